Context: an optimization exercise on an open-source flow, tuned for small area, a short achievable clock period and few clock cycles. The choices shown serve that exercise and are no tape-out recipe.
In this exercise RTL edits were held to simulation tests only and were not proved equivalent to the original.
Runs are listed by start time; runs that overlapped did not see each other's results, and the first one shown may already differ from the original design.
The series may have gaps, and a smaller design here may also do less where the tests do not look.
Power figures rest on the tool's default switching activity, not on a simulated workload.

$ cat flow/design.v
module bfs (
    input             clk,
    input             rst,
    input             cmd_valid,
    output            cmd_ready,
    input      [31:0] cmd_data,
    output reg        out_valid,
    input             out_ready,
    output reg  [3:0] out_tag,
    output reg        out_last,
    output reg [31:0] out_data
);
    localparam [7:0] OP_FEED    = 8'h01;
    localparam [7:0] OP_DRESET  = 8'h02;
    localparam [7:0] OP_HAPPEND = 8'h03;
    localparam [7:0] OP_HREAD   = 8'h04;
    localparam [7:0] OP_ECSUM   = 8'h05;
    localparam [7:0] OP_ENCODE  = 8'h06;
    localparam [7:0] OP_DBNC    = 8'h07;
    localparam [3:0] T_DESYNC   = 4'd1;
    localparam [3:0] T_CSUMERR  = 4'd2;
    localparam [3:0] T_ANOMALY  = 4'd3;
    localparam [3:0] T_OVERREQ  = 4'd4;
    localparam [3:0] T_ENCINV   = 4'd5;
    localparam [3:0] T_ILLEGAL  = 4'd6;
    localparam [3:0] T_PACKET   = 4'd8;
    localparam [3:0] T_TX       = 4'd9;
    localparam [3:0] T_CSUM     = 4'd10;
    localparam [3:0] T_HIST     = 4'd11;
    localparam [3:0] T_CODE     = 4'd12;
    localparam [3:0] S_IDLE = 4'd0;    
    localparam [3:0] S_ONE  = 4'd1;    
    localparam [3:0] S_COLL = 4'd2;    
    localparam [3:0] S_ENC  = 4'd3;    
    localparam [3:0] S_TX   = 4'd4;    
    localparam [3:0] S_HIST = 4'd5;    
    localparam [3:0] S_CONS = 4'd6;    
    localparam [3:0] S_PKT  = 4'd7;    
    localparam [3:0] S_WIN  = 4'd8;    
    localparam [3:0] S_CONT = 4'd9;    
    function in_wl;
        input [7:0] b;
        in_wl = (b == 8'h00) || (b == 8'h3F) || (b == 8'h50) ||
                (b == 8'h68) || (b == 8'h80) || (b == 8'hBF);
    endfunction
    function in_ds;
        input [15:0] c;
        in_ds = (c == 16'h3210) || (c == 16'h3211);
    endfunction
    reg  [3:0]  state;
    reg  [3:0]  em_next;
    reg  [3:0]  em_tag;
    reg  [31:0] em_data;
    reg         em_last;
    reg  [6:0]  P;
    reg  [7:0]  SRC;
    reg  [7:0]  LEN;
    reg  [7:0]  DST;
    reg  [7:0]  PAY [0:123];
    reg         CLEAN;
    reg  [7:0]  acc;            
    reg  [7:0]  live_x;
    reg         from_stk;
    reg  [7:0]  stk [0:127];    
    reg  [7:0]  sp;
    reg  [7:0]  wrp;            
    reg  [7:0]  wcnt;           
    reg  [6:0]  pidx;           
    reg  [7:0]  HB [0:254];
    reg  [7:0]  HW;
    reg         DBV;
    reg  [15:0] DBC;
    reg  [7:0]  op_r;
    reg  [7:0]  enc_s;
    reg  [7:0]  enc_l;
    reg  [7:0]  enc_d;
    reg  [7:0]  enc_n;
    reg  [6:0]  enc_t;
    reg  [6:0]  enc_k;
    reg  [7:0]  enc_acc;
    reg         enc_ill;
    reg  [31:0] enc_ilw;
    reg  [31:0] encw [0:63];
    reg  [8:0]  tidx;
    reg  [7:0]  h_cnt;
    reg  [7:0]  h_idx;
    reg  [7:0]  h_rp;
    reg         h_hdr;
    wire        can_emit = !out_valid || out_ready;
    assign      cmd_ready = (state == S_IDLE) || (state == S_COLL);
    wire [7:0]  c_op = cmd_data[31:24];
    wire [7:0]  c_a  = cmd_data[23:16];
    wire [15:0] c_d  = cmd_data[15:0];
    wire [7:0]  c_n  = (c_a > 8'd2) ? (c_a - 8'd2) : 8'd0;
    wire [8:0]  c_t9 = {1'b0, c_n} + 9'd3;
    wire [6:0]  c_t  = c_t9[8:2];
    wire [7:0]  hw_inc = (HW == 8'd254) ? 8'd0 : HW + 8'd1;
    wire [8:0]  hr_start = ({1'b0, HW} >= {1'b0, c_d[7:0]}) ?
                           ({1'b0, HW} - {1'b0, c_d[7:0]}) :
                           ({1'b0, HW} + 9'd255 - {1'b0, c_d[7:0]});
    wire [7:0]  cx = from_stk ? stk[sp - 8'd1] : live_x;
    wire [7:0]  sp_after = from_stk ? sp - 8'd1 : sp;
    wire [6:0]  pay_i = P - 7'd3;
    wire [7:0]  last_lanes = enc_n - {enc_k[5:0], 2'b00};    
    wire        lane_bad = ((last_lanes <= 8'd1) && (cmd_data[15:8]  != 8'h00)) ||
                           ((last_lanes <= 8'd2) && (cmd_data[23:16] != 8'h00)) ||
                           ((last_lanes <= 8'd3) && (cmd_data[31:24] != 8'h00));
    wire [8:0]  tj = tidx - 9'd3;
    wire [31:0] tword = encw[tj[7:2]];
    reg  [7:0]  tbyte;
    always @(*) begin
        if (tidx == 9'd0)                    tbyte = enc_s;
        else if (tidx == 9'd1)               tbyte = enc_l;
        else if (tidx == 9'd2)               tbyte = enc_d;
        else if (tidx == {1'b0, enc_n} + 9'd3) tbyte = enc_acc;
        else begin
            case (tj[1:0])
                2'd0: tbyte = tword[7:0];
                2'd1: tbyte = tword[15:8];
                2'd2: tbyte = tword[23:16];
                default: tbyte = tword[31:24];
            endcase
        end
    end
    always @(posedge clk) begin
        if (rst) begin
            state     <= S_IDLE;
            out_valid <= 1'b0;
            P         <= 7'd0;
            CLEAN     <= 1'b0;
            HW        <= 8'd0;
            DBV       <= 1'b0;
            sp        <= 8'd0;
        end else begin
            if (out_ready)
                out_valid <= 1'b0;
            case (state)
            S_IDLE: begin
                if (cmd_valid) begin
                    op_r <= c_op;
                    case (c_op)
                    OP_FEED: begin
                        if (c_a != 8'd0 || c_d[15:8] != 8'd0) begin
                            em_tag <= T_ILLEGAL; em_data <= cmd_data; em_last <= 1'b1;
                            em_next <= S_IDLE; state <= S_ONE;
                        end else begin
                            live_x   <= c_d[7:0];
                            from_stk <= 1'b0;
                            state    <= S_CONS;
                        end
                    end
                    OP_DRESET: begin
                        if (c_a != 8'd0 || c_d != 16'd0) begin
                            em_tag <= T_ILLEGAL; em_data <= cmd_data; em_last <= 1'b1;
                            em_next <= S_IDLE; state <= S_ONE;
                        end else begin
                            P  <= 7'd0;
                            HW <= 8'd0;
                        end
                    end
                    OP_HAPPEND: begin
                        if (c_a != 8'd0 || c_d[15:8] != 8'd0) begin
                            em_tag <= T_ILLEGAL; em_data <= cmd_data; em_last <= 1'b1;
                            em_next <= S_IDLE; state <= S_ONE;
                        end else begin
                            HB[HW] <= c_d[7:0];
                            HW     <= hw_inc;
                        end
                    end
                    OP_HREAD: begin
                        if (c_a != 8'd0) begin
                            em_tag <= T_ILLEGAL; em_data <= cmd_data; em_last <= 1'b1;
                            em_next <= S_IDLE; state <= S_ONE;
                        end else if (c_d > 16'd255) begin
                            em_tag <= T_OVERREQ; em_data <= {16'd0, c_d}; em_last <= 1'b1;
                            h_cnt <= 8'd0; h_idx <= 8'd0; h_hdr <= 1'b0;
                            em_next <= S_HIST; state <= S_ONE;
                        end else begin
                            h_cnt <= c_d[7:0]; h_idx <= 8'd0; h_hdr <= 1'b0;
                            h_rp  <= hr_start[7:0];
                            state <= S_HIST;
                        end
                    end
                    OP_ECSUM, OP_ENCODE: begin
                        enc_s   <= c_d[15:8];
                        enc_l   <= c_a;
                        enc_d   <= c_d[7:0];
                        enc_n   <= c_n;
                        enc_t   <= c_t;
                        enc_k   <= 7'd0;
                        enc_acc <= c_d[15:8] ^ c_a ^ c_d[7:0];
                        enc_ill <= 1'b0;
                        state   <= (c_t == 7'd0) ? S_ENC : S_COLL;
                    end
                    OP_DBNC: begin
                        if (c_a != 8'd0) begin
                            em_tag <= T_ILLEGAL; em_data <= cmd_data; em_last <= 1'b1;
                            em_next <= S_IDLE; state <= S_ONE;
                        end else if (in_ds(c_d) && DBV && DBC == c_d) begin
                            DBV <= 1'b0;
                        end else begin
                            DBV <= in_ds(c_d);
                            if (in_ds(c_d))
                                DBC <= c_d;
                            em_tag <= T_CODE; em_data <= {16'd0, c_d}; em_last <= 1'b1;
                            em_next <= S_IDLE; state <= S_ONE;
                        end
                    end
                    default: begin
                        em_tag <= T_ILLEGAL; em_data <= cmd_data; em_last <= 1'b1;
                        em_next <= S_IDLE; state <= S_ONE;
                    end
                    endcase
                end
            end
            S_ONE: begin
                if (can_emit) begin
                    out_valid <= 1'b1;
                    out_tag   <= em_tag;
                    out_data  <= em_data;
                    out_last  <= em_last;
                    state     <= em_next;
                end
            end
            S_COLL: begin
                if (cmd_valid) begin
                    encw[enc_k[5:0]] <= cmd_data;
                    enc_acc <= enc_acc ^ cmd_data[7:0] ^ cmd_data[15:8] ^
                               cmd_data[23:16] ^ cmd_data[31:24];
                    enc_k   <= enc_k + 7'd1;
                    if (enc_k + 7'd1 == enc_t) begin
                        enc_ill <= lane_bad;
                        enc_ilw <= cmd_data;
                        state   <= S_ENC;
                    end
                end
            end
            S_ENC: begin
                if (enc_ill) begin
                    em_tag <= T_ILLEGAL; em_data <= enc_ilw; em_last <= 1'b1;
                    em_next <= S_IDLE; state <= S_ONE;
                end else if (op_r == OP_ECSUM) begin
                    em_tag <= T_CSUM; em_data <= {24'd0, enc_acc}; em_last <= 1'b1;
                    em_next <= S_IDLE; state <= S_ONE;
                end else if (enc_l < 8'd2) begin
                    em_tag <= T_ENCINV; em_data <= {24'd0, enc_l}; em_last <= 1'b1;
                    em_next <= S_IDLE; state <= S_ONE;
                end else begin
                    tidx  <= 9'd0;
                    state <= S_TX;
                end
            end
            S_TX: begin
                if (can_emit) begin
                    out_valid <= 1'b1;
                    out_tag   <= T_TX;
                    out_data  <= {24'd0, tbyte};
                    out_last  <= (tidx == {1'b0, enc_l} + 9'd1);
                    tidx      <= tidx + 9'd1;
                    if (tidx == {1'b0, enc_l} + 9'd1)
                        state <= S_IDLE;
                end
            end
            S_HIST: begin
                if (can_emit) begin
                    out_valid <= 1'b1;
                    out_tag   <= T_HIST;
                    if (!h_hdr) begin
                        out_data <= {24'd0, h_cnt};
                        out_last <= (h_cnt == 8'd0);
                        h_hdr    <= 1'b1;
                        if (h_cnt == 8'd0)
                            state <= S_IDLE;
                    end else begin
                        out_data <= {24'd0, HB[h_rp]};
                        out_last <= (h_idx + 8'd1 == h_cnt);
                        h_rp     <= (h_rp == 8'd254) ? 8'd0 : h_rp + 8'd1;
                        h_idx    <= h_idx + 8'd1;
                        if (h_idx + 8'd1 == h_cnt)
                            state <= S_IDLE;
                    end
                end
            end
            S_CONS: begin
                if (can_emit) begin
                    HB[HW] <= cx;
                    HW     <= hw_inc;
                    sp     <= sp_after;
                    state  <= (sp_after != 8'd0) ? S_CONS : S_IDLE;
                    from_stk <= 1'b1;
                    if (P == 7'd0) begin
                        if (in_wl(cx)) begin
                            SRC <= cx;
                            acc <= cx;
                            P   <= 7'd1;
                        end else begin
                            CLEAN     <= 1'b0;
                            out_valid <= 1'b1;
                            out_last  <= 1'b1;
                            if (CLEAN) begin
                                out_tag  <= T_ANOMALY;
                                out_data <= {24'd0, cx};
                                em_tag   <= T_DESYNC;
                                em_data  <= {24'd0, cx};
                                em_last  <= 1'b1;
                                em_next  <= S_CONT;
                                state    <= S_ONE;
                            end else begin
                                out_tag  <= T_DESYNC;
                                out_data <= {24'd0, cx};
                            end
                        end
                    end else if (P == 7'd1) begin
                        if (cx >= 8'd2 && cx <= 8'd126) begin
                            LEN <= cx;
                            acc <= acc ^ cx;
                            P   <= 7'd2;
                        end else begin
                            CLEAN     <= 1'b0;
                            P         <= 7'd0;
                            out_valid <= 1'b1;
                            out_last  <= 1'b1;
                            out_tag   <= T_DESYNC;
                            out_data  <= {16'd0, 8'd1, cx};
                        end
                    end else if (P == 7'd2) begin
                        if (in_wl(cx)) begin
                            DST <= cx;
                            acc <= acc ^ cx;
                            P   <= 7'd3;
                        end else begin
                            CLEAN     <= 1'b0;
                            P         <= 7'd0;
                            out_valid <= 1'b1;
                            out_last  <= 1'b1;
                            out_tag   <= T_DESYNC;
                            out_data  <= {16'd0, 8'd2, cx};
                        end
                    end else if ({1'b0, pay_i} < LEN - 8'd2) begin
                        PAY[pay_i] <= cx;
                        acc <= acc ^ cx;
                        P   <= P + 7'd1;
                    end else if (cx == acc) begin
                        P         <= 7'd0;
                        CLEAN     <= 1'b1;
                        out_valid <= 1'b1;
                        out_tag   <= T_PACKET;
                        out_data  <= {8'd0, SRC, DST, LEN - 8'd2};
                        out_last  <= (LEN == 8'd2);
                        pidx      <= 7'd0;
                        if (LEN != 8'd2)
                            state <= S_PKT;
                    end else begin
                        P         <= 7'd0;
                        CLEAN     <= 1'b0;
                        out_valid <= 1'b1;
                        out_tag   <= T_CSUMERR;
                        out_data  <= {8'd0, LEN, acc, cx};
                        out_last  <= 1'b1;
                        wrp       <= HW;
                        wcnt      <= LEN;
                        state     <= S_WIN;
                    end
                end
            end
            S_PKT: begin
                if (can_emit) begin
                    out_valid <= 1'b1;
                    out_tag   <= T_PACKET;
                    out_data  <= {24'd0, PAY[pidx]};
                    out_last  <= ({1'b0, pidx} + 8'd3 == LEN);
                    pidx      <= pidx + 7'd1;
                    if ({1'b0, pidx} + 8'd3 == LEN)
                        state <= S_CONT;
                end
            end
            S_WIN: begin
                stk[sp[6:0]] <= HB[wrp];
                sp   <= sp + 8'd1;
                wrp  <= (wrp == 8'd0) ? 8'd254 : wrp - 8'd1;
                wcnt <= wcnt - 8'd1;
                if (wcnt == 8'd1) begin
                    from_stk <= 1'b1;
                    state    <= S_CONS;
                end
            end
            S_CONT: begin
                from_stk <= 1'b1;
                state    <= (sp != 8'd0) ? S_CONS : S_IDLE;
            end
            default: state <= S_IDLE;
            endcase
        end
    end
endmodule
$ cat flow/run.sh
#!/bin/bash
# synth_recipe.tcl (not shown) runs the flow's synth.tcl, then flattens the netlist and writes it again
# the make line also repeats each setting of config.mk as NAME=value (left out here)
make -C /OpenROAD-flow-scripts/flow DESIGN_CONFIG=/design/flow/config.mk WORK_HOME=/design/flow/orfs CLKGATE_MAP_FILE= SYNTH_SCRIPT=/design/flow/synth_recipe.tcl finish
$ cat flow/config.mk
export PLATFORM = sky130hd
export DESIGN_NAME = bfs
export DESIGN_NICKNAME = bfs
export VERILOG_FILES = /design/flow/design.v
export SDC_FILE = /design/flow/constraint.sdc
export NUM_CORES = 4
export LEC_CHECK = 0
export CAP_MARGIN = 20
export CORE_MARGIN = 2
export CORE_UTILIZATION = 25
export PLACE_DENSITY = 0.4
export SLEW_MARGIN = 20
$ cat flow/constraint.sdc
create_clock -name core_clock -period 10.0 [get_ports {clk}]
set_input_delay 2.0000 -clock core_clock [delete_from_list [all_inputs] [get_ports {clk}]]
set_output_delay 2.0000 -clock core_clock [all_outputs]
set_load 0.01 [all_outputs]
==> impl_metrics.ini, run 1 <==
[setup_path]
r2r_setup_slack_ns = 2.44
cp.required_ns = 10.71
start_kind = flip-flop
crit_path_max_fanout = 42
slowest_delay_ns = 0.95
cp_cell_sequence = inv_1 -> ha_4 -> buf_4 -> mux4_2 -> mux2i_1 -> a21oi_1 -> a2111oi_0 -> o21bai_1 -> nand2_2 -> inv_4 -> o211ai_1 -> a2bb2oi_2 -> o21ai_2 -> nand2_1 -> and4_2
slowest_stage = and4_2
r2r_start = sp[0]
worstRegToRegCells = 15
crit_arrival_ns = 8.27
criticalPathCategory = flip-flop to flip-flop
path_buf_inv = 3
crit_family = compound AO/OA/AOI/OAI gates
worstReg2RegEnd = em_data[1]
crit_path_end_kind = flip-flop

[timing]
hold_viol = 0
drv_slew = 0
tns_ns = 0
finalCritPeriodShare_pct = 75.6
rsz0062_at_grt = no
fmax_mhz = 132
maxSlewHeadroom_pct = 13.5
layout_setup_ws_ns = 2.44
final-setup-viol-count = 0
tightest_slew_ns = 1.29
skew_ns = 0.148
period_minus_slack_ns = 7.56

[synth]
synth_ff_type = edfxtp_1
netlist_area_sq_um = 271000
yosys.area_share.simple_pct = 3.53
ys_ff_latch = 6442
yosysSeqAreaShare_pct = 71.3
synth_compound_area_share_pct = 2.36
synth_nets = 13500
synth_xor_area_share_pct = 0.647
ys_async_sr_fraction_pct = 0
synth-edff-count = 6389
synth_cell_types = 107
synth_comb_area_leader = multiplexers
synth_fa_ha_area_share_pct = 0.267
synthMuxAreaShare_pct = 20.5
avgSynthCellArea_sq_um = 20.2
syn_inst = 13400
yosys_warnings = 1

[placement]
place_area_sq_um = 292000
gp_congestion = 0.827
dp_slack_ns = 1.88
dp.final_hpwl_um = 579000
io_buffers = 74

[floorplanning]
start_util_pct = 25.1
dieHeight_um = 1040
die_area_sq_um = 1090000
fp-row-count = 382
die_w_um = 1040
io_pins = 75
core_area_sq_um = 1080000

[route]
dr.pass1.iters = 8
drt_iter0_markers = 15700
routed_wl_um = 938000
via_per_inst = 4.92
vias = 142000
ant_nets = 0
wire_per_inst_um = 32.5
drcViolationCount = 0

[worst_hold_path]
whs_endpoint = out_data[3]
whs_path_depth = 1
hp-start = em_data[3]
hp-class = flip-flop to flip-flop

[pwr]
p_leak_nw = 95.4
peakVddDrop_mv = 0.156
powerDensity_nw_per_um2 = 211

[clocking]
clock_latency_ns = 1.15
clockBufferDepth = 5
ctsHoldBuffers = 0
cts_tree = built
cts.repair.resized = 0
cts_max_level = 6
cts_num_sinks = 6442
clk_pin_slew_ns = 0.06
cts-root-buf = clkbuf_16
cts_setup_buffers = 0
cts_inserted_buffers = 728

[grt]
grt_pass1_vias = 143000
overflow = 0
grt_max_degree = 121
grt_pass1_wl_um = 1280000
track_usage_pct = 16.7
antenna_found_initial = 74

[cells_and_area]
ff_latch_area_sq_um = 193000
nFillCells = 106000
multi_input_area_sq_um = 75200
layout-drive-gt1-share_pct = 28.3
area_delta_synth_final_pct = 16.1
final_cell_area_sq_um = 314000
layout.nets = 13900

[flow_run]
maxCapViolCount = 0

[outcome]
status = finished clean
kinds of logic after synthesis:
| kind of cell | Yosys count |
|---|---|
| AOI/OAI and AO/OA | 918 |
| and+or+nand+nor | 2188 |
| adders and majority gates | 56 |
| buffers and inverters | 936 |
| muxes | 2677 |
| xor gates and xnor gates | 197 |
| DFF | 6442 |
cells in the final DEF (no fill, tap or decap), drive strengths merged, types with 69 or more instances in the layout:
cell    count
a21oi     202
edfxtp   6389
inv        99
xnor2     128
nor2      788
nor3       99
xor2       69
buf       530
nand3     191
clkinv    298
mux4     2298
o21ai     177
mux2i     335
nand2     796
clkbuf    895
cell usage after synthesis (all sizes together), types with 55 or more instances:
master / number / share of area, %
mux2i: 335 / 1.2
a21oi: 202 / 0.37
buf: 374 / 0.63
xor2: 69 / 0.23
nor2: 788 / 1.1
o221ai: 55 / 0.18
inv: 74 / 0.10
o21ai: 177 / 0.33
nor2b: 58 / 0.13
edfxtp: 6389 / 71
nor3: 99 / 0.19
nand2: 796 / 1.1
nand3: 191 / 0.35
a31oi: 60 / 0.14
mux4: 2298 / 19
clkbuf: 486 / 0.67
xnor2: 128 / 0.42
final cells by class:
cell class | instances | area share (%)
sequential | 6442 | 61.4
clock buffer | 895 | 6.06
multi-input combinational | 6036 | 23.9
inverter | 76 | 0.0971
clock inverter | 384 | 1.09
tap | 14400 | 5.73
antenna | 25 | 0.0199
timing repair buffer | 572 | 1.69
stage by stage:
step	cells	hold slack, ns	utilization (%)	total power, mW
6_report	28800	0.518	29.1	66.4
5_1_grt	28800	0.513	29.1	68.5
4_1_cts	28800	0.497	29.1	67.2
3_5_place_dp	27500	0.508	27.0	41.0
3_3_place_gp	27500	0.497	27.0	41.0
2_1_floorplan	13400	0.459	-	36.8
per-layer routing:
layer | routed length [um] | track usage (%) | vias up | share of wire (%)
met4 | 24100 | 4.25 | 2 | 2.6
met1 | 425000 | 24.1 | 78800 | 45
met3 | 51600 | 2.56 | 1054 | 5.5
met2 | 437000 | 26.6 | 4569 | 47
met5 | 13 | 0 | - | 0.0014
li1 | - | - | 57300 | -
state kept, by name, indices dropped and copies added, names as in the netlist, 9 cells and up, named ones only:
signal,flops
DBC,16
enc_ilw,32
encw,2048
tidx,9
HB,2040
stk,1024
PAY,992
out_data,32
em_data,32
worst max path at each step:
stage,start,to,slack [ns],cells after the start
detailed placement,cmd_data[13],HB[24][0],1.88,12
global route,sp[0],em_data[1],2.09,15
finish,sp[0],em_data[1],2.44,15
CTS,sp[0],DST[3],2.45,14
floorplan,sp[0],HB[0][6],-1.38,15
global placement,cmd_data[13],HB[184][5],1.43,12
power breakdown:
group	internal (mW)	switching (mW)
combinational	2.75	6.20
sequential	31.1	0.224
clock	14.8	11.3
worst register-to-register path, delay by kind of cell (launching register included):
kind                     cells  cell delay, ns
adder cells (fa/ha/maj)      1            0.79
buffers and inverters        3            1.33
AO/OA/AOI/OAI                6            1.84
multiplexers                 2            0.92
flip-flops                   1            0.70
AND/OR/NAND/NOR              3            1.56
Testbench counts, summed over its fixed seeds: cycles 363,202.
==> inputs of run 2 (changes only) <==
==> flow/design.v (replaced) <==
module bfs (
    input             clk,
    input             rst,
    input             cmd_valid,
    output            cmd_ready,
    input      [31:0] cmd_data,
    output reg        out_valid,
    input             out_ready,
    output reg  [3:0] out_tag,
    output reg        out_last,
    output reg [31:0] out_data
);
    localparam [3:0] T_DESYNC   = 4'd1;
    localparam [3:0] T_CSUMERR  = 4'd2;
    localparam [3:0] T_ANOMALY  = 4'd3;
    localparam [3:0] T_OVERREQ  = 4'd4;
    localparam [3:0] T_ENCINV   = 4'd5;
    localparam [3:0] T_ILLEGAL  = 4'd6;
    localparam [3:0] T_PACKET   = 4'd8;
    localparam [3:0] T_TX       = 4'd9;
    localparam [3:0] T_CSUM     = 4'd10;
    localparam [3:0] T_HIST     = 4'd11;
    localparam [3:0] T_CODE     = 4'd12;
    localparam integer S_IDLE = 0;    
    localparam integer S_RD0  = 1;    
    localparam integer S_RD   = 2;    
    localparam integer S_SEG  = 3;    
    localparam integer S_POP  = 4;    
    localparam integer S_STK  = 5;    
    localparam integer S_FB0  = 6;    
    localparam integer S_FBR  = 7;    
    localparam integer S_FBW  = 8;    
    localparam integer S_COLL = 9;    
    localparam integer NS     = 10;
    localparam integer QW = 3;        
    localparam integer QN = 1 << QW;
    function in_wl;
        input [7:0] b;
        in_wl = (b == 8'h00) || (b == 8'h3F) || (b == 8'h50) ||
                (b == 8'h68) || (b == 8'h80) || (b == 8'hBF);
    endfunction
    function [2:0] wl_idx;
        input [7:0] b;
        wl_idx = (b == 8'h3F) ? 3'd1 : (b == 8'h50) ? 3'd2 : (b == 8'h68) ? 3'd3 :
                 (b == 8'h80) ? 3'd4 : (b == 8'hBF) ? 3'd5 : 3'd0;
    endfunction
    function [7:0] wl_val;
        input [2:0] i;
        case (i)
        3'd1:    wl_val = 8'h3F;
        3'd2:    wl_val = 8'h50;
        3'd3:    wl_val = 8'h68;
        3'd4:    wl_val = 8'h80;
        3'd5:    wl_val = 8'hBF;
        default: wl_val = 8'h00;
        endcase
    endfunction
    function in_len;
        input [7:0] b;
        in_len = (b >= 8'd2) && (b <= 8'd126);
    endfunction
    function [7:0] sub255;
        input [7:0] a;
        input [8:0] b;
        reg   [9:0] t;
        begin
            t = {2'b00, a} - {1'b0, b};
            sub255 = t[9] ? (t[7:0] + 8'd255) : t[7:0];
        end
    endfunction
    function [7:0] add255;
        input [7:0] a;
        input [7:0] b;
        reg   [8:0] t;
        begin
            t = {1'b0, a} + {1'b0, b};
            add255 = (t >= 9'd255) ? (t - 9'd255) : t[7:0];
        end
    endfunction
    function [7:0] inc255;
        input [7:0] a;
        inc255 = (a == 8'd254) ? 8'd0 : a + 8'd1;
    endfunction
    reg [7:0] HB  [0:254];    
    reg [7:0] PAY [0:127];    
    reg [7:0] CB0 [0:63];
    reg [7:0] CB1 [0:62];
    reg [7:0] CB2 [0:62];
    reg [7:0] CB3 [0:62];
    reg        sk_v, crdy;
    reg [31:0] sk_d;
    reg        d_v;
    reg [31:0] d_w;
    reg        f_feed, f_dres, f_happ, f_hrd, f_hov, f_hz, f_cod, f_enc, f_dbn,
               f_ds0, f_ds1, f_ill, f_wl, f_len, f_nz1, f_nz2, f_nz3;
    reg [7:0]  f_x4;
    reg [2:0]  f_wli;
    reg        tk;                        
    assign cmd_ready = crdy;
    wire        fire = cmd_valid && crdy;
    wire [31:0] iw   = sk_v ? sk_d : cmd_data;
    wire        dload = !d_v || tk;
    reg rst_r;
    always @(posedge clk) rst_r <= rst;
    always @(posedge clk) begin
        if (rst) begin
            d_v  <= 1'b0;
            sk_v <= 1'b0;
            crdy <= 1'b0;
        end else if (rst_r) begin
            d_v  <= 1'b0;
            sk_v <= 1'b0;
            crdy <= 1'b1;
        end else begin
            if (dload) begin
                d_v  <= sk_v || fire;
                sk_v <= 1'b0;
                crdy <= 1'b1;
            end else if (fire) begin
                sk_v <= 1'b1;
                crdy <= 1'b0;
            end else begin
                crdy <= !sk_v;
            end
        end
        if (!sk_v)
            sk_d <= cmd_data;
        if (dload) begin
            d_w    <= iw;
            f_feed <= iw[31:24] == 8'h01 && iw[23:8] == 16'd0;
            f_dres <= iw[31:24] == 8'h02 && iw[23:0] == 24'd0;
            f_happ <= iw[31:24] == 8'h03 && iw[23:8] == 16'd0;
            f_hrd  <= iw[31:24] == 8'h04 && iw[23:16] == 8'd0;
            f_hov  <= iw[15:8] != 8'd0;
            f_hz   <= iw[7:0] == 8'd0;
            f_cod  <= iw[31:24] == 8'h05 || iw[31:24] == 8'h06;
            f_enc  <= iw[31:24] == 8'h06;
            f_dbn  <= iw[31:24] == 8'h07 && iw[23:16] == 8'd0;
            f_ds0  <= iw[15:0] == 16'h3210;
            f_ds1  <= iw[15:0] == 16'h3211;
            f_ill  <= !((iw[31:24] == 8'h01 && iw[23:8] == 16'd0) ||
                        (iw[31:24] == 8'h02 && iw[23:0] == 24'd0) ||
                        (iw[31:24] == 8'h03 && iw[23:8] == 16'd0) ||
                        (iw[31:24] == 8'h04 && iw[23:16] == 8'd0) ||
                        iw[31:24] == 8'h05 || iw[31:24] == 8'h06 ||
                        (iw[31:24] == 8'h07 && iw[23:16] == 8'd0));
            f_wl   <= in_wl(iw[7:0]);
            f_wli  <= wl_idx(iw[7:0]);
            f_len  <= in_len(iw[7:0]);
            f_nz1  <= iw[15:8]  != 8'd0;
            f_nz2  <= iw[23:16] != 8'd0;
            f_nz3  <= iw[31:24] != 8'd0;
            f_x4   <= iw[7:0] ^ iw[15:8] ^ iw[23:16] ^ iw[31:24];
        end
    end
    reg        e_v;
    reg [3:0]  e_tag;
    reg        e_last;
    reg [23:0] e_data;
    reg [3:0]  q_tag  [0:QN-1];
    reg        q_last [0:QN-1];
    reg [23:0] q_data [0:QN-1];
    reg [QW:0] q_wp, q_rp;                
    wire       q_empty = (q_wp == q_rp);
    reg        room;                      
    reg        pop;
    localparam [2:0] O_NONE = 3'd0, O_PKT = 3'd1, O_TXL = 3'd2, O_TXD = 3'd3,
                     O_TXB = 3'd4, O_TXC = 3'd5, O_HRD = 3'd6, O_HIST = 3'd7;
    reg [2:0]  o_st;
    reg [7:0]  o_idx;         
    reg [7:0]  cba;           
    reg [7:0]  o_rem;         
    reg        ill_busy;      
    reg [31:0] ill_w;
    reg        tx_busy;       
    reg        pb_d;          
    reg        hist_busy;     
    reg [7:0]  hra;           
    reg [7:0]  hpf;           
    reg        rd_d;          
    reg [7:0]  hz;            
    reg        hz0;
    wire       hport = (o_st == O_HRD) || (o_st == O_HIST);
    wire       adv = !out_valid || out_ready;
    reg [NS-1:0] st;
    reg [3:0]  P;             
    reg        pz;            
    reg [6:0]  pleft;         
    reg [6:0]  pi;            
    reg [6:0]  pw;            
    reg [6:0]  pfree;         
    reg [7:0]  avail;         
    reg        av0;           
    reg        ab_pend;       
    reg [6:0]  ab_n;
    reg [2:0]  SRC, DST;      
    reg [7:0]  LEN, acc;
    reg        CLEAN;
    reg [7:0]  HW;
    reg [7:0]  ra;            
    reg [7:0]  pf;            
    reg [7:0]  cnt;           
    reg [8:0]  D;             
    reg        rd_rw;         
    reg [7:0]  sp, spm1;      
    reg        sp_nz;
    reg        ev2_pend;      
    reg        ev2_hist;
    reg [7:0]  ev2_x;
    reg        DBV, DBC1;     
    reg        c_enc;
    reg [7:0]  c_s, c_l, c_d, c_acc;
    reg [5:0]  c_k, c_tm1;
    reg [2:0]  c_z;           
    wire [7:0] hw_inc = inc255(HW);
    wire [7:0] ra_inc = inc255(ra);
    wire        live   = st[S_IDLE];
    wire [7:0]  x      = live ? d_w[7:0] : pf;
    wire        wl_x   = live ? f_wl  : in_wl(pf);
    wire        len_x  = live ? f_len : in_len(pf);
    wire [2:0]  wli_x  = live ? f_wli : wl_idx(pf);
    wire        is_pay = P[3] && !pz;
    wire        ck_ok  = (x == acc);
    wire        rej_ck = P[3] && pz && !ck_ok;
    wire        good   = P[3] && pz && ck_ok;
    wire        hold   = !room || ev2_pend;
    wire        hb_full = hist_busy && hz0;
    wire        byte_ok = !hold && !(is_pay && av0) && !hb_full;
    reg         consume;
    wire        pay_wr = consume && is_pay;
    wire        cnt_is1  = (cnt == 8'd1);
    wire        dplus_ok = (D + {1'b0, LEN}) <= 9'd255;
    reg        ev;
    reg [3:0]  ev_tag;
    reg        ev_last;
    reg [23:0] ev_data;
    wire       coll_bad = (c_z[0] && f_nz1) || (c_z[1] && f_nz2) || (c_z[2] && f_nz3);
    always @(*) begin
        tk      = 1'b0;
        consume = 1'b0;
        ev      = 1'b0;
        ev_tag  = T_ILLEGAL;
        ev_last = 1'b1;
        ev_data = d_w[23:0];
        if (ev2_pend) begin
            if (room) begin
                ev      = 1'b1;
                ev_tag  = ev2_hist ? T_HIST : T_DESYNC;
                ev_data = ev2_hist ? 24'd0 : {16'd0, ev2_x};
            end
        end else begin
            if (st[S_IDLE] && d_v) begin
                if (f_feed) begin
                    if (byte_ok) begin
                        tk = 1'b1; consume = 1'b1;
                    end
                end else if (f_cod) begin
                    if (room && !tx_busy) tk = 1'b1;
                end else if (f_ill) begin
                    if (room && !ill_busy) tk = 1'b1;
                end else if (f_hrd || f_dres) begin
                    if (room && !hist_busy) tk = 1'b1;
                end else if (f_happ) begin
                    if (room && !hb_full) tk = 1'b1;
                end else if (room) begin
                    tk = 1'b1;
                end
            end
            if ((st[S_SEG] && !hport || st[S_STK]) && byte_ok)
                consume = 1'b1;
            if (st[S_COLL] && d_v && room && !(c_k == c_tm1 && coll_bad && ill_busy))
                tk = 1'b1;
            if (consume) begin
                if (P[0] && !wl_x) begin
                    ev      = 1'b1;
                    ev_tag  = CLEAN ? T_ANOMALY : T_DESYNC;
                    ev_data = {16'd0, x};
                end else if ((P[1] && !len_x) || (P[2] && !wl_x)) begin
                    ev      = 1'b1;
                    ev_tag  = T_DESYNC;
                    ev_data = {8'd0, 6'd0, P[2], P[1], x};
                end else if (rej_ck) begin
                    ev      = 1'b1;
                    ev_tag  = T_CSUMERR;
                    ev_data = {LEN, acc, x};
                end else if (good) begin
                    ev      = 1'b1;
                    ev_tag  = T_PACKET;
                    ev_last = (LEN == 8'd2);
                    ev_data = {pfree, 4'd0, SRC, DST, LEN[6:0] - 7'd2};
                end
            end else if (st[S_IDLE] && tk) begin
                if (f_ill) begin
                    ev = 1'b1;
                end else if (f_hrd) begin
                    ev = 1'b1;
                    if (f_hov) begin
                        ev_tag  = T_OVERREQ;
                        ev_data = {8'd0, d_w[15:0]};
                    end else begin
                        ev_tag  = T_HIST;
                        ev_data = {8'd0, sub255(HW, {1'b0, d_w[7:0]}), d_w[7:0]};
                        ev_last = f_hz;
                    end
                end else if (f_cod) begin
                    if (d_w[23:16] <= 8'd2) begin
                        ev = 1'b1;
                        if (!f_enc) begin
                            ev_tag  = T_CSUM;
                            ev_data = {16'd0, d_w[15:8] ^ d_w[23:16] ^ d_w[7:0]};
                        end else if (d_w[23:16] != 8'd2) begin
                            ev_tag  = T_ENCINV;
                            ev_data = {16'd0, d_w[23:16]};
                        end else begin
                            ev_tag  = T_TX;
                            ev_last = 1'b0;
                        end
                    end
                end else if (f_dbn) begin
                    if (!(DBV && ((f_ds0 && !DBC1) || (f_ds1 && DBC1)))) begin
                        ev      = 1'b1;
                        ev_tag  = T_CODE;
                        ev_data = {8'd0, d_w[15:0]};
                    end
                end
            end else if (st[S_COLL] && tk && c_k == c_tm1) begin
                ev = 1'b1;
                if (coll_bad) begin
                    ev_tag  = T_ILLEGAL;
                end else if (!c_enc) begin
                    ev_tag  = T_CSUM;
                    ev_data = {16'd0, c_acc ^ f_x4};
                end else begin
                    ev_tag  = T_TX;
                    ev_last = 1'b0;
                end
            end
        end
    end
    wire [7:0] cn  = (d_w[23:16] > 8'd2) ? (d_w[23:16] - 8'd2) : 8'd0;
    wire [8:0] ct9 = {1'b0, cn} + 9'd3;
    wire [6:0] ct  = ct9[8:2];
    always @(posedge clk) begin
        e_v <= 1'b0;
        if (ev) begin
            e_v    <= 1'b1;
            e_tag  <= ev_tag;
            e_last <= ev_last;
            e_data <= ev_data;
        end
        if (rst_r) begin
            st       <= {{(NS-1){1'b0}}, 1'b1};
            P        <= 4'b0001;
            CLEAN    <= 1'b0;
            HW       <= 8'd0;
            DBV      <= 1'b0;
            sp       <= 8'd0;
            spm1     <= 8'hFF;
            sp_nz    <= 1'b0;
            pfree    <= 7'd0;
            ev2_pend <= 1'b0;
            ab_pend  <= 1'b0;
            e_v      <= 1'b0;
        end else if (ev2_pend) begin
            if (room) ev2_pend <= 1'b0;
        end else begin
            ab_pend <= 1'b0;
            if (consume) begin
                HW     <= hw_inc;
                if (P[0]) begin
                    if (wl_x) begin
                        SRC <= wli_x; acc <= x; P <= 4'b0010;
                    end else begin
                        CLEAN <= 1'b0;
                        if (CLEAN) begin
                            ev2_pend <= 1'b1;
                            ev2_hist <= 1'b0;
                            ev2_x    <= x;
                        end
                    end
                end
                if (P[1]) begin
                    if (len_x) begin
                        LEN <= x; acc <= acc ^ x; P <= 4'b0100;
                        pleft <= x[6:0] - 7'd2;
                        pz    <= (x == 8'd2);
                    end else begin
                        CLEAN <= 1'b0; P <= 4'b0001;
                    end
                end
                if (P[2]) begin
                    if (wl_x) begin
                        DST <= wli_x; acc <= acc ^ x; P <= 4'b1000;
                        pi <= 7'd0; pw <= pfree;
                    end else begin
                        CLEAN <= 1'b0; P <= 4'b0001;
                    end
                end
                if (P[3]) begin
                    if (!pz) begin
                        pw    <= pw + 7'd1;
                        pi    <= pi + 7'd1;
                        pleft <= pleft - 7'd1;
                        pz    <= (pleft == 7'd1);
                        acc   <= acc ^ x;
                    end else if (ck_ok) begin
                        P <= 4'b0001; CLEAN <= 1'b1; pfree <= pw;
                    end else begin
                        P <= 4'b0001; CLEAN <= 1'b0;
                        ab_pend <= 1'b1; ab_n <= pi;
                    end
                end
            end
            if (st[S_IDLE] && tk) begin
                if (f_feed) begin
                    if (rej_ck) begin
                        rd_rw <= 1'b0;
                        st <= (1 << S_RD0);
                    end
                end else if (f_dres) begin
                    if (P[3]) begin ab_pend <= 1'b1; ab_n <= pi; end
                    P  <= 4'b0001;
                    HW <= 8'd0;
                end else if (f_happ) begin
                    HW     <= hw_inc;
                end else if (f_hrd) begin
                    if (f_hov) begin
                        ev2_pend <= 1'b1;
                        ev2_hist <= 1'b1;
                    end
                end else if (f_cod) begin
                    c_enc <= f_enc;
                    c_s   <= d_w[15:8];
                    c_l   <= d_w[23:16];
                    c_d   <= d_w[7:0];
                    c_acc <= d_w[15:8] ^ d_w[23:16] ^ d_w[7:0];
                    c_k   <= 6'd0;
                    c_tm1 <= ct[5:0] - 6'd1;
                    c_z   <= (cn[1:0] == 2'd1) ? 3'b111 :
                             (cn[1:0] == 2'd2) ? 3'b110 :
                             (cn[1:0] == 2'd3) ? 3'b100 : 3'b000;
                    if (ct != 7'd0) st <= (1 << S_COLL);
                end else if (f_dbn) begin
                    if (DBV && ((f_ds0 && !DBC1) || (f_ds1 && DBC1))) begin
                        DBV <= 1'b0;
                    end else begin
                        DBV <= f_ds0 || f_ds1;
                        if (f_ds0 || f_ds1) DBC1 <= f_ds1;
                    end
                end
            end
            if (st[S_RD0]) begin
                ra  <= rd_rw ? sub255(ra, {1'b0, LEN}) : sub255(HW, {1'b0, LEN});
                cnt <= rd_rw ? cnt + LEN : LEN;
                D   <= rd_rw ? D + {1'b0, LEN} : {1'b0, LEN};
                st  <= (1 << S_RD);
            end
            if (st[S_RD] && !hport) begin
                pf <= hb_rd;
                ra <= ra_inc;
                st <= (1 << S_SEG);
            end
            if (st[S_SEG] && consume) begin
                pf  <= hb_rd;
                cnt <= cnt - 8'd1;
                if (!rej_ck) ra <= ra_inc;
                if (rej_ck) begin
                    if (cnt_is1) begin
                        rd_rw <= 1'b0;
                        st    <= (1 << S_RD0);
                    end else if (dplus_ok) begin
                        rd_rw <= 1'b1;
                        st    <= (1 << S_RD0);
                    end else begin
                        st <= (1 << S_FB0);
                    end
                end else if (cnt_is1) begin
                    st <= sp_nz ? (1 << S_POP) : (1 << S_IDLE);
                end
            end
            if (st[S_POP]) begin
                pf   <= cb_rd;
                sp   <= spm1;
                spm1 <= spm1 - 8'd1;
                sp_nz <= (spm1 != 8'd0);
                st   <= (1 << S_STK);
            end
            if (st[S_STK] && consume) begin
                if (rej_ck) begin
                    rd_rw <= 1'b0;
                    st    <= (1 << S_RD0);
                end else begin
                    st <= sp_nz ? (1 << S_POP) : (1 << S_IDLE);
                end
            end
            if (st[S_FB0]) begin
                ra <= add255(ra, cnt - 8'd1);
                st <= (1 << S_FBR);
            end
            if (st[S_FBR] && !hport) begin
                pf <= hb_rd;
                st <= (1 << S_FBW);
            end
            if (st[S_FBW] && !tx_busy) begin
                sp     <= sp + 8'd1;
                spm1   <= sp;
                sp_nz  <= 1'b1;
                ra     <= (ra == 8'd0) ? 8'd254 : ra - 8'd1;
                cnt    <= cnt - 8'd1;
                if (cnt_is1) begin
                    rd_rw <= 1'b0;
                    st    <= (1 << S_RD0);
                end else begin
                    st <= (1 << S_FBR);
                end
            end
            if (st[S_COLL] && tk) begin
                c_acc <= c_acc ^ f_x4;
                c_k   <= c_k + 6'd1;
                if (c_k == c_tm1) st <= (1 << S_IDLE);
            end
        end
    end
    wire hb_we  = consume || (st[S_IDLE] && tk && f_happ);
    wire pay_we = consume && is_pay;
    wire cb_push = st[S_FBW] && !tx_busy && !ev2_pend;
    wire cb_coll = st[S_COLL] && tk && c_enc;
    wire [5:0] cb_wi = cb_push ? sp[7:2] : c_k;
    wire [3:0] cb_we = cb_push ? (4'b0001 << sp[1:0]) :
                       cb_coll ? ((c_k == 6'd63) ? 4'b0001 : 4'b1111) : 4'b0000;
    wire [31:0] cb_wd = cb_push ? {4{pf}} : d_w;
    always @(posedge clk) begin
        if (hb_we)    HB[HW]   <= x;
        if (pay_we)   PAY[pw]  <= x;
        if (cb_we[0]) CB0[cb_wi] <= cb_wd[7:0];
        if (cb_we[1]) CB1[cb_wi] <= cb_wd[15:8];
        if (cb_we[2]) CB2[cb_wi] <= cb_wd[23:16];
        if (cb_we[3]) CB3[cb_wi] <= cb_wd[31:24];
    end
    wire hist_set = st[S_IDLE] && tk && f_hrd && !f_hov && !f_hz && !ev2_pend && !rst_r;
    always @(posedge clk) begin
        if (hist_set) begin
            hz  <= 8'd255 - d_w[7:0];
            hz0 <= (d_w[7:0] == 8'd255);
        end else if (hb_we && !rd_d) begin
            hz  <= hz - 8'd1;
            hz0 <= (hz == 8'd1);
        end else if (!hb_we && rd_d) begin
            hz  <= hz + 8'd1;
            hz0 <= 1'b0;
        end
    end
    always @(posedge clk) begin
        if (rst_r) begin
            avail <= 8'd128;
            av0   <= 1'b0;
        end else if (ab_pend) begin
            avail <= avail + {1'b0, ab_n} + {7'd0, pb_d};
            av0   <= (avail + {1'b0, ab_n} + {7'd0, pb_d}) == 8'd0;
        end else if (pay_wr && !pb_d) begin
            avail <= avail - 8'd1;
            av0   <= (avail == 8'd1);
        end else if (!pay_wr && pb_d) begin
            avail <= avail + 8'd1;
            av0   <= 1'b0;
        end
    end
    wire [3:0]  h_tag  = q_tag[q_rp[QW-1:0]];
    wire        h_last = q_last[q_rp[QW-1:0]];
    wire [23:0] h_data = q_data[q_rp[QW-1:0]];
    wire [QW:0] q_cnt  = q_wp - q_rp;
    wire        h_pkt  = (h_tag == T_PACKET) && !h_last;
    wire        h_tx   = (h_tag == T_TX);
    always @(posedge clk) begin
        if (e_v) begin
            q_tag[q_wp[QW-1:0]]  <= e_tag;
            q_last[q_wp[QW-1:0]] <= e_last;
            q_data[q_wp[QW-1:0]] <= e_data;
        end
        if (rst_r) begin
            q_wp <= 0;
            q_rp <= 0;
            room <= 1'b1;
        end else begin
            if (e_v) q_wp <= q_wp + 1'b1;
            if (pop) q_rp <= q_rp + 1'b1;
            room <= ({1'b0, q_cnt} + e_v) <= QN - 2;
        end
    end
    wire [7:0] pay_rd = PAY[o_idx[6:0]];
    wire [7:0] hb_rd  = HB[hport ? hra : ra];
    wire [7:0] cb_ra  = cba;
    wire       stk_pop = st[S_POP] && !ev2_pend && !rst_r;
    reg  [7:0] cb_rd;
    always @(*) begin
        case (cb_ra[1:0])
        2'd0:    cb_rd = CB0[cb_ra[7:2]];
        2'd1:    cb_rd = CB1[cb_ra[7:2]];
        2'd2:    cb_rd = CB2[cb_ra[7:2]];
        default: cb_rd = CB3[cb_ra[7:2]];
        endcase
    end
    always @(*) begin
        pop = adv && (o_st == O_NONE) && !q_empty;
    end
    always @(posedge clk) begin
        if (rst_r) begin
            out_valid <= 1'b0;
            o_st      <= O_NONE;
            tx_busy   <= 1'b0;
            ill_busy  <= 1'b0;
            hist_busy <= 1'b0;
            rd_d      <= 1'b0;
            pb_d      <= 1'b0;
        end else begin
            pb_d <= adv && (o_st == O_PKT);
            rd_d <= (o_st == O_HRD) || (adv && o_st == O_HIST);
            if (hist_set) hist_busy <= 1'b1;
            if (o_st == O_HRD) begin
                hpf  <= hb_rd;
                hra  <= inc255(hra);
                o_st <= O_HIST;
            end
            if (ev && ev_tag == T_TX) tx_busy <= 1'b1;
            if (ev && ev_tag == T_ILLEGAL) begin
                ill_busy <= 1'b1;
                ill_w    <= d_w;
            end
            if (pop && h_tag == T_ILLEGAL) ill_busy <= 1'b0;
            if (cb_push) cba <= sp;
            if (stk_pop) cba <= spm1 - 8'd1;
            if (pop && h_tx) cba <= 8'd0;
            if (adv) begin
                case (o_st)
                O_NONE: begin
                    out_valid <= !q_empty;
                    out_tag   <= h_tag;
                    out_last  <= h_last;
                    if (h_tag == T_ILLEGAL)
                        out_data <= ill_w;
                    else if (h_tx)
                        out_data <= {24'd0, c_s};
                    else if (h_tag == T_HIST)
                        out_data <= {24'd0, h_data[7:0]};
                    else if (h_tag == T_PACKET)
                        out_data <= {8'd0, wl_val(h_data[12:10]), wl_val(h_data[9:7]),
                                     1'b0, h_data[6:0]};
                    else
                        out_data <= {8'd0, h_data};
                    o_idx <= h_pkt ? {1'b0, h_data[23:17]} : 8'd0;
                    o_rem <= h_tx ? c_l - 8'd2 :
                             (h_tag == T_HIST) ? h_data[7:0] : {1'b0, h_data[6:0]};
                    hra   <= h_data[15:8];
                    if (!q_empty) begin
                        if (h_pkt) o_st <= O_PKT;
                        if (h_tx)  o_st <= O_TXL;
                        if (h_tag == T_HIST && !h_last) o_st <= O_HRD;
                    end
                end
                O_PKT: begin
                    out_valid <= 1'b1;
                    out_tag   <= T_PACKET;
                    out_data  <= {24'd0, pay_rd};
                    out_last  <= (o_rem == 8'd1);
                    o_idx     <= o_idx + 8'd1;
                    o_rem     <= o_rem - 8'd1;
                    if (o_rem == 8'd1) o_st <= O_NONE;
                end
                O_TXL: begin
                    out_valid <= 1'b1;
                    out_tag   <= T_TX;
                    out_data  <= {24'd0, c_l};
                    out_last  <= 1'b0;
                    o_st      <= O_TXD;
                end
                O_TXD: begin
                    out_valid <= 1'b1;
                    out_tag   <= T_TX;
                    out_data  <= {24'd0, c_d};
                    out_last  <= 1'b0;
                    o_st      <= (o_rem == 8'd0) ? O_TXC : O_TXB;
                end
                O_TXB: begin
                    out_valid <= 1'b1;
                    out_tag   <= T_TX;
                    out_data  <= {24'd0, cb_rd};
                    out_last  <= 1'b0;
                    cba       <= cba + 8'd1;
                    o_rem     <= o_rem - 8'd1;
                    if (o_rem == 8'd1) o_st <= O_TXC;
                end
                O_HRD: begin
                    out_valid <= 1'b0;
                end
                O_HIST: begin
                    out_valid <= 1'b1;
                    out_tag   <= T_HIST;
                    out_data  <= {24'd0, hpf};
                    out_last  <= (o_rem == 8'd1);
                    hpf       <= hb_rd;
                    hra       <= inc255(hra);
                    o_rem     <= o_rem - 8'd1;
                    if (o_rem == 8'd1) begin
                        o_st      <= O_NONE;
                        hist_busy <= 1'b0;
                    end
                end
                default: begin   
                    out_valid <= 1'b1;
                    out_tag   <= T_TX;
                    out_data  <= {24'd0, c_acc};
                    out_last  <= 1'b1;
                    o_st      <= O_NONE;
                    tx_busy   <= 1'b0;
                end
                endcase
            end
        end
        if (rst)
            out_valid <= 1'b0;
    end
endmodule
--- a/flow/config.mk
+++ b/flow/config.mk
@@ -8,5 +8,6 @@
 export CAP_MARGIN = 20
 export CORE_MARGIN = 2
-export CORE_UTILIZATION = 25
-export PLACE_DENSITY = 0.4
+export CORE_UTILIZATION = 40
+export PLACE_DENSITY = 0.55
+export SETUP_SLACK_MARGIN = 5
 export SLEW_MARGIN = 20
==> impl_metrics.ini, run 2 <==
[pwr]
p_leak_nw = 84.9
powerDensity_nw_per_um2 = 207
peakVddDrop_mv = 0.201
power_mw = 55.7

[cells_and_area]
layout_common_cells = 5668 x edfxtp_1, 1505 x nand2_1, 1091 x mux4_2
area_delta_synth_final_pct = 13.8
ff_latch_area_sq_um = 173000
layout_commonest_cell = edfxtp_1
layout.nets = 14500
final_cell_count_no_fill = 22600
final_cell_area_sq_um = 269000
largest_reg_flops = 2040
layout-drive-gt1-share_pct = 19.3
nFillCells = 50400
multi_input_area_sq_um = 60000

[grt]
antenna_found_initial = 40
overflow = 0
track_usage_pct = 22.8
grt_pass1_vias = 130000
grt_max_degree = 201
grt_pass1_wl_um = 985000

[timing]
period_minus_slack_ns = 4.95
skew_ns = 0.0958
final-setup-viol-count = 0
maxSlewHeadroom_pct = 16.7
tns_ns = 0
finalCritPeriodShare_pct = 49.5
hold_viol = 0
rsz0062_at_grt = no
tightest_slew_ns = 1.25
drv_slew = 0
fmax_mhz = 202

[setup_path]
slowest_stage = or4_1
crit_path_end_kind = flip-flop
cp.depth = 13
crit_arrival_ns = 5.74
slowest_delay_ns = 0.58
path_buf_inv = 4
cp.required_ns = 10.80
start_kind = flip-flop
criticalPathCategory = flip-flop to flip-flop
cp_cell_sequence = and3_1 -> buf_4 -> nor2_4 -> buf_6 -> buf_16 -> mux4_2 -> and2_0 -> a211oi_2 -> o32ai_1 -> or4_1 -> o211ai_1 -> buf_12 -> o21ai_1
worstRegToRegCells = 13
crit_path_max_fanout = 29
crit_family = simple AND/OR/NAND/NOR gates

[placement]
place_area_sq_um = 248000
dpl.cell_count = 21500
io_buffers = 74
gp_congestion = 0.893
dp.final_hpwl_um = 429000

[synth]
ys_async_sr_fraction_pct = 0
synth_ff_type = edfxtp_1
ys_ff_latch = 5798
yosysTopAreaCell = edfxtp_1
syn_inst = 13900
synth_nets = 14000
synth_cell_types = 114
ys_top_cells_by_area = edfxtp_1 72%, mux4_2 10%, nand2_1 2.5%
netlist_area_sq_um = 236000
synth-edff-count = 5668
yosysSeqAreaShare_pct = 73.1
yosysMostFrequentCell = edfxtp_1
synth_top_cell_area_share_pct = 72.0
yosys_warnings = 1
synthTopCellsByCount = 5668 x edfxtp_1, 1544 x nand2_1, 1091 x mux4_2
avgSynthCellArea_sq_um = 17.0

[route]
drcViolationCount = 0
dr.pass1.iters = 6
via_per_inst = 5.85
ant_nets = 0
wire_per_inst_um = 30.8
routed_wl_um = 696000
vias = 132000
drt_iter0_markers = 15900

[clocking]
cts_tree = built
ctsHoldBuffers = 0
cts_max_level = 6
clockBufferDepth = 4
cts-root-buf = clkbuf_16
cts_inserted_buffers = 622
clk_pin_slew_ns = 0.06
clock_latency_ns = 1.09
cts_num_sinks = 5798

[floorplanning]
die_w_um = 773
fp-row-count = 282
die_area_sq_um = 597000
dieHeight_um = 773
start_util_pct = 40.1
io_pins = 75
core_area_sq_um = 589000

[worst_hold_path]
whs_path_depth = 2
hp-class = flip-flop to flip-flop

[flow_run]
maxCapViolCount = 0

[outcome]
status = finished clean
run 2: layout make-up:
class                           instances  area share, %
Antenna cell                            7        0.00651
Clock buffer                          763           6.04
Clock inverter                        365           1.39
Inverter                              162          0.238
Multi-Input combinational cell       7070           22.3
Sequential cell                      5798           64.3
Tap cell                             7810           3.63
Timing Repair Buffer                  646           2.09
run 2: path summary, 6_finish.rpt:
path                              from    end  slack (ns)
worst min-delay path             CLEAN  CLEAN        0.48
worst max-delay path            hra[0]  pf[7]        5.05
worst max register to register  hra[0]  pf[7]        5.05
worst min register to register   CLEAN  CLEAN        0.48
run 2: metrics by stage:
stage | hold WS [ns] | setup WS, ns | utilization (%)
5_1_grt | 0.498 | 5.00 | 45.6
3_3_place_gp | 0.463 | 3.98 | 42.1
3_5_place_dp | 0.459 | 3.90 | 42.1
4_1_cts | 0.475 | 4.95 | 45.6
6_report | 0.475 | 5.05 | 45.6
2_1_floorplan | 0.426 | 5.08 | -
run 2: cell families (layout without fill, tap and decap cells):
logic type / after synthesis / in the layout / synth area share, %
buf+inv: 1005 / 1936 / 1.92
mux: 1497 / 1497 / 12.2
flops: 5798 / 5798 / 73.1
compound gates: 1517 / 1518 / 4.31
simple gates: 3720 / 3723 / 7.04
other cells: 0 / 7 / 0
xor+xnor: 218 / 218 / 0.814
fa+ha+maj: 114 / 114 / 0.632
run 2: repair_timing:
item | in CTS | in global routing
gates cloned | 5 | 3
pin swaps | 5 | 8
setup buffers | 5 | 6
gates resized for setup | 55 | 32
hold endpoints to repair | 0 | 0
setup endpoints to repair | 864 | 430
run 2: per-layer routing:
metal / part of all wire [%] / track usage, % / vias up
li1: - / - / 56100
met1: 41 / 31.8 / 69500
met2: 47 / 36.5 / 5662
met3: 8.1 / 4.05 / 1081
met4: 3.6 / 7.26 / 12
met5: 0.012 / 0 / -
run 2: tightest hold or removal path, stage by stage, from the launching register on:
cell and delay [ns]:
dfxtp_1 0.32, nand2_1 0.06, a21oi_1 0.05
run 2: report_power, final:
| group | leakage (nW) | internal (mW) | switching, mW |
|---|---|---|---|
| logic | 23.0 | 2.10 | 3.40 |
| registers | 52.2 | 27.0 | 0.391 |
| clock network | 9.73 | 13.0 | 9.81 |
Testbench counts for the RTL of run 2, summed over its fixed seeds: cycles 152,957.
==> inputs of run 3 (changes only) <==
--- a/flow/design.v
+++ b/flow/design.v
@@ -32,5 +32,7 @@
     localparam integer S_FBW  = 8;    
     localparam integer S_COLL = 9;    
-    localparam integer NS     = 10;
+    localparam integer S_RD2  = 10;   
+    localparam integer S_POP2 = 11;   
+    localparam integer NS     = 12;
     localparam integer QW = 3;        
     localparam integer QN = 1 << QW;
@@ -69,4 +71,13 @@
         end
     endfunction
+    function [7:0] addm2;
+        input [7:0] a;
+        input [7:0] b;
+        reg   [9:0] t;
+        begin
+            t = {2'b00, a} + {2'b00, b} + 10'd253;
+            addm2 = (t >= 10'd510) ? (t - 10'd510) : (t >= 10'd255) ? (t - 10'd255) : t[7:0];
+        end
+    endfunction
     function [7:0] add255;
         input [7:0] a;
@@ -93,8 +104,8 @@
     reg [31:0] d_w;
     reg        f_feed, f_dres, f_happ, f_hrd, f_hov, f_hz, f_cod, f_enc, f_dbn,
-               f_ds0, f_ds1, f_ill, f_wl, f_len, f_nz1, f_nz2, f_nz3;
+               f_ds0, f_ds1, f_ill, f_wl, f_len, f_nz1, f_nz2, f_nz3, f_ale2, f_alt2;
     reg [7:0]  f_x4;
     reg [2:0]  f_wli;
-    reg        tk;                        
+    wire       tk;                        
     assign cmd_ready = crdy;
     wire        fire = cmd_valid && crdy;
@@ -145,4 +156,6 @@
                         iw[31:24] == 8'h05 || iw[31:24] == 8'h06 ||
                         (iw[31:24] == 8'h07 && iw[23:16] == 8'd0));
+            f_ale2 <= iw[23:16] <= 8'd2;
+            f_alt2 <= iw[23:16] <  8'd2;
             f_wl   <= in_wl(iw[7:0]);
             f_wli  <= wl_idx(iw[7:0]);
@@ -164,10 +177,21 @@
     wire       q_empty = (q_wp == q_rp);
     reg        room;                      
-    reg        pop;
-    localparam [2:0] O_NONE = 3'd0, O_PKT = 3'd1, O_TXL = 3'd2, O_TXD = 3'd3,
-                     O_TXB = 3'd4, O_TXC = 3'd5, O_HRD = 3'd6, O_HIST = 3'd7;
-    reg [2:0]  o_st;
-    reg [7:0]  o_idx;         
-    reg [7:0]  cba;           
+    wire       pop;
+    wire [3:0]  h_tag  = q_tag[q_rp[QW-1:0]];
+    wire        h_last = q_last[q_rp[QW-1:0]];
+    wire [23:0] h_data = q_data[q_rp[QW-1:0]];
+    wire [QW:0] q_cnt  = q_wp - q_rp;
+    wire        h_pkt  = (h_tag == T_PACKET) && !h_last;
+    wire        h_tx   = (h_tag == T_TX);
+    wire        h_hist = (h_tag == T_HIST) && !h_last;
+    localparam [3:0] O_NONE = 4'd0, O_PKT = 4'd1, O_TXL = 4'd2, O_TXD = 4'd3,
+                     O_TXB = 4'd4, O_TXC = 4'd5, O_HRD = 4'd6, O_HIST = 4'd7,
+                     O_HRD2 = 4'd8;
+    reg [3:0]  o_st;
+    reg [6:0]  o_idx;         
+    reg [6:0]  o_nx;          
+    reg [7:0]  ppf;           
+    reg [7:0]  cnx;           
+    reg [7:0]  cpf;           
     reg [7:0]  o_rem;         
     reg        ill_busy;      
@@ -176,10 +200,8 @@
     reg        pb_d;          
     reg        hist_busy;     
-    reg [7:0]  hra;           
     reg [7:0]  hpf;           
     reg        rd_d;          
     reg [7:0]  hz;            
     reg        hz0;
-    wire       hport = (o_st == O_HRD) || (o_st == O_HIST);
     wire       adv = !out_valid || out_ready;
     reg [NS-1:0] st;
@@ -211,8 +233,15 @@
     reg        c_enc;
     reg [7:0]  c_s, c_l, c_d, c_acc;
-    reg [5:0]  c_k, c_tm1;
+    reg [5:0]  c_k;           
+    reg [5:0]  c_left;        
+    reg        c_last;        
     reg [2:0]  c_z;           
     wire [7:0] hw_inc = inc255(HW);
     wire [7:0] ra_inc = inc255(ra);
+    wire [7:0] hbq;
+    wire [7:0] cbq;
+    reg  [7:0] hq, cq;
+    reg        hq_v, cq_v;
+    reg  [1:0] ts;            
     wire        live   = st[S_IDLE];
     wire [7:0]  x      = live ? d_w[7:0] : pf;
@@ -224,125 +253,74 @@
     wire        rej_ck = P[3] && pz && !ck_ok;
     wire        good   = P[3] && pz && ck_ok;
-    wire        hold   = !room || ev2_pend;
-    wire        hb_full = hist_busy && hz0;
-    wire        byte_ok = !hold && !(is_pay && av0) && !hb_full;
-    reg         consume;
-    wire        pay_wr = consume && is_pay;
+    wire        rej0   = P[0] && !wl_x;
+    wire        rejh   = (P[1] && !len_x) || (P[2] && !wl_x);
     wire        cnt_is1  = (cnt == 8'd1);
     wire        dplus_ok = (D + {1'b0, LEN}) <= 9'd255;
-    reg        ev;
-    reg [3:0]  ev_tag;
-    reg        ev_last;
-    reg [23:0] ev_data;
-    wire       coll_bad = (c_z[0] && f_nz1) || (c_z[1] && f_nz2) || (c_z[2] && f_nz3);
-    always @(*) begin
-        tk      = 1'b0;
-        consume = 1'b0;
-        ev      = 1'b0;
-        ev_tag  = T_ILLEGAL;
-        ev_last = 1'b1;
-        ev_data = d_w[23:0];
-        if (ev2_pend) begin
-            if (room) begin
-                ev      = 1'b1;
-                ev_tag  = ev2_hist ? T_HIST : T_DESYNC;
-                ev_data = ev2_hist ? 24'd0 : {16'd0, ev2_x};
-            end
-        end else begin
-            if (st[S_IDLE] && d_v) begin
-                if (f_feed) begin
-                    if (byte_ok) begin
-                        tk = 1'b1; consume = 1'b1;
-                    end
-                end else if (f_cod) begin
-                    if (room && !tx_busy) tk = 1'b1;
-                end else if (f_ill) begin
-                    if (room && !ill_busy) tk = 1'b1;
-                end else if (f_hrd || f_dres) begin
-                    if (room && !hist_busy) tk = 1'b1;
-                end else if (f_happ) begin
-                    if (room && !hb_full) tk = 1'b1;
-                end else if (room) begin
-                    tk = 1'b1;
-                end
-            end
-            if ((st[S_SEG] && !hport || st[S_STK]) && byte_ok)
-                consume = 1'b1;
-            if (st[S_COLL] && d_v && room && !(c_k == c_tm1 && coll_bad && ill_busy))
-                tk = 1'b1;
-            if (consume) begin
-                if (P[0] && !wl_x) begin
-                    ev      = 1'b1;
-                    ev_tag  = CLEAN ? T_ANOMALY : T_DESYNC;
-                    ev_data = {16'd0, x};
-                end else if ((P[1] && !len_x) || (P[2] && !wl_x)) begin
-                    ev      = 1'b1;
-                    ev_tag  = T_DESYNC;
-                    ev_data = {8'd0, 6'd0, P[2], P[1], x};
-                end else if (rej_ck) begin
-                    ev      = 1'b1;
-                    ev_tag  = T_CSUMERR;
-                    ev_data = {LEN, acc, x};
-                end else if (good) begin
-                    ev      = 1'b1;
-                    ev_tag  = T_PACKET;
-                    ev_last = (LEN == 8'd2);
-                    ev_data = {pfree, 4'd0, SRC, DST, LEN[6:0] - 7'd2};
-                end
-            end else if (st[S_IDLE] && tk) begin
-                if (f_ill) begin
-                    ev = 1'b1;
-                end else if (f_hrd) begin
-                    ev = 1'b1;
-                    if (f_hov) begin
-                        ev_tag  = T_OVERREQ;
-                        ev_data = {8'd0, d_w[15:0]};
-                    end else begin
-                        ev_tag  = T_HIST;
-                        ev_data = {8'd0, sub255(HW, {1'b0, d_w[7:0]}), d_w[7:0]};
-                        ev_last = f_hz;
-                    end
-                end else if (f_cod) begin
-                    if (d_w[23:16] <= 8'd2) begin
-                        ev = 1'b1;
-                        if (!f_enc) begin
-                            ev_tag  = T_CSUM;
-                            ev_data = {16'd0, d_w[15:8] ^ d_w[23:16] ^ d_w[7:0]};
-                        end else if (d_w[23:16] != 8'd2) begin
-                            ev_tag  = T_ENCINV;
-                            ev_data = {16'd0, d_w[23:16]};
-                        end else begin
-                            ev_tag  = T_TX;
-                            ev_last = 1'b0;
-                        end
-                    end
-                end else if (f_dbn) begin
-                    if (!(DBV && ((f_ds0 && !DBC1) || (f_ds1 && DBC1)))) begin
-                        ev      = 1'b1;
-                        ev_tag  = T_CODE;
-                        ev_data = {8'd0, d_w[15:0]};
-                    end
-                end
-            end else if (st[S_COLL] && tk && c_k == c_tm1) begin
-                ev = 1'b1;
-                if (coll_bad) begin
-                    ev_tag  = T_ILLEGAL;
-                end else if (!c_enc) begin
-                    ev_tag  = T_CSUM;
-                    ev_data = {16'd0, c_acc ^ f_x4};
-                end else begin
-                    ev_tag  = T_TX;
-                    ev_last = 1'b0;
-                end
-            end
-        end
-    end
+    wire eg      = !ev2_pend;
+    wire hb_full = hist_busy && hz0;
+    wire idle_v  = st[S_IDLE] && d_v && eg;
+    wire bok     = room && !(is_pay && av0) && !hb_full;
+    wire feed_go = idle_v && f_feed && bok;
+    wire seg_go  = st[S_SEG] && eg && bok;
+    wire stk_go  = st[S_STK] && eg && bok;
+    wire consume = feed_go || seg_go || stk_go;
+    wire cmd_go  = idle_v && room &&
+                   ((f_cod && !tx_busy) || (f_ill && !ill_busy) ||
+                    ((f_hrd || f_dres) && !hist_busy) ||
+                    (f_happ && !hb_full) || f_dbn);
+    wire coll_bad = (c_z[0] && f_nz1) || (c_z[1] && f_nz2) || (c_z[2] && f_nz3);
+    wire coll_go = st[S_COLL] && d_v && eg && room && !(c_last && coll_bad && ill_busy);
+    assign tk = feed_go || cmd_go || coll_go;
+    wire dbsup   = DBV && ((f_ds0 && !DBC1) || (f_ds1 && DBC1));
+    wire k_ev2   = ev2_pend && room;
+    wire k_rej0  = consume && rej0;
+    wire k_rejh  = consume && rejh;
+    wire k_rejc  = consume && rej_ck;
+    wire k_good  = consume && good;
+    wire k_ill   = cmd_go && f_ill;
+    wire k_hrd   = cmd_go && f_hrd;
+    wire k_cod   = cmd_go && f_cod && f_ale2;
+    wire k_dbn   = cmd_go && f_dbn && !dbsup;
+    wire k_coll  = coll_go && c_last;
+    wire ev = k_ev2 || k_rej0 || k_rejh || k_rejc || k_good ||
+              k_ill || k_hrd || k_cod || k_dbn || k_coll;
+    wire [7:0] cs0   = d_w[15:8] ^ d_w[23:16] ^ d_w[7:0];
+    wire [7:0] c_fin = c_acc ^ f_x4;
+    wire [7:0] hs    = sub255(HW, {1'b0, d_w[7:0]});
+    wire [3:0] t_cod  = !f_enc ? T_CSUM : f_alt2 ? T_ENCINV : T_TX;
+    wire [3:0] t_coll = coll_bad ? T_ILLEGAL : !c_enc ? T_CSUM : T_TX;
+    wire [3:0] ev_tag =
+        ({4{k_ev2}}  & (ev2_hist ? T_HIST : T_DESYNC)) |
+        ({4{k_rej0}} & (CLEAN ? T_ANOMALY : T_DESYNC)) |
+        ({4{k_rejh}} & T_DESYNC) |
+        ({4{k_rejc}} & T_CSUMERR) |
+        ({4{k_good}} & T_PACKET) |
+        ({4{k_ill}}  & T_ILLEGAL) |
+        ({4{k_hrd}}  & (f_hov ? T_OVERREQ : T_HIST)) |
+        ({4{k_cod}}  & t_cod) |
+        ({4{k_dbn}}  & T_CODE) |
+        ({4{k_coll}} & t_coll);
+    wire ev_last = !((k_good && LEN != 8'd2) ||
+                     (k_hrd && !f_hov && !f_hz) ||
+                     (k_cod && f_enc && !f_alt2) ||
+                     (k_coll && !coll_bad && c_enc));
+    wire [23:0] ev_data =
+        ({24{k_ev2 && !ev2_hist}}     & {16'd0, ev2_x}) |
+        ({24{k_rej0}}                 & {16'd0, x}) |
+        ({24{k_rejh}}                 & {14'd0, P[2], P[1], x}) |
+        ({24{k_rejc}}                 & {LEN, acc, x}) |
+        ({24{k_good}}                 & {11'd0, SRC, DST, LEN[6:0] - 7'd2}) |
+        ({24{k_hrd && f_hov}}         & {8'd0, d_w[15:0]}) |
+        ({24{k_hrd && !f_hov}}        & {8'd0, hs, d_w[7:0]}) |
+        ({24{k_cod && !f_enc}}        & {16'd0, cs0}) |
+        ({24{k_cod && f_enc}}         & {16'd0, d_w[23:16]}) |
+        ({24{k_dbn}}                  & {8'd0, d_w[15:0]}) |
+        ({24{k_coll && !coll_bad}}    & {16'd0, c_fin});
     wire [7:0] cn  = (d_w[23:16] > 8'd2) ? (d_w[23:16] - 8'd2) : 8'd0;
     wire [8:0] ct9 = {1'b0, cn} + 9'd3;
     wire [6:0] ct  = ct9[8:2];
     always @(posedge clk) begin
-        e_v <= 1'b0;
+        e_v <= ev;
         if (ev) begin
-            e_v    <= 1'b1;
             e_tag  <= ev_tag;
             e_last <= ev_last;
@@ -412,35 +390,36 @@
                 end
             end
-            if (st[S_IDLE] && tk) begin
-                if (f_feed) begin
-                    if (rej_ck) begin
-                        rd_rw <= 1'b0;
-                        st <= (1 << S_RD0);
-                    end
-                end else if (f_dres) begin
+            if (feed_go && rej_ck) begin
+                rd_rw <= 1'b0;
+                st <= (1 << S_RD0);
+            end
+            if (cmd_go) begin
+                if (f_dres) begin
                     if (P[3]) begin ab_pend <= 1'b1; ab_n <= pi; end
                     P  <= 4'b0001;
                     HW <= 8'd0;
-                end else if (f_happ) begin
-                    HW     <= hw_inc;
-                end else if (f_hrd) begin
-                    if (f_hov) begin
-                        ev2_pend <= 1'b1;
-                        ev2_hist <= 1'b1;
-                    end
-                end else if (f_cod) begin
-                    c_enc <= f_enc;
-                    c_s   <= d_w[15:8];
-                    c_l   <= d_w[23:16];
-                    c_d   <= d_w[7:0];
-                    c_acc <= d_w[15:8] ^ d_w[23:16] ^ d_w[7:0];
-                    c_k   <= 6'd0;
-                    c_tm1 <= ct[5:0] - 6'd1;
-                    c_z   <= (cn[1:0] == 2'd1) ? 3'b111 :
-                             (cn[1:0] == 2'd2) ? 3'b110 :
-                             (cn[1:0] == 2'd3) ? 3'b100 : 3'b000;
-                    if (ct != 7'd0) st <= (1 << S_COLL);
-                end else if (f_dbn) begin
-                    if (DBV && ((f_ds0 && !DBC1) || (f_ds1 && DBC1))) begin
+                end
+                if (f_happ)
+                    HW <= hw_inc;
+                if (f_hrd && f_hov) begin
+                    ev2_pend <= 1'b1;
+                    ev2_hist <= 1'b1;
+                end
+                if (f_cod) begin
+                    c_enc  <= f_enc;
+                    c_s    <= d_w[15:8];
+                    c_l    <= d_w[23:16];
+                    c_d    <= d_w[7:0];
+                    c_acc  <= cs0;
+                    c_k    <= 6'd0;
+                    c_left <= ct[5:0] - 6'd1;
+                    c_last <= (ct == 7'd1);
+                    c_z    <= (cn[1:0] == 2'd1) ? 3'b111 :
+                              (cn[1:0] == 2'd2) ? 3'b110 :
+                              (cn[1:0] == 2'd3) ? 3'b100 : 3'b000;
+                    if (!f_ale2) st <= (1 << S_COLL);
+                end
+                if (f_dbn) begin
+                    if (dbsup) begin
                         DBV <= 1'b0;
                     end else begin
@@ -450,17 +429,21 @@
                 end
             end
-            if (st[S_RD0]) begin
-                ra  <= rd_rw ? sub255(ra, {1'b0, LEN}) : sub255(HW, {1'b0, LEN});
+            if (st[S_RD0] && !hist_busy) begin
+                ra  <= rd_rw ? sub255(ra, {1'b0, LEN} + 9'd1) : sub255(HW, {1'b0, LEN});
                 cnt <= rd_rw ? cnt + LEN : LEN;
                 D   <= rd_rw ? D + {1'b0, LEN} : {1'b0, LEN};
                 st  <= (1 << S_RD);
             end
-            if (st[S_RD] && !hport) begin
-                pf <= hb_rd;
+            if (st[S_RD]) begin
+                ra <= ra_inc;
+                st <= (1 << S_RD2);
+            end
+            if (st[S_RD2]) begin
+                pf <= hbq;
                 ra <= ra_inc;
                 st <= (1 << S_SEG);
             end
-            if (st[S_SEG] && consume) begin
-                pf  <= hb_rd;
+            if (seg_go) begin
+                pf  <= hq_v ? hq : hbq;
                 cnt <= cnt - 8'd1;
                 if (!rej_ck) ra <= ra_inc;
@@ -479,12 +462,14 @@
                 end
             end
-            if (st[S_POP]) begin
-                pf   <= cb_rd;
-                sp   <= spm1;
-                spm1 <= spm1 - 8'd1;
+            if (st[S_POP])
+                st    <= (1 << S_POP2);
+            if (st[S_POP2]) begin
+                pf    <= cbq;
+                sp    <= spm1;
+                spm1  <= spm1 - 8'd1;
                 sp_nz <= (spm1 != 8'd0);
-                st   <= (1 << S_STK);
+                st    <= (1 << S_STK);
             end
-            if (st[S_STK] && consume) begin
+            if (stk_go) begin
                 if (rej_ck) begin
                     rd_rw <= 1'b0;
@@ -495,11 +480,9 @@
             end
             if (st[S_FB0]) begin
-                ra <= add255(ra, cnt - 8'd1);
+                ra <= addm2(ra, cnt);
                 st <= (1 << S_FBR);
             end
-            if (st[S_FBR] && !hport) begin
-                pf <= hb_rd;
+            if (st[S_FBR])
                 st <= (1 << S_FBW);
-            end
             if (st[S_FBW] && !tx_busy) begin
                 sp     <= sp + 8'd1;
@@ -515,28 +498,47 @@
                 end
             end
-            if (st[S_COLL] && tk) begin
-                c_acc <= c_acc ^ f_x4;
-                c_k   <= c_k + 6'd1;
-                if (c_k == c_tm1) st <= (1 << S_IDLE);
+            if (coll_go) begin
+                c_acc  <= c_fin;
+                c_k    <= c_k + 6'd1;
+                c_left <= c_left - 6'd1;
+                c_last <= (c_left == 6'd1);
+                if (c_last) st <= (1 << S_IDLE);
             end
         end
+        if (pop && h_hist)
+            ra <= h_data[15:8];
+        if (o_st == O_HRD || o_st == O_HRD2 || (adv && o_st == O_HIST))
+            ra <= ra_inc;
     end
-    wire hb_we  = consume || (st[S_IDLE] && tk && f_happ);
-    wire pay_we = consume && is_pay;
-    wire cb_push = st[S_FBW] && !tx_busy && !ev2_pend;
-    wire cb_coll = st[S_COLL] && tk && c_enc;
-    wire [5:0] cb_wi = cb_push ? sp[7:2] : c_k;
-    wire [3:0] cb_we = cb_push ? (4'b0001 << sp[1:0]) :
-                       cb_coll ? ((c_k == 6'd63) ? 4'b0001 : 4'b1111) : 4'b0000;
-    wire [31:0] cb_wd = cb_push ? {4{pf}} : d_w;
-    always @(posedge clk) begin
-        if (hb_we)    HB[HW]   <= x;
-        if (pay_we)   PAY[pw]  <= x;
-        if (cb_we[0]) CB0[cb_wi] <= cb_wd[7:0];
-        if (cb_we[1]) CB1[cb_wi] <= cb_wd[15:8];
-        if (cb_we[2]) CB2[cb_wi] <= cb_wd[23:16];
-        if (cb_we[3]) CB3[cb_wi] <= cb_wd[31:24];
+    wire hb_we   = consume || (cmd_go && f_happ);
+    wire pay_we  = consume && is_pay;
+    wire cb_push = st[S_FBW] && !tx_busy && eg;
+    wire cb_coll = coll_go && c_enc;
+    wire stk_pop = st[S_POP2] && eg && !rst_r;
+    reg        hb_we_r, pay_we_r;
+    reg [7:0]  hb_wa_r, hb_wd_r, pay_wd_r;
+    reg [6:0]  pay_wa_r;
+    reg [3:0]  cb_we_r;
+    reg [5:0]  cb_wi_r;
+    reg [31:0] cb_wd_r;
+    always @(posedge clk) begin
+        hb_we_r  <= hb_we;
+        hb_wa_r  <= HW;
+        hb_wd_r  <= x;
+        pay_we_r <= pay_we;
+        pay_wa_r <= pw;
+        pay_wd_r <= x;
+        cb_we_r  <= cb_push ? (4'b0001 << sp[1:0]) :
+                    cb_coll ? ((c_k == 6'd63) ? 4'b0001 : 4'b1111) : 4'b0000;
+        cb_wi_r  <= cb_push ? sp[7:2] : c_k;
+        cb_wd_r  <= cb_push ? {4{hbq}} : d_w;
+        if (hb_we_r)    HB[hb_wa_r]   <= hb_wd_r;
+        if (pay_we_r)   PAY[pay_wa_r] <= pay_wd_r;
+        if (cb_we_r[0]) CB0[cb_wi_r]  <= cb_wd_r[7:0];
+        if (cb_we_r[1]) CB1[cb_wi_r]  <= cb_wd_r[15:8];
+        if (cb_we_r[2]) CB2[cb_wi_r]  <= cb_wd_r[23:16];
+        if (cb_we_r[3]) CB3[cb_wi_r]  <= cb_wd_r[31:24];
     end
-    wire hist_set = st[S_IDLE] && tk && f_hrd && !f_hov && !f_hz && !ev2_pend && !rst_r;
+    wire hist_set = k_hrd && !f_hov && !f_hz && !rst_r;
     always @(posedge clk) begin
         if (hist_set) begin
@@ -558,18 +560,12 @@
             avail <= avail + {1'b0, ab_n} + {7'd0, pb_d};
             av0   <= (avail + {1'b0, ab_n} + {7'd0, pb_d}) == 8'd0;
-        end else if (pay_wr && !pb_d) begin
+        end else if (pay_we && !pb_d) begin
             avail <= avail - 8'd1;
             av0   <= (avail == 8'd1);
-        end else if (!pay_wr && pb_d) begin
+        end else if (!pay_we && pb_d) begin
             avail <= avail + 8'd1;
             av0   <= 1'b0;
         end
     end
-    wire [3:0]  h_tag  = q_tag[q_rp[QW-1:0]];
-    wire        h_last = q_last[q_rp[QW-1:0]];
-    wire [23:0] h_data = q_data[q_rp[QW-1:0]];
-    wire [QW:0] q_cnt  = q_wp - q_rp;
-    wire        h_pkt  = (h_tag == T_PACKET) && !h_last;
-    wire        h_tx   = (h_tag == T_TX);
     always @(posedge clk) begin
         if (e_v) begin
@@ -588,19 +584,62 @@
         end
     end
-    wire [7:0] pay_rd = PAY[o_idx[6:0]];
-    wire [7:0] hb_rd  = HB[hport ? hra : ra];
-    wire [7:0] cb_ra  = cba;
-    wire       stk_pop = st[S_POP] && !ev2_pend && !rst_r;
-    reg  [7:0] cb_rd;
-    always @(*) begin
-        case (cb_ra[1:0])
-        2'd0:    cb_rd = CB0[cb_ra[7:2]];
-        2'd1:    cb_rd = CB1[cb_ra[7:2]];
-        2'd2:    cb_rd = CB2[cb_ra[7:2]];
-        default: cb_rd = CB3[cb_ra[7:2]];
-        endcase
+    reg [7:0] hg [0:15];      
+    reg [3:0] rh;
+    reg [7:0] cg [0:15];      
+    reg [7:0] cnd;
+    integer gi;
+    always @(posedge clk) begin
+        for (gi = 0; gi < 16; gi = gi + 1) begin
+            hg[gi] <= (gi == 15 && ra[3:0] == 4'd15) ? 8'd0 : HB[{gi[3:0], ra[3:0]}];
+        end
+        for (gi = 0; gi < 4; gi = gi + 1) begin
+            cg[gi]      <= CB0[{gi[1:0], cnx[5:2]}];
+            cg[4 + gi]  <= (gi == 3 && cnx[5:2] == 4'd15) ? 8'd0 : CB1[{gi[1:0], cnx[5:2]}];
+            cg[8 + gi]  <= (gi == 3 && cnx[5:2] == 4'd15) ? 8'd0 : CB2[{gi[1:0], cnx[5:2]}];
+            cg[12 + gi] <= (gi == 3 && cnx[5:2] == 4'd15) ? 8'd0 : CB3[{gi[1:0], cnx[5:2]}];
+        end
+        rh  <= ra[7:4];
+        cnd <= cnx;
     end
-    always @(*) begin
-        pop = adv && (o_st == O_NONE) && !q_empty;
+    assign hbq = hg[rh];
+    assign cbq = cg[{cnd[1:0], cnd[7:6]}];
+    wire hs_take  = seg_go || (adv && o_st == O_HIST);
+    wire hs_stall = (st[S_SEG] && !seg_go) || (o_st == O_HIST && !adv);
+    always @(posedge clk) begin
+        if ((st[S_RD0] && !hist_busy) || o_st == O_HRD2 || hs_take)
+            hq_v <= 1'b0;
+        else if (hs_stall && !hq_v) begin
+            hq   <= hbq;
+            hq_v <= 1'b1;
+        end
+    end
+    wire tx_take  = adv && o_st == O_TXB;
+    wire tx_on    = (o_st == O_TXL) || (o_st == O_TXD) || (o_st == O_TXB);
+    always @(posedge clk) begin
+        if (rst_r)
+            ts <= 2'd0;
+        else if (pop && h_tx)
+            ts <= 2'd2;
+        else if (ts != 2'd0)
+            ts <= ts - 2'd1;
+        if (ts == 2'd1 || tx_take)
+            cq_v <= 1'b0;
+        else if (ts == 2'd0 && tx_on && !cq_v) begin
+            cq   <= cbq;
+            cq_v <= 1'b1;
+        end
+    end
+    assign pop = adv && (o_st == O_NONE) && !q_empty;
+    wire pay_beat = adv && (o_st == O_PKT);
+    always @(posedge clk) begin
+        if (rst_r) begin
+            o_idx <= 7'd0;
+            o_nx  <= 7'd1;
+        end else if (pay_beat) begin
+            o_idx <= o_nx;
+            o_nx  <= o_nx + 7'd1;
+        end
+        ppf <= (pay_beat && !(pay_we_r && pay_wa_r == o_nx)) ? PAY[o_nx] :
+               (pay_beat || (pay_we_r && pay_wa_r == o_idx)) ? pay_wd_r : ppf;
     end
     always @(posedge clk) begin
@@ -614,12 +653,7 @@
             pb_d      <= 1'b0;
         end else begin
-            pb_d <= adv && (o_st == O_PKT);
-            rd_d <= (o_st == O_HRD) || (adv && o_st == O_HIST);
+            pb_d <= pay_beat;
+            rd_d <= (o_st == O_HRD2) || (adv && o_st == O_HIST);
             if (hist_set) hist_busy <= 1'b1;
-            if (o_st == O_HRD) begin
-                hpf  <= hb_rd;
-                hra  <= inc255(hra);
-                o_st <= O_HIST;
-            end
             if (ev && ev_tag == T_TX) tx_busy <= 1'b1;
             if (ev && ev_tag == T_ILLEGAL) begin
@@ -628,7 +662,18 @@
             end
             if (pop && h_tag == T_ILLEGAL) ill_busy <= 1'b0;
-            if (cb_push) cba <= sp;
-            if (stk_pop) cba <= spm1 - 8'd1;
-            if (pop && h_tx) cba <= 8'd0;
+            if (cb_push) cnx <= sp;
+            if (stk_pop) cnx <= spm1 - 8'd1;
+            if (o_st == O_HRD)
+                o_st <= O_HRD2;
+            if (o_st == O_HRD2) begin
+                hpf  <= hbq;
+                o_st <= O_HIST;
+            end
+            if (ts == 2'd2)
+                cnx <= cnx + 8'd1;
+            if (ts == 2'd1) begin
+                cpf <= cbq;
+                cnx <= cnx + 8'd1;
+            end
             if (adv) begin
                 case (o_st)
@@ -648,12 +693,11 @@
                     else
                         out_data <= {8'd0, h_data};
-                    o_idx <= h_pkt ? {1'b0, h_data[23:17]} : 8'd0;
                     o_rem <= h_tx ? c_l - 8'd2 :
                              (h_tag == T_HIST) ? h_data[7:0] : {1'b0, h_data[6:0]};
-                    hra   <= h_data[15:8];
+                    if (pop && h_tx) cnx <= 8'd0;
                     if (!q_empty) begin
-                        if (h_pkt) o_st <= O_PKT;
-                        if (h_tx)  o_st <= O_TXL;
-                        if (h_tag == T_HIST && !h_last) o_st <= O_HRD;
+                        if (h_pkt)  o_st <= O_PKT;
+                        if (h_tx)   o_st <= O_TXL;
+                        if (h_hist) o_st <= O_HRD;
                     end
                 end
@@ -661,7 +705,6 @@
                     out_valid <= 1'b1;
                     out_tag   <= T_PACKET;
-                    out_data  <= {24'd0, pay_rd};
+                    out_data  <= {24'd0, ppf};
                     out_last  <= (o_rem == 8'd1);
-                    o_idx     <= o_idx + 8'd1;
                     o_rem     <= o_rem - 8'd1;
                     if (o_rem == 8'd1) o_st <= O_NONE;
@@ -684,20 +727,28 @@
                     out_valid <= 1'b1;
                     out_tag   <= T_TX;
-                    out_data  <= {24'd0, cb_rd};
+                    out_data  <= {24'd0, cpf};
                     out_last  <= 1'b0;
-                    cba       <= cba + 8'd1;
+                    cpf       <= cq_v ? cq : cbq;
+                    cnx       <= cnx + 8'd1;
                     o_rem     <= o_rem - 8'd1;
                     if (o_rem == 8'd1) o_st <= O_TXC;
                 end
-                O_HRD: begin
+                O_TXC: begin
+                    out_valid <= 1'b1;
+                    out_tag   <= T_TX;
+                    out_data  <= {24'd0, c_acc};
+                    out_last  <= 1'b1;
+                    o_st      <= O_NONE;
+                    tx_busy   <= 1'b0;
+                end
+                O_HRD, O_HRD2: begin
                     out_valid <= 1'b0;
                 end
-                O_HIST: begin
+                default: begin   
                     out_valid <= 1'b1;
                     out_tag   <= T_HIST;
                     out_data  <= {24'd0, hpf};
                     out_last  <= (o_rem == 8'd1);
-                    hpf       <= hb_rd;
-                    hra       <= inc255(hra);
+                    hpf       <= hq_v ? hq : hbq;
                     o_rem     <= o_rem - 8'd1;
                     if (o_rem == 8'd1) begin
@@ -706,12 +757,4 @@
                     end
                 end
-                default: begin   
-                    out_valid <= 1'b1;
-                    out_tag   <= T_TX;
-                    out_data  <= {24'd0, c_acc};
-                    out_last  <= 1'b1;
-                    o_st      <= O_NONE;
-                    tx_busy   <= 1'b0;
-                end
                 endcase
             end
--- a/flow/config.mk
+++ b/flow/config.mk
@@ -8,6 +8,6 @@
 export CAP_MARGIN = 20
 export CORE_MARGIN = 2
-export CORE_UTILIZATION = 40
-export PLACE_DENSITY = 0.55
+export CORE_UTILIZATION = 55
+export PLACE_DENSITY = 0.65
 export SETUP_SLACK_MARGIN = 5
 export SLEW_MARGIN = 20
==> impl_metrics.ini, run 3 <==
[route]
drcViolationCount = 0
dr.pass1.iters = 9
wire_per_inst_um = 31.4
via_per_inst = 6.42
drt_iter0_markers = 15100
vias = 121000
ant_nets = 0
routed_wl_um = 589000

[synth]
netlist_area_sq_um = 242000
yosys_warnings = 3
synth_xor_area_share_pct = 0.872
synthMuxAreaShare_pct = 16.1
synth-edff-count = 5688
syn_inst = 12200
synth_cell_types = 110
yosysTopAreaCell = edfxtp_1
ys_ff_latch = 6164
ys_top_cells_by_area = edfxtp_1 71%, mux4_2 15%, dfxtp_1 3.9%
synth_ff_type = edfxtp_1
yosysMostFrequentCell = edfxtp_1
synth_comb_area_leader = multiplexers
synthTopCellsByCount = 5688 x edfxtp_1, 1637 x mux4_2, 983 x nor2_1
synth_top_cell_area_share_pct = 70.7
synth_fa_ha_area_share_pct = 0.655
avgSynthCellArea_sq_um = 19.8
synth_compound_area_share_pct = 2.53
yosys.area_share.simple_pct = 3.84
ys_async_sr_fraction_pct = 0
synth_nets = 12400
yosysSeqAreaShare_pct = 74.7

[cells_and_area]
final_cell_count_no_fill = 18800
largest_reg_flops = 2040
layout-drive-gt1-share_pct = 22.3
area_delta_synth_final_pct = 11.4
layout.nets = 12600
nFillCells = 30100
layout_common_cells = 5688 x edfxtp_1, 1637 x mux4_2, 970 x nor2_1
layout_commonest_cell = edfxtp_1

[clocking]
cts_tree = built
ctsHoldBuffers = 0
clk_pin_slew_ns = 0.06
clockBufferDepth = 4
cts_max_level = 6
cts_num_sinks = 6164
clock_latency_ns = 1.06
cts_inserted_buffers = 617
cts-root-buf = clkbuf_16

[setup_path]
startpoint = ra[1]
crit_arrival_ns = 5.71
criticalPathCategory = flip-flop to flip-flop
r2r_setup_slack_ns = 5.19
crit_path_end_kind = flip-flop
crit_path_max_fanout = 140
worstReg2RegEnd = hg[4][3]
cp.required_ns = 10.90
worstRegToRegCells = 6
r2r_start = ra[1]
crit_end = hg[4][3]
start_kind = flip-flop

[grt]
antenna_found_initial = 33
grt_pass1_vias = 120000
grt_max_degree = 202
track_usage_pct = 26.4
overflow = 0
grt_busiest_layer = met2
grt.met2_usage_pct = 41.6
grt_pass1_wl_um = 854000
grt_util_met1_pct = 38.1
grt.met3_usage_pct = 4.64

[placement]
dpl.cell_count = 17600
io_buffers = 74
gp_congestion = 0.948
dp.final_hpwl_um = 363000

[pwr]
peakVddDrop_mv = 0.167
powerDensity_nw_per_um2 = 210
p_leak_nw = 84.8

[timing]
rsz0062_at_grt = no
period_minus_slack_ns = 4.81
tightest_slew_ns = 1.23
fmax_mhz = 208
maxSlewHeadroom_pct = 17.5
drv_slew = 0
final-setup-viol-count = 0
finalCritPeriodShare_pct = 48.1
skew_ns = 0.0366
tns_ns = 0
hold_viol = 0

[worst_hold_path]
hp-class = flip-flop to flip-flop
whs_path_depth = 0

[floorplanning]
io_pins = 75
core_area_sq_um = 438000
start_util_pct = 55.2
die_w_um = 667
fp-row-count = 243
dieHeight_um = 667
die_area_sq_um = 444000

[outcome]
status = finished clean

[flow_run]
maxCapViolCount = 0
## run 3: cell types whose count changed in the layout (fill, tap and decap cells not counted), sizes merged, moves of 80 or more
cell / delta
a32oi: -141
buf: -361
clkbuf: +87
dfxtp: +346
mux2i: -194
mux4: +546
nand2: -1028
nand3: -328
nand4: -130
nor2: +197
nor3: -299
o21ai: -80
## run 3: what timing repair did
action	4_1_cts	5_1_grt
hold endpoints to repair	0	0
resized for setup	2	4
setup endpoints to repair	17	25
pin swaps	0	0
cloned	1	1
setup buffers	0	1
## run 3: report_power, final
group / leakage, nW / switching (mW) / internal [mW]
clock network: 9.68 / 9.68 / 13.0
registers: 55.3 / 0.522 / 28.6
logic: 19.9 / 2.65 / 2.08
total: 84.8 / 12.9 / 43.7
## run 3: worst min path at each step
stage	start	endpoint	slack, ns
global route	HW[0]	hb_wa_r[0]	0.44
floorplan	HW[0]	hb_wa_r[0]	0.38
detailed placement	HW[0]	hb_wa_r[0]	0.42
finish	HW[0]	hb_wa_r[0]	0.43
CTS	HW[0]	hb_wa_r[0]	0.43
global placement	HW[0]	hb_wa_r[0]	0.41
## run 3: critical path, stage by stage, from the launching register on
cell	delay, ns
edfxtp_1	0.40
buf_4	0.71
buf_12	0.66
buf_6	0.67
buf_4	0.83
mux4_2	0.45
mux4_2	0.48
## run 3: cell type report
class | instances | area, sq um | area share, %
clock inverter | 283 | 2730 | 1.02
clock buffer | 851 | 17100 | 6.37
antenna | 15 | 37.5 | 0.0140
sequential | 6164 | 180000 | 67.1
multi-input combinational | 5233 | 58200 | 21.6
inverter | 188 | 713 | 0.265
timing repair buffer | 283 | 2630 | 0.977
tap | 5757 | 7200 | 2.68
## run 3: routing by layer
metal / routed length (um) / up-vias
met5: 47 / -
met3: 49500 / 979
met2: 282000 / 5535
li1: - / 50300
met1: 237000 / 63700
met4: 20500 / 8
## run 3: cells by family (layout without fill, tap and decap cells)
logic type / count (synthesis) / count (layout)
flops: 6164 / 6164
buf+inv: 823 / 1605
compound gates: 954 / 954
fa+ha+maj: 121 / 121
mux: 1828 / 1828
other cells: 0 / 15
simple gates: 2091 / 2091
xor+xnor: 239 / 239
## run 3: per-stage QoR
stage | worst slack [ns] | total power, mW | cell area, sq um | hold WS (ns) | utilization (%)
2_1_floorplan | 5.07 | 32.6 | 242000 | 0.385 | -
3_3_place_gp | 4.65 | 34.4 | 249000 | 0.411 | 56.9
3_5_place_dp | 4.58 | 34.4 | 249000 | 0.415 | 56.9
4_1_cts | 5.04 | 56.9 | 269000 | 0.429 | 61.5
5_1_grt | 5.14 | 58.2 | 269000 | 0.442 | 61.5
6_report | 5.19 | 56.6 | 269000 | 0.430 | 61.5
Testbench counts for the RTL of run 3, summed over its fixed seeds: cycles 153,450.
==> inputs of run 4 (changes only) <==
--- a/flow/design.v
+++ b/flow/design.v
@@ -34,6 +34,8 @@
     localparam integer S_RD2  = 10;   
     localparam integer S_POP2 = 11;   
-    localparam integer NS     = 12;
-    localparam integer QW = 3;        
+    localparam integer S_RD1  = 12;   
+    localparam integer S_FB1  = 13;   
+    localparam integer NS     = 14;
+    localparam integer QW = 4;        
     localparam integer QN = 1 << QW;
     function in_wl;
@@ -170,8 +172,8 @@
     reg [3:0]  e_tag;
     reg        e_last;
-    reg [23:0] e_data;
+    reg [22:0] e_data;
     reg [3:0]  q_tag  [0:QN-1];
     reg        q_last [0:QN-1];
-    reg [23:0] q_data [0:QN-1];
+    reg [22:0] q_data [0:QN-1];
     reg [QW:0] q_wp, q_rp;                
     wire       q_empty = (q_wp == q_rp);
@@ -180,5 +182,5 @@
     wire [3:0]  h_tag  = q_tag[q_rp[QW-1:0]];
     wire        h_last = q_last[q_rp[QW-1:0]];
-    wire [23:0] h_data = q_data[q_rp[QW-1:0]];
+    wire [22:0] h_data = q_data[q_rp[QW-1:0]];
     wire [QW:0] q_cnt  = q_wp - q_rp;
     wire        h_pkt  = (h_tag == T_PACKET) && !h_last;
@@ -187,10 +189,12 @@
     localparam [3:0] O_NONE = 4'd0, O_PKT = 4'd1, O_TXL = 4'd2, O_TXD = 4'd3,
                      O_TXB = 4'd4, O_TXC = 4'd5, O_HRD = 4'd6, O_HIST = 4'd7,
-                     O_HRD2 = 4'd8;
+                     O_HRD2 = 4'd8, O_HRD1 = 4'd9;
     reg [3:0]  o_st;
     reg [6:0]  o_idx;         
     reg [6:0]  o_nx;          
+    reg [15:0] onx_oh;        
     reg [7:0]  ppf;           
     reg [7:0]  cnx;           
+    reg [15:0] cnx_oh;        
     reg [7:0]  cpf;           
     reg [7:0]  o_rem;         
@@ -221,4 +225,7 @@
     reg [7:0]  HW;
     reg [7:0]  ra;            
+    reg [15:0] ra_oh;         
+    reg [7:0]  rd_a;          
+    reg [7:0]  hs_r;          
     reg [7:0]  pf;            
     reg [7:0]  cnt;           
@@ -305,9 +312,9 @@
                      (k_cod && f_enc && !f_alt2) ||
                      (k_coll && !coll_bad && c_enc));
-    wire [23:0] ev_data =
+    wire [23:0] ev_data_w =
         ({24{k_ev2 && !ev2_hist}}     & {16'd0, ev2_x}) |
         ({24{k_rej0}}                 & {16'd0, x}) |
         ({24{k_rejh}}                 & {14'd0, P[2], P[1], x}) |
-        ({24{k_rejc}}                 & {LEN, acc, x}) |
+        ({24{k_rejc}}                 & {1'b0, LEN[6:0], acc, x}) |
         ({24{k_good}}                 & {11'd0, SRC, DST, LEN[6:0] - 7'd2}) |
         ({24{k_hrd && f_hov}}         & {8'd0, d_w[15:0]}) |
@@ -325,5 +332,5 @@
             e_tag  <= ev_tag;
             e_last <= ev_last;
-            e_data <= ev_data;
+            e_data <= ev_data_w[22:0];
         end
         if (rst_r) begin
@@ -430,16 +437,15 @@
             end
             if (st[S_RD0] && !hist_busy) begin
-                ra  <= rd_rw ? sub255(ra, {1'b0, LEN} + 9'd1) : sub255(HW, {1'b0, LEN});
+                rd_a <= rd_rw ? sub255(ra, {1'b0, LEN} + 9'd1) : sub255(HW, {1'b0, LEN});
                 cnt <= rd_rw ? cnt + LEN : LEN;
                 D   <= rd_rw ? D + {1'b0, LEN} : {1'b0, LEN};
-                st  <= (1 << S_RD);
+                st  <= (1 << S_RD1);
             end
-            if (st[S_RD]) begin
-                ra <= ra_inc;
+            if (st[S_RD1])
+                st <= (1 << S_RD);
+            if (st[S_RD])
                 st <= (1 << S_RD2);
-            end
             if (st[S_RD2]) begin
                 pf <= hbq;
-                ra <= ra_inc;
                 st <= (1 << S_SEG);
             end
@@ -447,5 +453,4 @@
                 pf  <= hq_v ? hq : hbq;
                 cnt <= cnt - 8'd1;
-                if (!rej_ck) ra <= ra_inc;
                 if (rej_ck) begin
                     if (cnt_is1) begin
@@ -480,5 +485,8 @@
             end
             if (st[S_FB0]) begin
-                ra <= addm2(ra, cnt);
+                rd_a <= addm2(ra, cnt);
+                st <= (1 << S_FB1);
+            end
+            if (st[S_FB1]) begin
                 st <= (1 << S_FBR);
             end
@@ -489,5 +497,4 @@
                 spm1   <= sp;
                 sp_nz  <= 1'b1;
-                ra     <= (ra == 8'd0) ? 8'd254 : ra - 8'd1;
                 cnt    <= cnt - 8'd1;
                 if (cnt_is1) begin
@@ -507,7 +514,15 @@
         end
         if (pop && h_hist)
-            ra <= h_data[15:8];
-        if (o_st == O_HRD || o_st == O_HRD2 || (adv && o_st == O_HIST))
-            ra <= ra_inc;
+            hs_r <= h_data[15:8];
+    end
+    wire       e_ok = !rst_r && eg;
+    wire [7:0] ra_n = (e_ok && (st[S_RD1] || st[S_FB1])) ? rd_a :
+                      (e_ok && st[S_FBW] && !tx_busy) ? ((ra == 8'd0) ? 8'd254 : ra - 8'd1) :
+                      (o_st == O_HRD) ? hs_r :
+                      ((e_ok && (st[S_RD] || st[S_RD2])) || (seg_go && !rej_ck) ||
+                       o_st == O_HRD1 || o_st == O_HRD2 || (adv && o_st == O_HIST)) ? ra_inc : ra;
+    always @(posedge clk) begin
+        ra    <= ra_n;
+        ra_oh <= 16'd1 << ra_n[3:0];
     end
     wire hb_we   = consume || (cmd_go && f_happ);
@@ -585,17 +600,51 @@
     end
     reg [7:0] hg [0:15];      
+    function [7:0] hb_grp;
+        input [3:0] k;
+        integer j;
+        begin
+            hb_grp = 8'd0;
+            for (j = 0; j < 16; j = j + 1)
+                if (!(k == 4'd15 && j == 15))
+                    hb_grp = hb_grp | ({8{ra_oh[j]}} & HB[{k, j[3:0]}]);
+        end
+    endfunction
     reg [3:0] rh;
     reg [7:0] cg [0:15];      
+    function [7:0] cb_grp;
+        input [1:0] l;
+        input [1:0] g;
+        integer j;
+        begin
+            cb_grp = 8'd0;
+            for (j = 0; j < 16; j = j + 1)
+                if (l == 2'd0)
+                    cb_grp = cb_grp | ({8{cnx_oh[j]}} & CB0[{g, j[3:0]}]);
+                else if (!(g == 2'd3 && j == 15))
+                    cb_grp = cb_grp | ({8{cnx_oh[j]}} &
+                             ((l == 2'd1) ? CB1[{g, j[3:0]}] :
+                              (l == 2'd2) ? CB2[{g, j[3:0]}] : CB3[{g, j[3:0]}]));
+        end
+    endfunction
+    wire [7:0] cnx_n = rst_r ? cnx :
+                       (pop && h_tx) ? 8'd0 :
+                       ((adv && o_st == O_TXB) || ts != 2'd0) ? cnx + 8'd1 :
+                       stk_pop ? spm1 - 8'd1 :
+                       cb_push ? sp : cnx;
+    always @(posedge clk) begin
+        cnx    <= cnx_n;
+        cnx_oh <= 16'd1 << cnx_n[5:2];
+    end
     reg [7:0] cnd;
     integer gi;
     always @(posedge clk) begin
         for (gi = 0; gi < 16; gi = gi + 1) begin
-            hg[gi] <= (gi == 15 && ra[3:0] == 4'd15) ? 8'd0 : HB[{gi[3:0], ra[3:0]}];
+            hg[gi] <= hb_grp(gi[3:0]);
         end
         for (gi = 0; gi < 4; gi = gi + 1) begin
-            cg[gi]      <= CB0[{gi[1:0], cnx[5:2]}];
-            cg[4 + gi]  <= (gi == 3 && cnx[5:2] == 4'd15) ? 8'd0 : CB1[{gi[1:0], cnx[5:2]}];
-            cg[8 + gi]  <= (gi == 3 && cnx[5:2] == 4'd15) ? 8'd0 : CB2[{gi[1:0], cnx[5:2]}];
-            cg[12 + gi] <= (gi == 3 && cnx[5:2] == 4'd15) ? 8'd0 : CB3[{gi[1:0], cnx[5:2]}];
+            cg[gi]      <= cb_grp(2'd0, gi[1:0]);
+            cg[4 + gi]  <= cb_grp(2'd1, gi[1:0]);
+            cg[8 + gi]  <= cb_grp(2'd2, gi[1:0]);
+            cg[12 + gi] <= cb_grp(2'd3, gi[1:0]);
         end
         rh  <= ra[7:4];
@@ -632,4 +681,13 @@
     assign pop = adv && (o_st == O_NONE) && !q_empty;
     wire pay_beat = adv && (o_st == O_PKT);
+    function [7:0] pay_grp;
+        input [2:0] g;
+        integer j;
+        begin
+            pay_grp = 8'd0;
+            for (j = 0; j < 16; j = j + 1)
+                pay_grp = pay_grp | ({8{onx_oh[j]}} & PAY[{g, j[3:0]}]);
+        end
+    endfunction
     always @(posedge clk) begin
         if (rst_r) begin
@@ -640,5 +698,6 @@
             o_nx  <= o_nx + 7'd1;
         end
-        ppf <= (pay_beat && !(pay_we_r && pay_wa_r == o_nx)) ? PAY[o_nx] :
+        onx_oh <= rst_r ? 16'd2 : pay_beat ? (16'd1 << (o_nx[3:0] + 4'd1)) : (16'd1 << o_nx[3:0]);
+        ppf <= (pay_beat && !(pay_we_r && pay_wa_r == o_nx)) ? pay_grp(o_nx[6:4]) :
                (pay_beat || (pay_we_r && pay_wa_r == o_idx)) ? pay_wd_r : ppf;
     end
@@ -657,12 +716,12 @@
             if (hist_set) hist_busy <= 1'b1;
             if (ev && ev_tag == T_TX) tx_busy <= 1'b1;
-            if (ev && ev_tag == T_ILLEGAL) begin
+            if (ev && ev_tag == T_ILLEGAL)
                 ill_busy <= 1'b1;
-                ill_w    <= d_w;
-            end
+            if (!ill_busy)
+                ill_w <= d_w;
             if (pop && h_tag == T_ILLEGAL) ill_busy <= 1'b0;
-            if (cb_push) cnx <= sp;
-            if (stk_pop) cnx <= spm1 - 8'd1;
             if (o_st == O_HRD)
+                o_st <= O_HRD1;
+            if (o_st == O_HRD1)
                 o_st <= O_HRD2;
             if (o_st == O_HRD2) begin
@@ -670,10 +729,6 @@
                 o_st <= O_HIST;
             end
-            if (ts == 2'd2)
-                cnx <= cnx + 8'd1;
-            if (ts == 2'd1) begin
+            if (ts == 2'd1)
                 cpf <= cbq;
-                cnx <= cnx + 8'd1;
-            end
             if (adv) begin
                 case (o_st)
@@ -692,8 +747,7 @@
                                      1'b0, h_data[6:0]};
                     else
-                        out_data <= {8'd0, h_data};
+                        out_data <= {9'd0, h_data};
                     o_rem <= h_tx ? c_l - 8'd2 :
                              (h_tag == T_HIST) ? h_data[7:0] : {1'b0, h_data[6:0]};
-                    if (pop && h_tx) cnx <= 8'd0;
                     if (!q_empty) begin
                         if (h_pkt)  o_st <= O_PKT;
@@ -730,5 +784,4 @@
                     out_last  <= 1'b0;
                     cpf       <= cq_v ? cq : cbq;
-                    cnx       <= cnx + 8'd1;
                     o_rem     <= o_rem - 8'd1;
                     if (o_rem == 8'd1) o_st <= O_TXC;
@@ -742,5 +795,5 @@
                     tx_busy   <= 1'b0;
                 end
-                O_HRD, O_HRD2: begin
+                O_HRD, O_HRD1, O_HRD2: begin
                     out_valid <= 1'b0;
                 end
--- a/flow/config.mk
+++ b/flow/config.mk
@@ -9,4 +9,6 @@
 export CORE_MARGIN = 2
 export CORE_UTILIZATION = 55
+export CTS_CLUSTER_DIAMETER = 90
+export CTS_CLUSTER_SIZE = 20
 export PLACE_DENSITY = 0.65
 export SETUP_SLACK_MARGIN = 5
==> impl_metrics.ini, run 4 <==
[worst_hold_path]
whs_path_depth = 0
hp-start = cnx[7]
hp-class = flip-flop to flip-flop
whs_endpoint = cnd[7]

[timing]
hold_viol = 0
rsz0062_at_grt = no
drv_slew = 0
period_minus_slack_ns = 4.61
final-setup-viol-count = 0
tns_ns = 0
maxSlewHeadroom_pct = 14.4
skew_ns = 0.0900
fmax_mhz = 217
finalCritPeriodShare_pct = 46.1
tightest_slew_ns = 1.28

[flow_run]
maxCapViolCount = 0

[cells_and_area]
layout_common_cells = 5911 x edfxtp_1, 1001 x nor2_1, 970 x a221oi_1
layout.nets = 13800
area_delta_synth_final_pct = 7.31
largest_reg_flops = 2040
nFillCells = 32000
final_core_util_pct = 59.3
final_cell_area_sq_um = 260000
layout-drive-gt1-share_pct = 9.80
final_cell_count_no_fill = 19900
layout_commonest_cell = edfxtp_1

[floorplanning]
dieHeight_um = 668
die_area_sq_um = 446000
core_area_sq_um = 438000
fp-row-count = 243
die_w_um = 668
io_pins = 75
start_util_pct = 55.3

[clocking]
cts_num_sinks = 6444
ctsHoldBuffers = 0
cts_tree = built
clockBufferDepth = 4
cts_max_level = 5
cts.repair.resized = 0
cts_inserted_buffers = 364
clk_pin_slew_ns = 0.09
clock_latency_ns = 1.05
cts-root-buf = clkbuf_16
cts_setup_buffers = 0

[grt]
grt_max_degree = 206
track_usage_pct = 30.0
antenna_found_initial = 22
grt_pass1_wl_um = 967000
grt_pass1_vias = 132000
overflow = 0

[synth]
yosys_warnings = 3
avgSynthCellArea_sq_um = 17.5
synthTopCellsByCount = 5911 x edfxtp_1, 1034 x nor2_1, 970 x a221oi_1
yosysTopAreaCell = edfxtp_1
ys_async_sr_fraction_pct = 0
synth_cell_types = 98
yosysSeqAreaShare_pct = 77.6
synth_nets = 14000
synth_top_cell_area_share_pct = 73.2
ys_top_cells_by_area = edfxtp_1 73%, dfxtp_1 4.4%, mux4_2 3.7%
synth-edff-count = 5911
ys_ff_latch = 6444
yosysMostFrequentCell = edfxtp_1
syn_inst = 13800
netlist_area_sq_um = 242000
synth_ff_type = edfxtp_1

[pwr]
powerDensity_nw_per_um2 = 206
p_leak_nw = 79.8
peakVddDrop_mv = 0.178

[route]
drt_iter0_markers = 20200
via_per_inst = 6.87
ant_nets = 0
dr.pass1.iters = 9
routed_wl_um = 680000
wire_per_inst_um = 34.3
vias = 136000
drcViolationCount = 0

[placement]
dpl.cell_count = 19200
place_area_sq_um = 249000
dp.final_hpwl_um = 409000
gp_congestion = 0.953
io_buffers = 74

[setup_path]
start_kind = input pin
crit_arrival_ns = 5.27
crit_family = simple AND/OR/NAND/NOR gates
crit_path_end_kind = flip-flop
worstReg2RegEnd = out_data[14]
criticalPathCategory = input pin to flip-flop
cp.required_ns = 10.66
crit_path_max_fanout = 38
slowest_delay_ns = 1.16
r2r_setup_slack_ns = 5.47
cp_cell_sequence = clkdlybuf4s50_1 -> nand2b_1 -> and4_2 -> and3b_1
path_buf_inv = 1
worstRegToRegCells = 10
slowest_stage = and4_2

[outcome]
status = finished clean
-- run 4: metal layers --
metal	global-route usage, %	wire [um]	share of wire [%]
met3	5.66	73200	11
met5	0	127	0.019
met2	45.9	311000	46
met1	43.4	267000	39
met4	11.1	28800	4.2
-- run 4: layout make-up --
class,instances,area (sq um),area share (%)
tap,5880,7360,2.83
inverter,190,713,0.274
clock inverter,34,448,0.172
clock buffer,615,10200,3.91
timing repair buffer,279,2380,0.914
multi-input combinational,6401,50600,19.5
antenna,12,30.0,0.0115
sequential,6444,188000,72.4
-- run 4: worst max path at each step --
stage | start | to | slack, ns | cells after the start
after CTS | flip-flop | hs_r[4] | 5.23 | 7
after global placement | out_ready | o_rem[4] | 4.66 | 4
final | out_ready | o_rem[4] | 5.39 | 4
after global routing | flip-flop | out_data[14] | 5.07 | 10
after detailed placement | out_ready | o_rem[6] | 4.52 | 4
after floorplan | out_ready | o_rem[0] | 5.81 | 4
-- run 4: through the flow --
step                hold WS (ns)  total power [mW]  worst slack, ns
finish                     0.432              53.6             5.39
global route               0.447              54.9             5.07
CTS                        0.441              53.5             5.23
detailed placement         0.419              38.4             4.52
global placement           0.414              38.3             4.66
floorplan                  0.368              35.1             5.81
-- run 4: worst register-to-register path, stage by stage (launching register included) --
cell,delay [ns]
dfxtp_4,0.68
buf_4,0.80
mux4_2,0.63
a22o_1,0.28
a221oi_4,0.42
and3_1,0.30
and2_1,0.65
mux2i_1,0.26
nor2_1,0.06
a21oi_1,0.16
nor2_1,0.06
-- run 4: power by group --
part	switching (mW)	total (mW)	internal (mW)
clock network	8.56	15.6	7.05
logic	4.06	6.28	2.23
registers	1.35	31.7	30.3
-- run 4: cell families after synthesis --
group,share of synthesized area [%]
compound gates,9.90
fa+ha+maj,0.673
simple gates,4.59
flops,77.6
xor+xnor,0.833
buf+inv,1.58
mux,4.81
Testbench counts for the RTL of run 4, summed over its fixed seeds: cycles 148,093.
==> inputs of run 5 (changes only) <==
--- a/flow/design.v
+++ b/flow/design.v
@@ -177,10 +177,14 @@
     reg [22:0] q_data [0:QN-1];
     reg [QW:0] q_wp, q_rp;                
-    wire       q_empty = (q_wp == q_rp);
-    reg        room;                      
+    wire       s_empty = (q_wp == q_rp);
+    reg        hv;
+    reg [3:0]  h_tag;
+    reg        h_last;
+    reg [22:0] h_data;
+    wire       q_empty = !hv;
     wire       pop;
-    wire [3:0]  h_tag  = q_tag[q_rp[QW-1:0]];
-    wire        h_last = q_last[q_rp[QW-1:0]];
-    wire [22:0] h_data = q_data[q_rp[QW-1:0]];
+    wire       hload = !hv || pop;            
+    wire       byp   = hload && s_empty && e_v;   
+    reg        room;                      
     wire [QW:0] q_cnt  = q_wp - q_rp;
     wire        h_pkt  = (h_tag == T_PACKET) && !h_last;
@@ -262,4 +266,8 @@
     wire        rej0   = P[0] && !wl_x;
     wire        rejh   = (P[1] && !len_x) || (P[2] && !wl_x);
+    wire [7:0] rd_op_a = rd_rw ? ra : HW;
+    wire [8:0] rd_op_b = {1'b0, LEN} + {8'd0, rd_rw};
+    wire [8:0] rd_d0   = {1'b0, rd_op_a} - rd_op_b;
+    wire [8:0] rd_d1   = {1'b0, rd_op_a} + {~rd_op_b[7:0]};    
     wire        cnt_is1  = (cnt == 8'd1);
     wire        dplus_ok = (D + {1'b0, LEN}) <= 9'd255;
@@ -437,5 +445,5 @@
             end
             if (st[S_RD0] && !hist_busy) begin
-                rd_a <= rd_rw ? sub255(ra, {1'b0, LEN} + 9'd1) : sub255(HW, {1'b0, LEN});
+                rd_a <= rd_d0[8] ? rd_d1[7:0] : rd_d0[7:0];
                 cnt <= rd_rw ? cnt + LEN : LEN;
                 D   <= rd_rw ? D + {1'b0, LEN} : {1'b0, LEN};
@@ -584,17 +592,30 @@
     end
     always @(posedge clk) begin
-        if (e_v) begin
+        if (e_v && !byp) begin
             q_tag[q_wp[QW-1:0]]  <= e_tag;
             q_last[q_wp[QW-1:0]] <= e_last;
             q_data[q_wp[QW-1:0]] <= e_data;
         end
+        if (hload) begin
+            if (!s_empty) begin
+                h_tag  <= q_tag[q_rp[QW-1:0]];
+                h_last <= q_last[q_rp[QW-1:0]];
+                h_data <= q_data[q_rp[QW-1:0]];
+            end else begin
+                h_tag  <= e_tag;
+                h_last <= e_last;
+                h_data <= e_data;
+            end
+        end
         if (rst_r) begin
             q_wp <= 0;
             q_rp <= 0;
+            hv   <= 1'b0;
             room <= 1'b1;
         end else begin
-            if (e_v) q_wp <= q_wp + 1'b1;
-            if (pop) q_rp <= q_rp + 1'b1;
-            room <= ({1'b0, q_cnt} + e_v) <= QN - 2;
+            if (e_v && !byp) q_wp <= q_wp + 1'b1;
+            if (hload && !s_empty) q_rp <= q_rp + 1'b1;
+            if (hload) hv <= !s_empty || e_v;
+            room <= ({1'b0, q_cnt} + hv + e_v) <= QN - 1;
         end
     end
@@ -627,9 +648,10 @@
         end
     endfunction
-    wire [7:0] cnx_n = rst_r ? cnx :
-                       (pop && h_tx) ? 8'd0 :
+    wire tx_on    = (o_st == O_TXL) || (o_st == O_TXD) || (o_st == O_TXB);
+    wire [7:0] cnx_n = rst_r ? 8'd0 :
                        ((adv && o_st == O_TXB) || ts != 2'd0) ? cnx + 8'd1 :
                        stk_pop ? spm1 - 8'd1 :
-                       cb_push ? sp : cnx;
+                       cb_push ? sp :
+                       (tx_on || sp_nz) ? cnx : 8'd0;
     always @(posedge clk) begin
         cnx    <= cnx_n;
@@ -664,5 +686,4 @@
     end
     wire tx_take  = adv && o_st == O_TXB;
-    wire tx_on    = (o_st == O_TXL) || (o_st == O_TXD) || (o_st == O_TXB);
     always @(posedge clk) begin
         if (rst_r)
==> impl_metrics.ini, run 5 <==
[floorplanning]
die_area_sq_um = 448000
die_w_um = 669
start_util_pct = 55.1
fp-row-count = 244
io_pins = 75
core_area_sq_um = 441000
dieHeight_um = 669

[timing]
drv_slew = 0
timing.hold.ws_ns = 0.442
finalCritPeriodShare_pct = 44.1
hold_viol = 0
tns_ns = 0
maxSlewHeadroom_pct = 17.9
period_minus_slack_ns = 4.41
final-setup-viol-count = 0
rsz0062_at_grt = no
fmax_mhz = 227
skew_ns = 0.0642
tightest_slew_ns = 1.23

[cells_and_area]
nFillCells = 32100
area_delta_synth_final_pct = 7.37
layout-drive-gt1-share_pct = 10.1
final_cell_area_sq_um = 261000
final_cell_count_no_fill = 19800
layout_commonest_cell = edfxtp_1
layout.nets = 13800
layout_common_cells = 5935 x edfxtp_1, 998 x nor2_1, 962 x a221oi_1
ff_latch_area_sq_um = 189000
multi_input_area_sq_um = 50700
largest_reg_flops = 2040

[synth]
yosysSeqAreaShare_pct = 77.7
synth_nets = 14000
synth_comb_area_leader = compound AO/OA/AOI/OAI gates
syn_inst = 13800
synthTopCellsByCount = 5935 x edfxtp_1, 1025 x nor2_1, 962 x a221oi_1
yosysMostFrequentCell = edfxtp_1
synth_compound_area_share_pct = 9.75
ys_async_sr_fraction_pct = 0
synth_ff_type = edfxtp_1
yosys_warnings = 3
yosys.area_share.simple_pct = 4.44
synth_xor_area_share_pct = 0.817
synth_top_cell_area_share_pct = 73.3
netlist_area_sq_um = 243000
ys_ff_latch = 6473
ys_top_cells_by_area = edfxtp_1 73%, dfxtp_1 4.4%, mux4_2 3.8%
synth_cell_types = 100
yosysTopAreaCell = edfxtp_1
synth_fa_ha_area_share_pct = 0.653
synth-edff-count = 5935
synthMuxAreaShare_pct = 5.08
avgSynthCellArea_sq_um = 17.6

[route]
dr.pass1.iters = 7
vias = 136000
routed_wl_um = 678000
wire_per_inst_um = 34.2
drt_iter0_markers = 20100
drcViolationCount = 0
via_per_inst = 6.83
ant_nets = 0

[grt]
grt.met3_usage_pct = 5.70
grt_pass1_vias = 131000
grt_max_degree = 212
grt_pass1_wl_um = 957000
overflow = 0
antenna_found_initial = 26
grt_util_met1_pct = 42.4
grt.met2_usage_pct = 46.8
grt_busiest_layer = met2
track_usage_pct = 29.7

[pwr]
switching_share_pct = 23.4
seqPwrFrac_pct = 61.9
powerDensity_nw_per_um2 = 191
p_switching_mw = 11.7
p_leak_nw = 79.8
peakVddDrop_mv = 0.172
p_comb_share_pct = 6.9
p_int_mw = 38.2
power_mw = 49.9
p_clk_share_pct = 31.2

[clocking]
cts_inserted_buffers = 364
cts_num_sinks = 6473
clock_latency_ns = 1.02
cts_max_level = 5
clockBufferDepth = 4
cts-root-buf = clkbuf_16
cts_tree = built
clk_pin_slew_ns = 0.09

[setup_path]
crit_family = compound AO/OA/AOI/OAI gates
crit_path_max_fanout = 13
crit_path_end_kind = flip-flop
slowest_stage = edfxtp_1
criticalPathCategory = flip-flop to flip-flop
cp_cell_sequence = ha_1 -> ha_1 -> and3_1 -> nand3_1 -> xor2_1 -> ha_1 -> or2_2 -> a21oi_1 -> o21ai_0 -> and2_1 -> a311o_1 -> a31oi_1 -> nand2b_1 -> xnor2_1 -> mux2i_1
path_buf_inv = 0
start_kind = flip-flop
crit_arrival_ns = 5.12
cp.required_ns = 10.72
slowest_delay_ns = 0.75
crit_path_frequent_cell = ha_1

[flow_run]
maxCapViolCount = 0

[placement]
dpl.cell_count = 19200
dp.final_hpwl_um = 412000
place_area_sq_um = 250000
gp_congestion = 0.961
io_buffers = 74

[worst_hold_path]
hp-class = flip-flop to flip-flop

[outcome]
status = finished clean
## run 5: logic make-up (layout without fill, tap and decap cells)
kind of cell	Yosys count	after routing
and+or+nand+nor	2338	2338
buffers and inverters	1011	1102
AOI/OAI and AO/OA	2965	2965
other	0	7
xor gates and xnor gates	227	227
adders and majority gates	121	121
DFF	6473	6473
muxes	695	695
## run 5: cell type report
| type | count | area share [%] |
|---|---|---|
| Antenna cell | 7 | 0.00671 |
| Clock buffer | 600 | 3.87 |
| Clock inverter | 28 | 0.168 |
| Inverter | 180 | 0.259 |
| Multi-Input combinational cell | 6346 | 19.4 |
| Sequential cell | 6473 | 72.5 |
| Tap cell | 5904 | 2.83 |
| Timing Repair Buffer | 294 | 0.995 |
## run 5: timing repair
action,4_1_cts,5_1_grt
resized for setup,0,0
hold buffers,0,0
setup buffers,0,1
endpoints found under the setup margin,0,2
## run 5: path summary, 6_finish.rpt
kind / startpoint / endpoint / slack (ns) / cells after the start
worst max-delay path: rd_rw / rd_a[5] / 5.59 / 15
worst min-delay path: cnx[6] / cnd[6] / 0.44 / 0
worst max register to register: rd_rw / rd_a[5] / 5.59 / 15
worst min register to register: cnx[6] / cnd[6] / 0.44 / 0
## run 5: power by group through the flow
stage | clock (mW) | sequential, mW | combinational [mW]
after CTS | 15.7 | 30.9 | 3.39
after global routing | 16.6 | 30.9 | 3.59
after global placement | 0 | 31.5 | 3.31
after floorplan | 0 | 31.1 | 1.87
final | 15.6 | 30.9 | 3.43
after detailed placement | 0 | 31.5 | 3.37
## run 5: per-layer routing
metal / vias to the layer above / wire length [um]
met4: 16 / 25600
met1: 70400 / 264000
met5: - / 118
met2: 8036 / 316000
li1: 55900 / -
met3: 1160 / 72300
## run 5: metrics by stage
| step | utilization [%] | worst slack (ns) |
|---|---|---|
| after floorplan | - | 4.93 |
| after global placement | 56.8 | 4.75 |
| after detailed placement | 56.8 | 4.76 |
| after CTS | 59.2 | 5.36 |
| after global routing | 59.2 | 5.29 |
| final | 59.2 | 5.59 |
## run 5: worst reg2reg max path, stage by stage, from the launching register on
cell	delay, ns
edfxtp_1	0.75
ha_1	0.33
ha_1	0.20
and3_1	0.23
nand3_1	0.11
xor2_1	0.17
ha_1	0.36
or2_2	0.32
a21oi_1	0.21
o21ai_0	0.20
and2_1	0.24
a311o_1	0.40
a31oi_1	0.27
nand2b_1	0.11
xnor2_1	0.17
mux2i_1	0.09
Testbench counts for the RTL of run 5, summed over its fixed seeds: cycles 147,444.
==> inputs of run 6 (changes only) <==
--- a/flow/config.mk
+++ b/flow/config.mk
@@ -9,6 +9,6 @@
 export CORE_MARGIN = 2
 export CORE_UTILIZATION = 55
-export CTS_CLUSTER_DIAMETER = 90
-export CTS_CLUSTER_SIZE = 20
+export CTS_CLUSTER_DIAMETER = 100
+export CTS_CLUSTER_SIZE = 24
 export PLACE_DENSITY = 0.65
 export SETUP_SLACK_MARGIN = 5
==> impl_metrics.ini, run 6 <==
[synth]
yosysMostFrequentCell = edfxtp_1
ys_ff_latch = 6473
netlist_area_sq_um = 243000
synth_nets = 14000
avgSynthCellArea_sq_um = 17.6
synth_cell_types = 100
synth-edff-count = 5935
synth_ff_type = edfxtp_1
yosysTopAreaCell = edfxtp_1
synth_top_cell_area_share_pct = 73.3
syn_inst = 13800
synthTopCellsByCount = 5935 x edfxtp_1, 1025 x nor2_1, 962 x a221oi_1
yosys_warnings = 3
yosysSeqAreaShare_pct = 77.7
ys_async_sr_fraction_pct = 0
ys_top_cells_by_area = edfxtp_1 73%, dfxtp_1 4.4%, mux4_2 3.8%

[floorplanning]
fp-row-count = 244
core_area_sq_um = 441000
die_w_um = 669
io_pins = 75
start_util_pct = 55.1
dieHeight_um = 669
die_area_sq_um = 448000

[grt]
antenna_found_initial = 26
grt.met3_usage_pct = 5.18
overflow = 0
grt_util_met1_pct = 42.4
grt.met2_usage_pct = 46.9
track_usage_pct = 29.6
grt_pass1_wl_um = 954000
grt_busiest_layer = met2
grt_pass1_vias = 130000
grt_max_degree = 212

[cells_and_area]
layout-drive-gt1-share_pct = 9.76
layout.nets = 13800
layout_common_cells = 5935 x edfxtp_1, 998 x nor2_1, 962 x a221oi_1
layout_commonest_cell = edfxtp_1
final_core_util_pct = 58.9
area_delta_synth_final_pct = 6.81
largest_reg_flops = 2040

[clocking]
ctsHoldBuffers = 0
cts_setup_buffers = 0
clockBufferDepth = 4
cts.repair.resized = 0
cts_num_sinks = 6473
clock_latency_ns = 1.02
clk_pin_slew_ns = 0.11
cts_inserted_buffers = 309
cts-root-buf = clkbuf_16
cts_max_level = 5
cts_tree = built

[timing]
tns_ns = 0
skew_ns = 0.0900
period_minus_slack_ns = 4.43
tightest_slew_ns = 1.22
drv_slew = 0
maxSlewHeadroom_pct = 18.1
final-setup-viol-count = 0
fmax_mhz = 226
finalCritPeriodShare_pct = 44.3
hold_viol = 0
timing.hold.ws_ns = 0.399
rsz0062_at_grt = no

[route]
wire_per_inst_um = 34.2
ant_nets = 0
via_per_inst = 6.82
drcViolationCount = 0
vias = 135000
routed_wl_um = 677000
drt_iter0_markers = 19800
dr.pass1.iters = 7

[setup_path]
crit_path_max_fanout = 13
cp.required_ns = 10.69
crit_arrival_ns = 5.12
crit_path_end_kind = flip-flop
criticalPathCategory = flip-flop to flip-flop
start_kind = flip-flop

[pwr]
power_mw = 48.7
powerDensity_nw_per_um2 = 188
peakVddDrop_mv = 0.156
p_leak_nw = 79.2

[flow_run]
maxCapViolCount = 0

[placement]
io_buffers = 74
dp.final_hpwl_um = 412000
gp_congestion = 0.961

[worst_hold_path]
hp-class = flip-flop to flip-flop

[outcome]
status = finished clean
## run 6: cell count changes in the layout (fill, tap and decap cells not counted)
cell | previous run | this run
clkbuf_1 | 230 | 204
inv_16 | 5 | 1
diode_2 | 7 | 12
clkbuf_8 | 2 | 1
buf_6 | 3 | 6
clkbuf_16 | 368 | 322
nor2_2 | 14 | 15
clkinv_8 | 10 | 4
inv_6 | 6 | 9
nor2_4 | 15 | 14
## run 6: cell families after synthesis
| family | synth area share [%] |
|---|---|
| and+or+nand+nor | 4.44 |
| AOI/OAI and AO/OA | 9.75 |
| xor gates and xnor gates | 0.817 |
| DFF | 77.7 |
| buffers and inverters | 1.58 |
| adders and majority gates | 0.653 |
| muxes | 5.08 |
## run 6: path summary, 6_finish.rpt
kind / start / endpoint / slack, ns / cells after the start
hold reg to reg: cnx[1] / cnd[1] / 0.40 / 0
setup reg to reg: rd_rw / rd_a[5] / 5.57 / 15
hold / removal: cnx[1] / cnd[1] / 0.40 / 0
setup / recovery: rd_rw / rd_a[5] / 5.57 / 15
## run 6: per-layer routing
metal,vias up,share of wire [%]
met5,-,0.012
met4,14,3.7
met3,1140,10
met2,7859,47
met1,70000,39
li1,55800,-
## run 6: final cells by class
cell class	instances	area, sq um
diodes	12	30.0
clock buffers	527	8840
inverters	180	676
clock inverters	21	287
well taps	5904	7390
multi-input cells	6346	50700
flip-flops and latches	6473	189000
repair buffers	297	2630
fillers	32100	181000
## run 6: where the power goes
part | switching [mW] | total [mW] | internal [mW] | leakage (nW)
Clock | 8.28 | 14.4 | 6.14 | 4.34
Combinational | 2.27 | 3.42 | 1.15 | 16.8
Sequential | 0.818 | 30.9 | 30.1 | 58.0
## run 6: worst max-delay path, cell delays in order (launching register included)
cell	delay, ns
edfxtp_1	0.77
ha_1	0.32
ha_1	0.20
and3_1	0.24
nand3_1	0.11
xor2_1	0.17
ha_1	0.36
or2_2	0.32
a21oi_1	0.20
o21ai_0	0.21
and2_1	0.24
a311o_1	0.39
a31oi_1	0.26
nand2b_1	0.11
xnor2_1	0.17
mux2i_1	0.09
## run 6: metrics by stage
step	std cells	setup slack, ns	instance area [sq um]
6_report	19800	5.57	260000
5_1_grt	19800	5.26	260000
4_1_cts	19700	5.33	260000
3_5_place_dp	19200	4.76	250000
3_3_place_gp	19200	4.75	250000
2_1_floorplan	13800	4.93	243000

-- port drivers added, routing unchanged --
How much do the figures lean on ideal ports? The routed layouts below were timed once more, with nothing changed but the port constraints.
Step 1 sets driving cells, clkbuf_16 on the clock port and buf_2 on the other inputs (assumed; they add their load-dependent delay and slew).
Step 2 adds t to the input delays and takes it off the output delays; t is the mean of the earliest and latest rising clock arrival at the registers after step 1. Input paths then give back, and output paths get back, about the clock's delay inside the block.
Three values: ideal ports, drivers, drivers and shift; two values: the first two.
run | t (ns) | slack for setup (ns) | worst setup path at the end | clock arrival spread, ns | worst data-port slew with drivers (ns)
run 1 | 1.223 | 2.439 / 2.439 / 2.118 | input to register | 0.154 / 0.154 | 0.36
run 2 | 1.168 | 5.055 / 5.055 / 4.939 | input to register | 0.102 / 0.102 | 0.22
run 3 | 1.151 | 5.193 / 5.193 / 4.479 | input to register | 0.044 / 0.045 | 0.05
run 4 | 1.118 | 5.392 / 5.467 / 4.356 | input to register | 0.092 / 0.092 | 0.04
run 5 | 1.107 | 5.592 / 5.592 / 4.707 | input to register | 0.077 / 0.077 | 0.04
run 6 | 1.086 | 5.573 / 5.573 / 4.742 | input to register | 0.094 / 0.094 | 0.04
After both steps setup and hold are still met in every run listed. The setup slack of run 4, which loses most, moves by +0.075 ns with the drivers and by -1.036 ns with both steps.
